What follows belongs to an exercise in optimizing a design on an open flow for small area; a production flow would make more cautious choices.
Function was checked by simulation only, so behaviour that the tests miss may differ from the original.
The runs stand in the order in which they began. Some may have run side by side, so a run need not build on the results above it, and the first need not be the original design.
The series may have gaps, and a smaller design here may also do less where the tests do not look.

==> design/flow/design.v <==
module nectx (
    input             clk,
    input             rst,
    input      [31:0] top,
    input             host_we,
    input      [2:0]  host_addr,
    input      [31:0] host_wdata,
    output reg [31:0] host_rdata,
    output     [31:0] carrier
);
    localparam [3:0] PH_IDLE           = 4'd0;
    localparam [3:0] PH_LEAD_MARK      = 4'd1;
    localparam [3:0] PH_LEAD_SPACE     = 4'd2;
    localparam [3:0] PH_BIT_MARK       = 4'd3;
    localparam [3:0] PH_BIT_SPACE      = 4'd4;
    localparam [3:0] PH_TRAIL_MARK     = 4'd5;
    localparam [3:0] PH_RPT_LEAD_MARK  = 4'd6;
    localparam [3:0] PH_RPT_SPACE      = 4'd7;
    localparam [3:0] PH_RPT_TRAIL_MARK = 4'd8;
    localparam [1:0] RPT_IDLE      = 2'd0;
    localparam [1:0] RPT_REPEATING = 2'd1;
    localparam [1:0] RPT_STOPPING  = 2'd2;
    localparam [7:0] OP_DECODE_RAW        = 8'h01;
    localparam [7:0] OP_ENCODE_RAW        = 8'h02;
    localparam [7:0] OP_SEND_BYTES        = 8'h03;
    localparam [7:0] OP_SEND_REPEAT_FRAME = 8'h04;
    localparam [7:0] OP_SEND              = 8'h05;
    localparam [7:0] OP_SEND_RAW          = 8'h06;
    localparam [7:0] OP_STOP_REPEAT       = 8'h07;
    localparam [7:0] OP_CONFIGURE         = 8'h08;
    reg [31:0] arg;          
    reg [7:0]  cmd_op;
    reg [6:0]  dur_m;        
    reg        rc_v;         
    reg [23:0] rc;           
    reg [24:0] r_decode;
    reg [3:0]  phase;
    reg [4:0]  bit_idx;
    reg        owner;
    reg        ill;
    reg        ovr;
    reg [6:0]  duty;
    reg [1:0]  rpt;
    reg        busy;
    reg [10:0] cnt;          
    reg [6:0]  acc;          
    reg [6:0]  mduty;        
    wire is_mark = (phase == PH_LEAD_MARK) || (phase == PH_BIT_MARK) ||
                   (phase == PH_TRAIL_MARK) || (phase == PH_RPT_LEAD_MARK) ||
                   (phase == PH_RPT_TRAIL_MARK);
    wire [38:0] on_product = top * mduty;
    wire [38:0] on_quot    = on_product / 39'd100;
    assign carrier = is_mark ? on_quot[31:0] : 32'd0;
    wire [31:0] status = {16'd0, bit_idx, phase, owner, ovr, ill,
                          (carrier != 32'd0), rpt, busy};
    always @(*) begin
        case (host_addr)
            3'd0:    host_rdata = arg;
            3'd1:    host_rdata = {24'd0, cmd_op};
            3'd2:    host_rdata = status;
            3'd3:    host_rdata = {21'd0, dur_m, (dur_m[6] | dur_m[5] | dur_m[3]), 3'd0};
            3'd4:    host_rdata = {rc_v ? ~rc[23:16] : 8'd0, rc};
            3'd5:    host_rdata = {7'd0, r_decode};
            3'd6:    host_rdata = {25'd0, duty};
            default: host_rdata = 32'd0;
        endcase
    end
    wire        hi_zero   = (arg[15:8] == 8'd0);
    wire [7:0]  enc_high  = hi_zero ? ~arg[7:0] : arg[15:8];
    wire        dec_valid = (arg[23:16] == ~arg[31:24]);
    wire [7:0]  dec_high  = (arg[15:8] == ~arg[7:0]) ? 8'd0 : arg[15:8];
    wire [7:0] byte0 = arg[7:0];
    wire [7:0] byte1 = arg[15:8];
    wire [7:0] byte2 = arg[23:16];
    wire [7:0] byte3 = arg[31:24];
    wire b0 = byte0[bit_idx[2:0]];
    wire b1 = byte1[bit_idx[2:0]];
    wire b2 = byte2[bit_idx[2:0]];
    wire b3 = byte3[bit_idx[2:0]];
    reg  fbit;
    always @(*) begin
        case (bit_idx[4:3])
            2'd0: fbit = b0;
            2'd1: fbit = (cmd_op != OP_SEND_BYTES && hi_zero) ? ~b0 : b1;
            2'd2: fbit = b2;
            default: fbit = (cmd_op == OP_SEND) ? ~b2 : b3;
        endcase
    end
    wire       issue  = host_we && (host_addr == 3'd1) && !busy;
    wire [7:0] iss_op = host_wdata[7:0];
    reg iss_legal;
    always @(*) begin
        case (iss_op)
            OP_DECODE_RAW:        iss_legal = 1'b1;
            OP_ENCODE_RAW:        iss_legal = (arg[31:24] == 8'd0);
            OP_SEND_BYTES:        iss_legal = 1'b1;
            OP_SEND_REPEAT_FRAME: iss_legal = (arg == 32'd0);
            OP_SEND:              iss_legal = (arg[31:25] == 7'd0);
            OP_SEND_RAW:          iss_legal = 1'b1;
            OP_STOP_REPEAT:       iss_legal = (arg == 32'd0);
            OP_CONFIGURE:         iss_legal = (arg[31:8] == 24'd0);
            default:              iss_legal = 1'b0;
        endcase
    end
    wire iss_ok   = issue && iss_legal;
    wire iss_join = iss_ok && ((iss_op == OP_SEND_BYTES) || (iss_op == OP_SEND_REPEAT_FRAME) ||
                               (iss_op == OP_SEND) || (iss_op == OP_STOP_REPEAT) ||
                               ((iss_op == OP_SEND_RAW) && dec_valid));
    wire iss_cfg  = iss_ok && (iss_op == OP_CONFIGURE);
    wire [7:0] n_op = issue ? iss_op : cmd_op;
    wire [6:0] n_duty = iss_cfg ? ((arg[7:0] >= 8'd1 && arg[7:0] <= 8'd100) ? arg[6:0] : 7'd33)
                                : duty;
    wire running  = (phase != PH_IDLE);
    wire ivl_end  = running && (cnt[6:0] == 7'd0);
    wire trail    = (phase == PH_TRAIL_MARK) || (phase == PH_RPT_TRAIL_MARK);
    wire frm_end  = ivl_end && trail;
    wire fg_end   = frm_end && !owner;
    wire bg_end   = frm_end && owner;
    wire auto_rpt = (cmd_op == OP_SEND) && arg[24];
    wire [1:0] rpt_a = (iss_join && rpt == RPT_REPEATING) ? RPT_STOPPING :
                       (fg_end && auto_rpt) ? RPT_REPEATING : rpt;
    wire bg_busy = running && !frm_end && owner;
    wire [1:0] rpt_b = (rpt_a == RPT_STOPPING && !bg_busy) ? RPT_IDLE : rpt_a;
    wire busy_a = iss_join | (busy & ~fg_end);
    wire join_n = busy_a && !(running && !owner);
    wire join_done = join_n && (rpt_b == RPT_IDLE);
    wire stop_done = join_done && (n_op == OP_STOP_REPEAT);
    wire fg_start  = join_done && !stop_done;
    wire bg_fire   = (rpt_b == RPT_REPEATING) && !running && (cnt == 11'd0);
    reg        do_enter;
    reg  [3:0] ent_phase;
    reg  [4:0] ent_idx;
    reg  [6:0] ent_cnt;
    always @(*) begin
        do_enter  = 1'b1;
        ent_phase = PH_IDLE;
        ent_idx   = 5'd0;
        ent_cnt   = 7'd0;
        if (fg_start) begin
            ent_phase = (n_op == OP_SEND_REPEAT_FRAME) ? PH_RPT_LEAD_MARK : PH_LEAD_MARK;
            ent_cnt   = 7'd127;
        end else if (bg_fire) begin
            ent_phase = PH_RPT_LEAD_MARK;
            ent_cnt   = 7'd127;
        end else if (ivl_end && !trail) begin
            case (phase)
                PH_LEAD_MARK:  begin ent_phase = PH_LEAD_SPACE; ent_cnt = 7'd63; end
                PH_LEAD_SPACE: begin ent_phase = PH_BIT_MARK;   ent_cnt = 7'd7;  end
                PH_BIT_MARK:   begin ent_phase = PH_BIT_SPACE;  ent_idx = bit_idx;
                                     ent_cnt = fbit ? 7'd23 : 7'd7; end
                PH_BIT_SPACE: begin
                    ent_cnt = 7'd7;
                    if (bit_idx != 5'd31) begin ent_phase = PH_BIT_MARK;   ent_idx = bit_idx + 5'd1; end
                    else                  begin ent_phase = PH_TRAIL_MARK; ent_idx = 5'd31;          end
                end
                PH_RPT_LEAD_MARK: begin ent_phase = PH_RPT_SPACE;      ent_cnt = 7'd31; end
                default:          begin ent_phase = PH_RPT_TRAIL_MARK; ent_cnt = 7'd7;  end
            endcase
        end else begin
            do_enter = 1'b0;
        end
    end
    wire frame_start = fg_start || bg_fire;
    always @(posedge clk) begin
        if (rst) begin
            arg      <= 32'd0;
            cmd_op   <= 8'd0;
            dur_m    <= 7'd0;
            rc_v     <= 1'b0;
            rc       <= 24'd0;
            r_decode <= 25'd0;
            phase    <= PH_IDLE;
            bit_idx  <= 5'd0;
            owner    <= 1'b0;
            ill      <= 1'b0;
            ovr      <= 1'b0;
            duty     <= 7'd33;
            rpt      <= RPT_IDLE;
            busy     <= 1'b0;
        end else begin
            if (host_we && host_addr == 3'd0 && !busy) arg <= host_wdata;
            if (host_we && host_addr <= 3'd1 && busy) ovr <= 1'b1;
            if (host_we && host_addr == 3'd2) begin
                ill <= ill & ~host_wdata[4];
                ovr <= ovr & ~host_wdata[5];
            end
            if (issue) begin
                cmd_op <= iss_op;
                if (!iss_legal) ill <= 1'b1;
            end
            if (iss_ok && iss_op == OP_DECODE_RAW)
                r_decode <= {dec_valid, arg[23:16], dec_high, arg[7:0]};
            if (iss_ok && iss_op == OP_ENCODE_RAW) begin
                rc_v <= 1'b1;
                rc   <= {arg[23:16], enc_high, arg[7:0]};
            end
            if (iss_ok && iss_op == OP_SEND_RAW && !dec_valid) dur_m <= 7'd0;
            duty <= n_duty;
            if (fg_end) dur_m <= acc;
            rpt  <= rpt_b;
            busy <= busy_a & ~stop_done;
            if (frm_end) phase <= PH_IDLE;
            if (do_enter) begin
                phase   <= ent_phase;
                bit_idx <= ent_idx;
            end
            if (frame_start) owner <= bg_fire;
        end
    end
    always @(posedge clk) begin
        if (do_enter)
            cnt <= {4'd0, ent_cnt};
        else if (frm_end)
            cnt <= {7'd97 - acc, 4'd3};
        else
            cnt <= cnt - 11'd1;
        if (frame_start)
            acc <= (ent_phase == PH_LEAD_MARK) ? 7'd44 : 7'd10;
        else if (do_enter && ent_phase == PH_BIT_SPACE && fbit)
            acc <= acc + 7'd1;
        if (do_enter)
            mduty <= n_duty;
    end
endmodule
==> design/flow/run.sh <==
#!/bin/bash
# synth_recipe.tcl (not shown) runs the flow's synth.tcl, then flattens the netlist and writes it again
# the make line also repeats each setting of config.mk as NAME=value (left out here)
make -C /OpenROAD-flow-scripts/flow DESIGN_CONFIG=/design/flow/config.mk WORK_HOME=/design/flow/orfs CLKGATE_MAP_FILE= SYNTH_SCRIPT=/design/flow/synth_recipe.tcl finish
==> design/flow/config.mk <==
export PLATFORM = sky130hd
export DESIGN_NAME = nectx
export DESIGN_NICKNAME = nectx
export VERILOG_FILES = /design/flow/design.v
export SDC_FILE = /design/flow/constraint.sdc
export NUM_CORES = 4
export LEC_CHECK = 0
export ABC_AREA = 1
export CAP_MARGIN = 20
export CORE_MARGIN = 2
export CORE_UTILIZATION = 40
export SLEW_MARGIN = 20
==> design/flow/constraint.sdc <==
create_clock -name core_clock -period 40.0 [get_ports {clk}]
set_input_delay 8.0000 -clock core_clock [delete_from_list [all_inputs] [get_ports {clk}]]
set_output_delay 8.0000 -clock core_clock [all_outputs]
set_load 0.01 [all_outputs]
==> summary.txt, run 1 <==
The number of antenna diodes in the final layout is 0. The classification of the worst-slack hold path is reg2reg. The initial antenna violation count is 1. The tightest hold path in the finished design has a slack of 390 ps. Input and output buffers added on the ports amount to 133.

The wire length per cell was 14.7 um. Derived from the worst setup path, the maximum achievable clock frequency is 28.3 MHz. The slew at the pin closest to its max-slew limit came out at 1080 ps. Clock skew on the completed layout was measured at 8.51 ps.

The final critical path time including I/O delays and setup came out at 35370 ps. Largest family of logic cells by synthesized area: simple AND/OR/NAND/NOR gates. Number of hold-slack violations in the final timing report: 0. The clock passes through at most 2 buffers.

The largest individual stage delay along the critical path comes from the cell clkdlybuf4s50_1. The maximum fanout encountered on the critical timing path is 9, and the number of max-slew violations in the final report is 0. The total congestion overflow was 0.

The later-pin clock latency in the skew report was 430 ps; the global placement routability congestion was 0.930. The fraction of synthesized area in multiplexers is 0.0922%. The commonest non-fill, non-tap cell in the layout was nand2_1.

Core footprint: 53700 um^2. The die is 237 um tall. Setup repair after global routing left no endpoint under its margin. The largest single stage delay on the critical path is 600 ps.

Global routing used 21.5% of the available tracks across all layers. Of the total synthesized cell area, the portion taken by XOR and XNOR cells is 2.38%. Post-CTS timing repair inserted 0 buffers for setup. The tools report the endpoint kind of the worst setup timing path as an output port.

TritonCTS built the clock tree. The run finished with no timing, DRC or antenna violations. The run gives 99.4 mm as the first-pass GRT wire length. In this run, the number of DRC markers left after iteration 0 of detailed routing was 1176.

The tools report the starting density of the core as 40.4%. For this run, the leading register cell type out of synthesis is dfxtp_1. The count of mapped cells out of synthesis was 3265; the simple-gate share of the synthesized area was 40.1%. In this run, post-CTS hold repair placed 0 buffers. The die covers 56200 um^2. Sequential area share after synthesis: 13.9%.

The number of nets handed over by synthesis was 3546. Using the TritonRoute via totals, the vias-per-cell ratio works out to 4.97. The H-tree depth reported by CTS is 4, and the share of post-route cells with drive strength above 1 is 16.0%. Final wirelength: 59.9 mm. In the layout the commonest cells are nand2_1 (778), inv_1 (593), nor2_1 (201). In this design, the critical path's most frequently occurring cell is nand2_4. The overall die width was 237 um.

During I/O placement, the number of pins put on the boundary was 134. After Yosys synthesis, full adders, half adders and majority gates account for 17.3% of the synthesized area. CTS placed an instance of clkbuf_16 at the clock tree root. At the worst endpoint, the required time is 32000 ps. Relative to the synthesized area, the layout overhead comes to 12.4%. Once detail routing completed, the nets flagged for antenna violations numbered 0. In this run, synthesis produced a sequential element count of 144. The run gives 5 as the first-pass iteration count of the detailed router. In this run, CTS created clock tree buffers numbering 17.

The logs give 0 ps for the sum of negative setup slack and 70 for the number of distinct library cells after synthesis. The run gives 0 as the post-detailed-route DRC marker count. The data arrival time of the worst path came out at 27370 ps. The area of the mapped netlist was 21700 um^2; the clock transition at the registers of the reported paths was 60 ps. The proportion of register bits with asynchronous set or reset after synthesis came out at 0%. Across the run, the number of max-cap violations was 0. After layout, the worst path uses 88.4% of the clock period. The worst pin sits at a relative slew slack of 27.4%. Counting flops with a built-in enable in the synthesized netlist gives 14.

The worst setup path is of the in2out kind. The post-cts resize count is 0. In the final design database the tool counted 3647 nets.

Setup violations remaining at the end of the flow were counted as 0. The routed layout has 20300 vias. The run gives 85 as the number of placement rows. The tools report the startpoint kind of the worst setup timing path as a primary input. The post-detailed-placement half-perimeter wirelength was 48.6 mm. The number of global-route vias before repair was 19300; the largest net degree at the start of global routing was 62. CTS saw 144 sinks. The area fraction in compound gates after synthesis came out at 12.4%. Yosys warning count: 1. The average size of a mapped cell is 6.65 um^2.
[cells in the mapped netlist, drive strengths merged (12+ instances only)]
master | number | area share (%)
a211oi | 22 | 0.76
a21oi | 159 | 3.7
clkbuf | 68 | 1.2
clkinv | 14 | 0.46
dfxtp | 130 | 12
edfxtp | 14 | 1.9
fa | 149 | 14
ha | 62 | 3.6
inv | 653 | 11
nand2 | 1070 | 24
nand3 | 197 | 5.6
nand4 | 73 | 3.2
nor2 | 239 | 5.1
nor3 | 31 | 0.74
nor4 | 22 | 0.63
o2111ai | 14 | 0.56
o211ai | 12 | 0.44
o21ai | 187 | 4.4
o221ai | 14 | 0.56
o22ai | 14 | 0.40
xnor2 | 21 | 0.88
xor2 | 35 | 1.5
[worst max-delay path, delay by kind of cell]
family                     cells  cell delay (ps)
buffers and inverters          9             1570
AOI/OAI and AO/OA              3              660
adders and majority gates      5             2520
and+or+nand+nor              153            14510
[layout make-up]
type                       instances  area (um^2)
timing repair buffer             150         1450
fill                            5533        29300
tap                              696          871
sequential                       144         3020
multi-input combinational       2377        15700
inverter                         676         2740
clock inverter                    12          129
clock buffer                      20          479
[per-stage QoR]
step,area [um^2],instances,setup WS [ps],utilization [%]
6_report,24400,4075,4630,45.4
5_1_grt,24400,4075,2520,45.4
4_1_cts,24400,4075,4510,45.4
3_5_place_dp,23800,4043,4570,44.3
3_3_place_gp,23800,4043,4720,44.3
2_1_floorplan,21700,3265,7750,-
[path summary, 6_finish.rpt]
check                           to  cells past startpoint  slack [ps]           start
hold / removal      cnt[0]$_DFF_P_                      1         390  cnt[0]$_DFF_P_
setup / recovery     host_rdata[3]                    170        4630         top[10]
setup reg to reg  acc[2]$_DFFE_PP_                     25       34710  cnt[0]$_DFF_P_
hold reg to reg     cnt[0]$_DFF_P_                      1         390  cnt[0]$_DFF_P_
[registers in the layout, indices dropped and copies added (netlist names)]
signal and cells:
duty 7, ill 1, ovr 1, dur_m 7
phase 4, rc 24, r_decode 25, owner 1
cmd_op 8, busy 1, cnt 11, bit_idx 5
rc_v 1, acc 7, rpt 2, arg 32
mduty 7
[per-layer routing]
layer	share of wire [%]	track usage, %	vias to the layer above
li1	-	-	10500
met1	51	31.6	9338
met2	44	34.5	398
met3	3.7	1.99	55
met4	1.5	4.01	0
met5	0	0	-
[cells by family after synthesis]
group / after synthesis
and+or+nand+nor: 1644
buffers and inverters: 744
AOI/OAI and AO/OA: 464
adders and majority gates: 211
DFF: 144
xor gates and xnor gates: 56
muxes: 2
Power of run 1 is not shown: default switching activity piles up to over one toggle a cycle in this logic, so the estimate is an artifact.
==> run 2: changes to the inputs <==
--- a/design/flow/design.v
+++ b/design/flow/design.v
@@ -48,7 +48,9 @@
     wire is_mark = (phase == PH_LEAD_MARK) || (phase == PH_BIT_MARK) ||
                    (phase == PH_TRAIL_MARK) || (phase == PH_RPT_LEAD_MARK) ||
                    (phase == PH_RPT_TRAIL_MARK);
-    wire [38:0] on_product = top * mduty;
+    reg [31:0] top_r;
+    always @(posedge clk) top_r <= top;
+    wire [38:0] on_product = top_r * mduty;
     wire [38:0] on_quot    = on_product / 39'd100;
     assign carrier = is_mark ? on_quot[31:0] : 32'd0;
     wire [31:0] status = {16'd0, bit_idx, phase, owner, ovr, ill,
==> design/flow/flow/run.sh (new file) <==
#!/bin/bash
# Own flow: the standard layout, except that synthesis maps the logic
# with an area-oriented ABC script (no ABC gate upsizing or buffering; the
# placer's timing repair sizes what the clock period needs) and extracts
# only full adders. Registers are mapped exactly as in the standard flow.
set -euo pipefail
WORK=$(pwd)
rm -rf "$WORK/myscripts"
cp -r "$FLOW_HOME/scripts" "$WORK/myscripts"
cp "$WORK/flow/abc_area.script" "$WORK/myscripts/abc_area.script"
cp "$WORK/flow/abc_area.script" "$WORK/myscripts/abc_speed.script"
sed -i 's/^  extract_fa {\*}\[dont_use_extract_fa_args\]$/  extract_fa -fa/' "$WORK/myscripts/synth.tcl"
grep -q '^  extract_fa -fa$' "$WORK/myscripts/synth.tcl"
sed "s#^make -C #make SCRIPTS_DIR=$WORK/myscripts -C #" standard.sh > mysynth.sh
grep -q "SCRIPTS_DIR=$WORK/myscripts" mysynth.sh
bash mysynth.sh synth > "$WORK/synth.log" 2>&1
bash standard.sh > "$WORK/layout.log" 2>&1
==> design/flow/flow/abc_area.script (new file) <==
strash
dc2
strash
dch -f
map -a
topo
==> design/flow/standard.sh (new file) <==
#!/bin/bash
# synth_recipe.tcl (not shown) runs the flow's synth.tcl, then flattens the netlist and writes it again
# the make line also repeats each setting of config.mk as NAME=value (left out here)
make -C /OpenROAD-flow-scripts/flow DESIGN_CONFIG=/design/flow/config.mk WORK_HOME=/design/flow/orfs CLKGATE_MAP_FILE= SYNTH_SCRIPT=/design/flow/synth_recipe.tcl "${@:-finish}"
removed: design/flow/run.sh
==> summary.txt, run 2 <==
The run finished with no timing, DRC or antenna violations. The top achievable clock speed was 25.5 MHz. By area the synthesized netlist is led by dfxtp_1 (20%), fa_1 (18%), nor2_1 (13%), clkinv_1 (9.7%), nand2_1 (8.0%). The dominant cell by count in the synthesized netlist is nor2_1. The startpoint identified for the worst register-to-register timing path is cnt[0]$_DFF_P_. The critical setup path kind is reg2out.

In this run the worst hold path is classified as reg2reg. For this block, the routed nets add up to 55.3 mm of wire. Sum of negative setup slack: 0 ps. Counting every instance in the synthesized netlist gives 2444. The tools report the post-route antenna net violation count as 0. The run gives 0 as the post-detailed-route DRC marker count. Setup repair after global routing could not meet its margin everywhere. The tools report the CTS root buffer as clkbuf_16. The die is 207 um wide.

For the global placement routability congestion, the log shows 0.903. The worst register-to-register path has a depth of 22. The tools report the violation count after the first detailed-routing iteration as 970.

The global-route usage over all layers came out at 24.6%. The worst register-to-register path ends at acc[1]$_DFFE_PP_. The number of cells on the worst hold path was 1. The run gives 1 as the Yosys warning count. The run gives 0 as the number of hold buffers added after cts. In the final layout, the share of cells above drive strength 1 is 27.6%.

The tools report the largest clock skew in the final design as 16.7 ps. The path with the worst hold slack has its endpoint at cnt[0]$_DFF_P_. The run gives 40.4% as the starting density of the core. Ranked by instance count, the synthesized netlist is headed by nor2_1 (569), clkinv_1 (425), nand2_1 (349). The startpoint identified for the worst hold timing path is cnt[0]$_DFF_P_. In the layout the commonest cells are nor2_1 (460), clkinv_1 (340), buf_4 (339). Clock-pin slew was measured on the worst setup and hold paths at 80 ps. Compared with the post-synthesis result, the final layout area differs by 43.4%. In this run the mean area of a mapped cell was 6.73 um^2. The tools report the number of global-route vias before repair as 17500. TritonCTS built the clock tree. The worst setup path is captured at an output port. The share of the Yosys chip area taken by registers is 22.3%.

Summing all multi-input logic gate instances after layout gives 12900 um^2. The later pin in the worst-skew pair is clocked with a latency of 450 ps. Counting flops with a built-in enable in the synthesized netlist gives 14.

The final critical-path share of the clock period was 98.2%; the total congestion overflow was 0. The count of state elements after synthesis works out to 176. Input and output buffers added on the ports amount to 133.

Counting I/O delays and the setup requirement, the final critical path takes 39270 ps. The routed layout has 18300 vias. The die covers 42700 um^2. 0 antenna diodes ended up in the layout.

Across the whole layout, storage elements account for 3660 um^2. In the routed layout, each cell is associated on average with a via count of 5.22. Counting the fill cells in the layout gives 3751. For the post-detailed-placement half-perimeter wirelength, the log shows 39.2 mm. In this run the core area contains 74 standard-cell rows. The maximum root-to-sink buffer count was 2; the proportion of register bits with asynchronous set or reset after synthesis was 0%. Data on the critical path is required at its endpoint by 32000 ps. The tools report the first-pass GRT wire length as 84.5 mm. The slowest stage of the critical path is the fa_2 cell.

Slew at the pin closest to its max-slew limit: 1050 ps. The number of max-slew violations in the final report was 0; the number of max-capacitance violations reported was 0. Entering global routing, the biggest net connects 61 pins.

The number of setup violations in the final report was 0; the area of the mapped netlist was 16400 um^2. Before antenna repair, the detailed router went through 5 iterations. The maximum single-stage delay on the critical path is 640 ps. In this run the worst path has a maximum fanout of 5. The number of buffers and inverters on the critical path is 57. The setup check on the worst reg-to-reg path leaves a slack of 33820 ps. Final hold slack: 415 ps. The tools report the initial antenna violation count as 0. Leaving out fill and tap cells, the most frequent cell in the layout is nor2_1. Kind of cell adding the most delay to the critical path: simple AND/OR/NAND/NOR gates. Number of distinct library cells after synthesis: 46. The data arrival time of the worst path came out at 31270 ps.

The largest area contributor in the synthesized netlist was dfxtp_1. The logs give 176 for the count of clock tree sinks and 0 for the number of hold-slack violations in the final timing report. The total I/O pin count came out at 134. Dividing the detail-routed wire length by the instance count gives 15.8 um. Area share of the largest cell type after synthesis: 19.7%. The die is 207 um tall. The layout net count was 3173. In this run the standard cell core region covers 40700 um^2.

The worst slew slack as a fraction of its limit was 29.7%. The clock tree synthesis step divided the H-tree into 4 levels. For this run, the leading register cell type out of synthesis is dfxtp_1. In the final layout, the registers with the most flip-flops are arg: 32 flops, top_r: 32 flops, r_decode: 25 flops. The number of nets produced by synthesis was 2663; the total CTS buffers was 17.

The tools report the startpoint kind of the worst setup timing path as a flop.
==> run 2: cell families (layout without fill, tap and decap cells) <==
kind of cell | Yosys count | count (layout) | synth area share (%)
buf+inv | 425 | 948 | 9.70
xor+xnor | 86 | 86 | 4.58
compound gates | 487 | 487 | 17.3
mux | 3 | 3 | 0.190
flops | 176 | 176 | 22.3
simple gates | 1118 | 1118 | 27.8
fa+ha+maj | 149 | 149 | 18.1
==> run 2: what timing repair did <==
| item | CTS | global route |
|---|---|---|
| setup endpoints to repair | 5 | 8 |
| pin swaps | 64 | 206 |
| setup buffers | 55 | 99 |
| gates resized for setup | 137 | 413 |
| hold endpoints to repair | 0 | 0 |
==> run 2: per-layer routing <==
| metal | up-vias | wire [um] | GRT usage, % |
|---|---|---|---|
| met5 | - | 0 | 0 |
| met3 | 106 | 2360 | 2.94 |
| met4 | 0 | 1750 | 7.93 |
| met1 | 8748 | 23100 | 30.4 |
| met2 | 459 | 28100 | 44.4 |
| li1 | 8961 | - | - |
==> run 2: how the worst max path moves through the flow <==
stage                        from       endpoint  cells after the start
2_1_floorplan  mduty[3]$_DFFE_PP_  host_rdata[3]                    261
3_3_place_gp     top_r[3]$_DFF_P_  host_rdata[3]                    265
3_5_place_dp     top_r[3]$_DFF_P_  host_rdata[3]                    261
4_1_cts        mduty[3]$_DFFE_PP_  host_rdata[3]                    270
5_1_grt        mduty[2]$_DFFE_PP_  host_rdata[3]                    260
6_report       mduty[1]$_DFFE_PP_  host_rdata[3]                    261
==> run 2: area by class of cell <==
type                            instances  share of cell area (%)
Clock inverter                         15                   0.774
Sequential cell                       176                    15.5
Inverter                              425                    7.02
Tap cell                              532                    2.82
Timing Repair Buffer                  491                    17.3
Clock buffer                           17                    1.80
Multi-Input combinational cell       1843                    54.7
==> run 2: stage by stage <==
step	cells	instance area [um^2]	utilization, %	setup WS [ps]
after global routing	3499	23600	57.9	-1320
after detailed placement	3319	20100	49.3	-2020
after floorplan	2444	16500	-	26.5
final	3499	23600	57.9	735
after global placement	3319	20100	49.3	-244
after CTS	3406	21500	52.9	-141
Power of run 2 is left out for the same reason.
==> run 3: changes to the inputs <==
--- a/design/flow/design.v
+++ b/design/flow/design.v
@@ -30,9 +30,12 @@
     localparam [7:0] OP_CONFIGURE         = 8'h08;
     reg [31:0] arg;          
     reg [7:0]  cmd_op;
-    reg [6:0]  dur_m;        
+    reg        op_v;         
+    reg        dur_v;        
+    reg [6:0]  dur_m;
     reg        rc_v;         
-    reg [23:0] rc;           
+    reg [23:0] rc;
+    reg        rd_v;         
     reg [24:0] r_decode;
     reg [3:0]  phase;
     reg [4:0]  bit_idx;
@@ -53,16 +56,17 @@
     wire [38:0] on_product = top_r * mduty;
     wire [38:0] on_quot    = on_product / 39'd100;
     assign carrier = is_mark ? on_quot[31:0] : 32'd0;
+    wire on_nz = (on_product[38:7] != 32'd0) || (on_product[6:0] >= 7'd100);
     wire [31:0] status = {16'd0, bit_idx, phase, owner, ovr, ill,
-                          (carrier != 32'd0), rpt, busy};
+                          (is_mark & on_nz), rpt, busy};
     always @(*) begin
         case (host_addr)
             3'd0:    host_rdata = arg;
-            3'd1:    host_rdata = {24'd0, cmd_op};
+            3'd1:    host_rdata = op_v ? {24'd0, cmd_op} : 32'd0;
             3'd2:    host_rdata = status;
-            3'd3:    host_rdata = {21'd0, dur_m, (dur_m[6] | dur_m[5] | dur_m[3]), 3'd0};
-            3'd4:    host_rdata = {rc_v ? ~rc[23:16] : 8'd0, rc};
-            3'd5:    host_rdata = {7'd0, r_decode};
+            3'd3:    host_rdata = dur_v ? {21'd0, dur_m, 4'd8} : 32'd0;
+            3'd4:    host_rdata = rc_v ? {~rc[23:16], rc} : 32'd0;
+            3'd5:    host_rdata = rd_v ? {7'd0, r_decode} : 32'd0;
             3'd6:    host_rdata = {25'd0, duty};
             default: host_rdata = 32'd0;
         endcase
@@ -166,11 +170,10 @@
     always @(posedge clk) begin
         if (rst) begin
             arg      <= 32'd0;
-            cmd_op   <= 8'd0;
-            dur_m    <= 7'd0;
+            op_v     <= 1'b0;
+            dur_v    <= 1'b0;
             rc_v     <= 1'b0;
-            rc       <= 24'd0;
-            r_decode <= 25'd0;
+            rd_v     <= 1'b0;
             phase    <= PH_IDLE;
             bit_idx  <= 5'd0;
             owner    <= 1'b0;
@@ -187,18 +190,14 @@
                 ovr <= ovr & ~host_wdata[5];
             end
             if (issue) begin
-                cmd_op <= iss_op;
+                op_v <= 1'b1;
                 if (!iss_legal) ill <= 1'b1;
             end
-            if (iss_ok && iss_op == OP_DECODE_RAW)
-                r_decode <= {dec_valid, arg[23:16], dec_high, arg[7:0]};
-            if (iss_ok && iss_op == OP_ENCODE_RAW) begin
-                rc_v <= 1'b1;
-                rc   <= {arg[23:16], enc_high, arg[7:0]};
-            end
-            if (iss_ok && iss_op == OP_SEND_RAW && !dec_valid) dur_m <= 7'd0;
+            if (iss_ok && iss_op == OP_DECODE_RAW) rd_v <= 1'b1;
+            if (iss_ok && iss_op == OP_ENCODE_RAW) rc_v <= 1'b1;
+            if (iss_ok && iss_op == OP_SEND_RAW && !dec_valid) dur_v <= 1'b0;
             duty <= n_duty;
-            if (fg_end) dur_m <= acc;
+            if (fg_end) dur_v <= 1'b1;
             rpt  <= rpt_b;
             busy <= busy_a & ~stop_done;
             if (frm_end) phase <= PH_IDLE;
@@ -210,6 +209,12 @@
         end
     end
     always @(posedge clk) begin
+        if (issue) cmd_op <= iss_op;
+        if (iss_ok && iss_op == OP_DECODE_RAW)
+            r_decode <= {dec_valid, arg[23:16], dec_high, arg[7:0]};
+        if (iss_ok && iss_op == OP_ENCODE_RAW)
+            rc <= {arg[23:16], enc_high, arg[7:0]};
+        if (fg_end) dur_m <= acc;
         if (do_enter)
             cnt <= {4'd0, ent_cnt};
         else if (frm_end)
==> design/flow/flow/run.sh (replaced) <==
#!/bin/bash
# Own flow: the standard layout, except that
#  * synthesis maps the logic with an area-oriented ABC script (no ABC gate
#    upsizing or buffering; the placer's timing repair sizes what the clock
#    period needs) and extracts only full adders; registers are mapped
#    exactly as in the standard flow;
#  * the port buffers that global placement inserts on every input and
#    output are sky130_fd_sc_hd__buf_1.
set -euo pipefail
WORK=$(pwd)
rm -rf "$WORK/myscripts"
cp -r "$FLOW_HOME/scripts" "$WORK/myscripts"
cp "$WORK/flow/abc_area.script" "$WORK/myscripts/abc_area.script"
cp "$WORK/flow/abc_area.script" "$WORK/myscripts/abc_speed.script"
sed -i 's/^  extract_fa {\*}\[dont_use_extract_fa_args\]$/  extract_fa -fa/' "$WORK/myscripts/synth.tcl"
grep -q '^  extract_fa -fa$' "$WORK/myscripts/synth.tcl"
sed "s#^make -C #make SCRIPTS_DIR=$WORK/myscripts -C #" standard.sh > mysynth.sh
grep -q "SCRIPTS_DIR=$WORK/myscripts" mysynth.sh
sed "s#^make -C #make 'BUFFER_PORTS_ARGS=-buffer_cell sky130_fd_sc_hd__buf_1' -C #" standard.sh > mylayout.sh
grep -q "BUFFER_PORTS_ARGS" mylayout.sh
bash mysynth.sh synth > "$WORK/synth.log" 2>&1
bash mylayout.sh > "$WORK/layout.log" 2>&1
--- a/design/flow/config.mk
+++ b/design/flow/config.mk
@@ -8,5 +8,5 @@
 export ABC_AREA = 1
 export CAP_MARGIN = 20
 export CORE_MARGIN = 2
-export CORE_UTILIZATION = 40
+export CORE_UTILIZATION = 60
 export SLEW_MARGIN = 20
==> summary.txt, run 3 <==
The total I/O pin count was 134. The library cell used most frequently in the layout, excluding fill and tap cells, is clkinv_1. Summing every instance area after synthesis gives 16400 um^2. The classification of the worst-slack hold path is reg2reg. The final hold slack came out at 412 ps. The worst hold path startpoint was cnt[0]$_DFF_P_. After synthesis, the cell types taking the most area are fa_1 (18%), dfxtp_1 (13%), edfxtp_1 (13%), nor2_1 (11%), clkinv_1 (9.8%).

The worst setup path is of the reg2out kind. The clock transition at the registers of the reported paths was 70 ps. STA classifies the critical path endpoint as an output port. The worst setup path is launched from a flop. For the required time at the worst-slack endpoint, the log shows 32000 ps. Largest area contributor in the synthesized netlist: fa_1.

The number of cells on the worst hold path was 1. After detailed routing, the average wire length per cell comes to 16.2 um. Counting flops with a built-in enable in the synthesized netlist gives 70. The run gives 0 as the number of max-slew violations in the final report. Entering global routing, the biggest net connects 64 pins. The proportion of register bits with asynchronous set or reset after synthesis is 0%, and the number of distinct library cells after synthesis is 44.

The run finished with no timing, DRC or antenna violations. The largest registers in the layout are arg: 32 flops, top_r: 32 flops, r_decode: 25 flops. The logs give 26.2% for the sequential area share after synthesis and 16600 for the number of vias in the routed layout. The global placement routability congestion was 0.956.

Ranked by instance count, the synthesized netlist is headed by nor2_1 (461), clkinv_1 (429), nand2_1 (403). TritonCTS built the clock tree. The count of state elements after synthesis is 179, and the number of hold-slack violations in the final timing report is 0. The final critical path time including I/O delays and setup was 38380 ps; the count of port buffers added during placement was 133. Reg-to-reg critical path startpoint: cnt[0]$_DFF_P_.

In this run, the number of DRC markers left after iteration 0 of detailed routing was 1279. Among all stages on the critical path, the largest delay is contributed by fa_1. The total congestion overflow was 0. The layout has 2165 filler cells. The count of nets left with antenna violations once routing finished came out at 0. Among all cell types in the netlist, the one instantiated most often is nor2_1.

The count of clock tree sinks is 179. After the last flow step, the layout net total stands at 2782. In this design, the critical path's most frequently occurring cell is nand2_2. Leaving out fill and tap cells, the most frequent cells in the layout are clkinv_1 (379), nor2_1 (375), nand2_1 (361). Setup violations remaining at the end of the flow were counted as 0.

The area share of the largest cell type after synthesis came out at 18.2%. The worst min-delay path endpoint is cnt[0]$_DFF_P_. The data arrival time of the worst path was 30380 ps; the share of post-route cells with drive strength above 1 was 17.6%. The run gives 31.7% as the global-route usage over all layers. The setup check on the worst reg-to-reg path leaves a slack of 33700 ps. When the netlist entered floorplanning its net count stood at 2529. After legalization and detailed placement, the total HPWL measured 34.8 mm. The number of placement rows came out at 60. The first-pass iteration count of the detailed router is 6, and the final wirelength is 47.4 mm. The die span in y was 169 um. The number of global-route vias before repair is 15500. The mean number of vias per cell works out to 5.67.

The core region is 26900 um^2. The slew at the pin closest to its max-slew limit was 954 ps. The cell count after synthesis came out at 2310. The average size of a mapped cell is 7.09 um^2, and the initial antenna violation count is 2.

The tools report the number of hold buffers added after cts as 0. The area growth from synthesis to layout is 21.6%. The run gives 1 as the Yosys warning count.

In the synthesized netlist the dominant register cell turns out to be dfxtp_1. From left edge to right edge, the die measures 169 um. Counting along the longest clock path gives a buffer depth of 2. The largest clock skew in the final design came out at 8.23 ps. Maximum fanout encountered on the critical timing path: 21. The CTS root buffer was clkbuf_16.

For this run, the top clock speed supported by timing is 26.1 MHz. The first global-routing pass estimated 73.6 mm of wire. Dividing the final minimum period by the clock period gives 95.9%.

For the worst slew slack as a fraction of its limit, the log shows 36.3%. Clock tree synthesis inserted a total of 17 buffers. Later-pin clock latency in the skew report: 440 ps. The starting density of the core is 60.9%, and the number of max-capacitance violations reported is 0. The worst register-to-register path has a depth of 26.

The worst register-to-register path ends at acc[1]$_DFFE_PP_. The H-tree depth reported by CTS is 4. The largest single stage delay on the critical path is 570 ps.

Area of the die: 28600 um^2. For the post-detailed-route DRC marker count, the log shows 0.
-- run 3: cell types whose count changed in the layout (fill, tap and decap cells not counted), sizes merged, moves of 47 or more --
cell,change
a21oi,-47
nand2,+54
edfxtp,+56
nor2,-108
buf,-127
dfxtp,-53
clkdlybuf4s50,-130
-- run 3: cell type report --
type	count	area [um^2]	share of cell area (%)
antenna	1	2.50	0.0126
clock buffer	17	425	2.14
clock inverter	15	146	0.735
inverter	429	1630	8.20
multi-input combinational	1702	11700	58.6
sequential	179	4290	21.5
tap	341	427	2.14
timing repair buffer	234	1330	6.65
-- run 3: per-layer routing --
| layer | vias to the layer above | track usage, % | part of all wire, % |
|---|---|---|---|
| met2 | 609 | 56.0 | 49 |
| met5 | - | 0 | 0 |
| met3 | 125 | 3.75 | 5.7 |
| li1 | 7982 | - | - |
| met4 | 0 | 13.7 | 4.0 |
| met1 | 7842 | 39.3 | 41 |
-- run 3: cells by family after synthesis --
kind of cell	synth area share [%]
DFF	26.2
and+or+nand+nor	26.8
muxes	0.0611
AOI/OAI and AO/OA	14.1
adders and majority gates	18.2
buffers and inverters	9.83
xor gates and xnor gates	4.81
-- run 3: how the worst max path moves through the flow --
stage	from	endpoint	slack [ps]	cells past startpoint
2_1_floorplan	mduty[6]$_DFFE_PP_	carrier[0]	1400	244
4_1_cts	mduty[6]$_DFFE_PP_	carrier[0]	9	257
3_3_place_gp	mduty[6]$_DFFE_PP_	carrier[0]	-150	256
5_1_grt	mduty[6]$_DFFE_PP_	carrier[0]	-830	249
6_report	mduty[1]$_DFFE_PP_	carrier[0]	1620	250
3_5_place_dp	mduty[6]$_DFFE_PP_	carrier[0]	-2040	251
-- run 3: timing repair --
item / 4_1_cts / 5_1_grt
setup buffers: 7 / 48
setup endpoints to repair: 4 / 7
pin swaps: 12 / 90
resized for setup: 94 / 276
-- run 3: critical path, delay by kind of cell (launching register included) --
family | cells | cell delay [ps]
flops | 1 | 510
fa+ha+maj | 4 | 2090
compound gates | 30 | 4470
buf+inv | 55 | 4540
xor+xnor | 9 | 1560
simple gates | 152 | 16610
-- run 3: per-stage QoR --
| stage | utilization, % | setup TNS [ps] | area [um^2] | setup WS, ps | std cells |
|---|---|---|---|---|---|
| 3_3_place_gp | 65.6 | -154 | 17600 | -154 | 2827 |
| 4_1_cts | 69.1 | 0 | 18600 | 8.73 | 2866 |
| 6_report | 74.1 | 0 | 19900 | 1620 | 2918 |
| 2_1_floorplan | - | 0 | 16400 | 1400 | 2310 |
| 3_5_place_dp | 65.6 | -4460 | 17600 | -2040 | 2827 |
| 5_1_grt | 74.1 | -1050 | 19900 | -828 | 2917 |
Power of run 3 is left out for the same reason.
==> run 4: changes to the inputs <==
--- a/design/flow/design.v
+++ b/design/flow/design.v
@@ -51,12 +51,72 @@
     wire is_mark = (phase == PH_LEAD_MARK) || (phase == PH_BIT_MARK) ||
                    (phase == PH_TRAIL_MARK) || (phase == PH_RPT_LEAD_MARK) ||
                    (phase == PH_RPT_TRAIL_MARK);
-    reg [31:0] top_r;
-    always @(posedge clk) top_r <= top;
-    wire [38:0] on_product = top_r * mduty;
-    wire [38:0] on_quot    = on_product / 39'd100;
-    assign carrier = is_mark ? on_quot[31:0] : 32'd0;
-    wire on_nz = (on_product[38:7] != 32'd0) || (on_product[6:0] >= 7'd100);
+    wire [4:0]  dq_r [0:26];
+    wire [25:0] dq_q;
+    assign dq_r[0] = {1'b0, top[31:28]};
+    genvar gk, gi;
+    generate
+        for (gk = 0; gk < 26; gk = gk + 1) begin : g_dq
+            wire [5:0] t = {dq_r[gk], top[27 - gk]};
+            assign dq_q[25 - gk] = (t >= 6'd25);
+            assign dq_r[gk + 1] = dq_q[25 - gk] ? (t - 6'd25) : t[4:0];
+        end
+    endgenerate
+    reg  [25:0] qt;
+    reg  [6:0]  rt;
+    always @(posedge clk) begin
+        qt <= dq_q;
+        rt <= {dq_r[26], top[1:0]};
+    end
+    wire [13:0] lo_acc [0:6];
+    assign lo_acc[0] = {7'h7f, ~(rt & {7{mduty[0]}})};
+    generate
+        for (gk = 1; gk < 7; gk = gk + 1) begin : g_lo
+            wire [8:0] c;
+            assign c[0] = 1'b1;
+            for (gi = 0; gi < 14; gi = gi + 1) begin : b
+                if (gi >= gk && gi - gk < 8) begin : fa
+                    wire a  = lo_acc[gk - 1][gi];
+                    wire bb = (gi - gk < 7) ? ~(rt[gi - gk] & mduty[gk]) : 1'b1;
+                    assign lo_acc[gk][gi] = a ^ bb ^ c[gi - gk];
+                    assign c[gi - gk + 1] = (a & bb) | (a & c[gi - gk]) | (bb & c[gi - gk]);
+                end else begin : pass
+                    assign lo_acc[gk][gi] = lo_acc[gk - 1][gi];
+                end
+            end
+        end
+    endgenerate
+    wire [13:0] lo_p = ~lo_acc[6];
+    wire [4:0] dl_r [0:7];
+    wire [6:0] on_lo;
+    assign dl_r[0] = lo_p[13:9];
+    generate
+        for (gk = 0; gk < 7; gk = gk + 1) begin : g_dl
+            wire [5:0] t = {dl_r[gk], lo_p[8 - gk]};
+            assign on_lo[6 - gk] = (t >= 6'd25);
+            assign dl_r[gk + 1] = on_lo[6 - gk] ? (t - 6'd25) : t[4:0];
+        end
+    endgenerate
+    wire [32:0] hi_acc [0:7];
+    assign hi_acc[0] = ~{26'd0, on_lo};
+    generate
+        for (gk = 0; gk < 7; gk = gk + 1) begin : g_hi
+            wire [27:0] c;
+            assign c[0] = 1'b1;
+            for (gi = 0; gi < 33; gi = gi + 1) begin : b
+                if (gi >= gk && gi - gk < 27) begin : fa
+                    wire a  = hi_acc[gk][gi];
+                    wire bb = (gi - gk < 26) ? ~(qt[gi - gk] & mduty[gk]) : 1'b1;
+                    assign hi_acc[gk + 1][gi] = a ^ bb ^ c[gi - gk];
+                    assign c[gi - gk + 1] = (a & bb) | (a & c[gi - gk]) | (bb & c[gi - gk]);
+                end else begin : pass
+                    assign hi_acc[gk + 1][gi] = hi_acc[gk][gi];
+                end
+            end
+        end
+    endgenerate
+    assign carrier = is_mark ? ~hi_acc[7][31:0] : 32'd0;
+    wire on_nz = (qt != 26'd0) || (on_lo != 7'd0);
     wire [31:0] status = {16'd0, bit_idx, phase, owner, ovr, ill,
                           (is_mark & on_nz), rpt, busy};
     always @(*) begin
==> summary.txt, run 4 <==
The global-route usage over all layers is 31.0%, and the number of max-slew violations in the final report is 0. The later-pin clock latency in the skew report was 450 ps. After detailed routing, the number of remaining DRC violations is 0. On the final layout, the worst clock skew is 24.8 ps.

The count of mapped cells out of synthesis was 2014. The run finished with no timing, DRC or antenna violations. The cell with the largest stage delay on the worst path was edfxtp_1. For the layout net count, the log shows 2440.

Number of hold buffers added after cts: 0. The H-tree was split into 4 levels. The data arrival time of the worst path came out at 30020 ps.

Summed over all instances, the cell type with the most area after synthesis is fa_1. Cells with a size suffix above 1 make up 3.33% of the layout. Across the run, the number of max-cap violations was 0. By area the synthesized netlist is led by fa_1 (24%), dfxtp_1 (14%), edfxtp_1 (13%), nor2_1 (10%), clkinv_1 (8.4%). The worst setup path is of the reg2out kind. Leaving out fill and tap cells, the most frequent cells in the layout are nor2_1 (422), clkinv_1 (352), nand2_1 (266). The detailed router finished its first iteration with 1032 violations. The initial antenna violation count was 3. The largest family of logic cells by synthesized area was adder cells. The floorplan has 59 rows. The wire length per cell is 16.3 um, and the global placement routability congestion is 0.901. The number of distinct library cells after synthesis is 36. CTS root buffer: clkbuf_16. Relative to the synthesized area, the layout overhead comes to 10.6%.

Pin placement for this block handled 134 I/O pins. Summed over all nets, the half-perimeter wirelength after detailed placement is 32.4 mm. After detailed routing, the total wire length is 41.3 mm. The synthesized netlist devotes 23.1% of its cell area to simple gates.

The tools report the count of clock tree sinks as 180. For the area of the mapped netlist, the log shows 15700 um^2. Required time at the worst-slack endpoint: 32000 ps. The adder and majority cell fraction of the synthesized area came out at 24.3%. Setup repair after global routing left no endpoint under its margin.

Setup total negative slack on the finished layout was measured at 0 ps. The slew at the pin closest to its max-slew limit was 1050 ps; the number of enable-type register cells in the synthesized netlist was 70. For the number of nets produced by synthesis, the log shows 2274.

The largest net degree at the start of global routing came out at 45. The tightest min-delay check is of the reg2reg type. The number of hold-slack violations in the final timing report is 0. The logs give 27.5% for the sequential area share after synthesis and 1 for the Yosys warning count. The overall die width was 166 um. In the final layout, the registers with the most flip-flops are arg: 32 flops, qt: 26 flops, r_decode: 25 flops. Clock-pin slew was measured on the worst setup and hold paths at 90 ps.

The proportion of register bits with asynchronous set or reset after synthesis came out at 0%. The count of port buffers added during placement came out at 133. The area share of the largest cell type after synthesis is 24.3%. The number of buffers and inverters on the critical path came out at 12.

The die covers 27400 um^2. The first global-routing pass estimated 65.8 mm of wire. Each instance of the synthesized netlist takes up on average 7.78 um^2. TritonCTS created 17 clock buffers. In this design, the largest share of critical-path delay is due to adder cells.

The run gives 13300 as the number of global-route vias before repair. Most flop-heavy register: arg. In the synthesized netlist the dominant register cell turns out to be dfxtp_1.

The fraction of synthesized area in multiplexers is 0.128%, and the first-pass iteration count of the detailed router is 6. The core footprint is 25800 um^2. The number of setup violations in the final report came out at 0. The area fraction in compound gates after synthesis came out at 12.8%.

The die span in y works out to 166 um. The worst setup path is captured at an output port. In this design, the critical path's most frequently occurring cell is fa_1.

The mean number of vias per cell works out to 5.59. After layout, the worst path uses 95.0% of the clock period. The most common cell in the synthesized netlist is nor2_1. The maximum single-stage delay on the critical path was 680 ps; the post-route antenna net violation count was 0. The register with the most flip-flops in the layout has 32 of them. The count of state elements after synthesis works out to 180.

Commonest non-fill, non-tap cell in the layout: nor2_1. Final critical path time including I/O delays and setup: 38020 ps. For this block, the via count after detailed routing is 14100. Derived from the worst setup path, the maximum achievable clock frequency is 26.3 MHz. TritonCTS built the clock tree. Measured against its own limit, the worst slew margin works out to 29.4%. The clock passes through at most 2 buffers. Ranked by instance count, the synthesized netlist is headed by nor2_1 (422), clkinv_1 (352), nand2_1 (266). The tools report the startpoint kind of the worst setup timing path as a flop. The xor/xnor share of the synthesized area was 3.80%; the total congestion overflow was 0. The maximum fanout encountered on the critical timing path works out to 14. For this configuration, the core starts out at a cell density of 60.6%.
==> run 4: changes by cell type after synthesis, moves of 5 or more <==
cell	delta
nand2_1	-137
clkinv_1	-77
fa_1	+41
nor2_1	-39
nand3_1	-30
xnor2_1	-18
a21oi_1	-17
nor3_1	+14
and2_2	-13
o22ai_1	-12
o211ai_1	-10
nand4_1	+8
o21ai_0	+5
==> run 4: area by class of cell <==
type / instances / area, um^2
fillers: 2330 / 8520
well taps: 335 / 419
multi-input cells: 1482 / 10000
repair buffers: 147 / 618
clock buffers: 17 / 425
inverters: 352 / 1330
flip-flops and latches: 180 / 4300
diodes: 1 / 2.50
clock inverters: 15 / 176
==> run 4: timing repair <==
action	4_1_cts	5_1_grt
setup endpoints to repair	0	2
setup buffers	0	4
resized for setup	0	1
==> run 4: logic make-up (layout without fill, tap and decap cells) <==
kind of cell / after synthesis / count (layout)
AOI/OAI and AO/OA: 351 / 351
xor gates and xnor gates: 68 / 68
adders and majority gates: 190 / 190
buffers and inverters: 352 / 531
DFF: 180 / 180
muxes: 2 / 2
other: 0 / 1
and+or+nand+nor: 871 / 871
==> run 4: layer usage <==
layer	vias up	track usage, %	wire length (um)
met5	-	0	27
li1	6926	-	-
met2	452	53.7	20200
met4	4	9.60	896
met1	6692	40.5	17800
met3	66	4.40	2420
==> run 4: stage by stage <==
step           setup WS (ps)  std cells  cell area, um^2  utilization, %  hold WS, ps
2_1_floorplan           4340       2014            15700               -          379
3_3_place_gp            2650       2491            16700            64.5          391
3_5_place_dp            1860       2492            16700            64.5          395
4_1_cts                 1390       2524            17300            66.9          414
5_1_grt                  301       2528            17300            67.0          434
6_report                1980       2529            17300            67.0          415
==> run 4: final timing paths <==
check | cells past startpoint | slack, ps | start | to
setup / recovery | 103 | 1980 | mduty[1]$_DFFE_PP_ | carrier[31]
hold / removal | 1 | 410 | cnt[0]$_DFF_P_ | cnt[0]$_DFF_P_
setup reg to reg | 25 | 33950 | cnt[0]$_DFF_P_ | acc[1]$_DFFE_PP_
hold reg to reg | 1 | 410 | cnt[0]$_DFF_P_ | cnt[0]$_DFF_P_
Power of run 4 is left out for the same reason.
==> run 5: changes to the inputs <==
--- a/design/flow/config.mk
+++ b/design/flow/config.mk
@@ -8,5 +8,5 @@
 export ABC_AREA = 1
 export CAP_MARGIN = 20
 export CORE_MARGIN = 2
-export CORE_UTILIZATION = 60
+export CORE_UTILIZATION = 75
 export SLEW_MARGIN = 20
==> summary.txt, run 5 <==
The clock transition at the registers of the reported paths came out at 90 ps. The mean number of vias per cell works out to 6.16. The first TritonRoute pass finished after 6 iterations. The count of state elements after synthesis was 180; the routed length on met3 was 4.33 mm. In the post-synthesis netlist, the cell with the most instances is nor2_1.

The classification of the worst-slack hold path is reg2reg. For the count of clock tree sinks, the log shows 180. The average size of a mapped cell is 7.78 um^2. TritonCTS built the clock tree. The mapped netlist covers 15700 um^2. In the synthesized netlist the dominant register cell turns out to be dfxtp_1.

The detailed router used layers up to and including met4. Ranked by instance count, the synthesized netlist is headed by nor2_1 (422), clkinv_1 (352), nand2_1 (266). The tools report the number of max-capacitance violations reported as 0.

The post-detailed-route DRC marker count came out at 0. The commonest non-fill, non-tap cell in the layout is nor2_1. Setup violations remaining at the end of the flow were counted as 0. The run gives 2014 as the count of mapped cells out of synthesis.

The number of flip-flops in the largest register works out to 32. The worst register-to-register path begins at cnt[0]$_DFF_P_. The tools report the number of placement rows as 52. Yosys attributes the largest share of cell area to fa_1 (24%), dfxtp_1 (14%), edfxtp_1 (13%), nor2_1 (10%), clkinv_1 (8.4%).

CTS root buffer: clkbuf_16. Among cell families on the critical path, the largest total delay comes from adder cells. For this block, the routed nets add up to 44.8 mm of wire.

The final critical-path share of the clock period came out at 96.8%. Measured in cells, the most critical reg-to-reg path has a length of 25. Global routing used 40.7% of the available tracks. The data arrival time of the worst path is 30710 ps, and the total length of routed met2 wires is 22.1 mm. For this block, wires on met1 add up to 16.1 mm.

Slew at the pin closest to its max-slew limit: 1060 ps. Dividing the detail-routed wire length by the instance count gives 18.1 um. The number of max-slew violations in the final report was 0; the H-tree depth reported by CTS was 4. Entering global routing, the biggest net connects 65 pins. The worst slew slack as a fraction of its limit was 28.5%; the number of cells on the worst hold path was 1.

Startpoint kind of the worst setup timing path: a flop. Across the routed clock network, the largest skew measured is 18.7 ps. The maximum root-to-sink buffer count is 2. The maximum fanout encountered on the critical timing path is 6. The most flop-heavy register is arg. Summed over all instances, the cell type with the most area after synthesis is fa_1. For this design the top-level I/O count stands at 134. The worst setup path is captured at an output port. The library cells used most frequently in the layout, excluding fill and tap cells, are nor2_1 (422), clkinv_1 (349), nand2_1 (266). Worst min-delay path endpoint: cnt[0]$_DFF_P_. The logs give 0 for the post-route antenna net violation count and 0 for the number of hold-slack violations in the final timing report. In this run the biggest area consumer among cell types represents 24.3% of the synthesized area. The clock reaches the later pin of the worst-skew pair after 460 ps. In this run the tool buffered the top-level ports with 133 buffer cells.

Together, buffers and inverters on the worst path number 12. The worst-case register-to-register setup slack is 33360 ps. The net count of the finished layout is 2448. The Yosys warning count is 1, and the proportion of register bits with asynchronous set or reset after synthesis is 0%. The number of antenna repair diodes was 0; the initial antenna violation count was 0.

The endpoint identified for the worst register-to-register timing path is acc[4]$_SDFFCE_PP0P_. The required time at the worst-slack endpoint was 32000 ps. The initial utilization of the core area, before any placement, comes to 76.9%. Once detailed placement completed, the half-perimeter wirelength came to 32.0 mm. The share of post-route cells with drive strength above 1 is 3.82%.

Among the stages of the critical path, the cell type that occurs most often is fa_1. The run gives 25.8 MHz as the top achievable clock speed. Buffers inserted during clock tree synthesis total 17. Die span in y: 149 um.

The tools report the first-pass GRT wire length as 70.5 mm. The tools report the post-route worst setup slack as 1290 ps. For this design, the slowest cell found on the critical path is fa_1.

Relative to the synthesized area, the layout overhead comes to 10.7%. The maximum single-stage delay on the critical path is 560 ps. Critical setup path kind: reg2out. Overall die width: 149 um.

The total congestion overflow is 0, and the core footprint is 20400 um^2. The number of vias in the routed layout is 15200. The number of enable-type register cells in the synthesized netlist is 70. The tools report the violation count after the first detailed-routing iteration as 1598. When the netlist entered floorplanning its net count stood at 2274. Subtracting the final worst setup slack from the clock period gives 38710 ps. The largest registers in the layout are arg: 32 flops, qt: 26 flops, r_decode: 25 flops. The number of global-route vias before repair came out at 14800.

Pre-CTS setup slack: 1870 ps. The run finished with no timing, DRC or antenna violations. After synthesis, the netlist uses 36 different library cells. The global placement routability congestion is 0.964. For the area of the die, the log shows 22100 um^2. The worst hold path startpoint is cnt[0]$_DFF_P_. For this run, the register share of the synthesized area comes to 27.5%.
[run 5: cell count changes in the layout (fill, tap and decap cells not counted), moves of 2 or more]
cell,change
inv_8,-5
inv_12,+2
clkinv_8,+3
inv_6,+2
buf_4,+8
clkinv_4,-2
clkinv_1,-3
[run 5: worst max path at each step]
stage	start	end	slack [ps]	cells after the start
4_1_cts	mduty[0]$_DFFE_PP_	carrier[31]	1110	102
2_1_floorplan	mduty[1]$_DFFE_PP_	carrier[31]	4340	100
6_report	mduty[0]$_DFFE_PP_	carrier[31]	1290	102
3_5_place_dp	mduty[0]$_DFFE_PP_	carrier[31]	1870	102
3_3_place_gp	mduty[0]$_DFFE_PP_	carrier[31]	2840	105
5_1_grt	mduty[0]$_DFFE_PP_	carrier[31]	-30	104
[run 5: routing by layer]
layer / up-vias / GRT usage, %
met5: - / 0
met4: 0 / 18.0
met3: 234 / 6.69
met2: 938 / 71.5
met1: 7120 / 49.6
li1: 6924 / -
[run 5: final cells by class]
| type | instances | area [um^2] |
|---|---|---|
| multi-input cells | 1482 | 10000 |
| flip-flops and latches | 180 | 4300 |
| fillers | 1200 | 3020 |
| inverters | 352 | 1330 |
| repair buffers | 155 | 684 |
| clock buffers | 17 | 425 |
| well taps | 270 | 338 |
| clock inverters | 15 | 218 |
[run 5: what timing repair did]
action | CTS | global route
setup endpoints to repair | 0 | 2
gates resized for setup | 0 | 2
setup buffers | 0 | 12
hold buffers | 0 | 0
[run 5: kinds of logic (layout without fill, tap and decap cells)]
group	count (synthesis)	count (layout)	synth area share, %
AND/OR/NAND/NOR	871	871	23.1
buffers and inverters	352	539	8.43
AO/OA/AOI/OAI	351	351	12.8
adder cells (fa/ha/maj)	190	190	24.3
flip-flops	180	180	27.5
XOR/XNOR	68	68	3.80
multiplexers	2	2	0.128
[run 5: metrics by stage]
| step | instance area, um^2 | hold WS, ps | util, % | instances | setup TNS (ps) |
|---|---|---|---|---|---|
| final | 17300 | 422 | 85.2 | 2471 | 0 |
| after global routing | 17300 | 442 | 85.2 | 2471 | -25.8 |
| after CTS | 17200 | 417 | 84.5 | 2457 | 0 |
| after detailed placement | 16600 | 395 | 81.4 | 2425 | 0 |
| after global placement | 16600 | 390 | 81.4 | 2425 | 0 |
| after floorplan | 15700 | 379 | - | 2014 | 0 |
Power of run 5 is left out for the same reason.
==> run 6: changes to the inputs <==
--- a/design/flow/config.mk
+++ b/design/flow/config.mk
@@ -9,4 +9,6 @@
 export CAP_MARGIN = 20
 export CORE_MARGIN = 2
 export CORE_UTILIZATION = 75
+export CTS_BUF_LIST = sky130_fd_sc_hd__clkbuf_8 sky130_fd_sc_hd__clkbuf_16
+export CTS_CLUSTER_SIZE = 30
 export SLEW_MARGIN = 20
==> summary.txt, run 6 <==
The post-detailed-placement half-perimeter wirelength was 32.0 mm. The biggest area contributor in the post-synthesis netlist is fa_1. The sequential area share after synthesis was 27.5%. In the layout the commonest cells are nor2_1 (422), clkinv_1 (349), nand2_1 (266).

The wire length per cell was 18.1 um; the number of setup violations in the final report was 0. The overall die width came out at 149 um. The final layout contains routed wiring with a total length of 44.8 mm.

The area of the mapped netlist came out at 15700 um^2. The commonest non-fill, non-tap cell in the layout was nor2_1. TritonCTS built the clock tree.

Compared with the post-synthesis result, the final layout area differs by 10.7%. The first detailed-routing pass ran for 6 iterations. On the worst path, the slowest cell contributes a delay of 560 ps.

In this run, the number of DRC markers left after iteration 0 of detailed routing was 1598. Among all cell types in the netlist, the one instantiated most often is nor2_1. The tool flagged a number of max-cap violations equal to 0. The later-pin clock latency in the skew report is 460 ps, and the top achievable clock speed is 25.8 MHz. The total I/O pin count was 134; the required time at the worst-slack endpoint was 32000 ps. The final critical-path share of the clock period was 96.8%.

The floorplan step set the die height to 149 um. The largest clock skew in the final design was 18.7 ps. The run finished with no timing, DRC or antenna violations. The synthesized design contains 180 register bits. By count the netlist is led by nor2_1 (422), clkinv_1 (352), nand2_1 (266). The run gives 180 as the count of clock tree sinks. For this run, asynchronously set or reset flops after synthesis account for 0%. For this run, the leading register cell type out of synthesis is dfxtp_1. More flip-flops sit in one register than any other, and that register is arg. The worst path meets setup with 1290 ps of slack. The register with the most flip-flops in the layout has 32 of them.

The cell with the largest stage delay on the worst path was fa_1. At the pin with the least slew margin, the transition time is 1060 ps. The initial antenna violation count came out at 0. The root buffer cell chosen for the clock tree is clkbuf_16. Yosys warning count: 1. By instance count, the cell type seen most on the critical path is fa_1. The maximum fanout encountered on the critical timing path was 6; the average size of a mapped cell was 7.78 um^2. Once detail routing completed, the nets flagged for antenna violations numbered 0. Starting density of the core: 76.9%. The H-tree depth reported by CTS was 4. The repair_antennas step left the layout with diodes totalling 0. TritonCTS created 17 clock buffers. The maximum root-to-sink buffer count was 2; the global placement routability congestion was 0.964. The post-detailed-route DRC marker count is 0.

The mean number of vias per cell works out to 6.16. The tightest min-delay check is of the reg2reg type. Of the cells placed in the final design, the portion with a size suffix greater than 1 is 3.82%. Entering global routing, the biggest net connects 65 pins. Counting flops with a built-in enable in the synthesized netlist gives 70. By area the synthesized netlist is led by fa_1 (24%), dfxtp_1 (14%), edfxtp_1 (13%), nor2_1 (10%), clkinv_1 (8.4%). Global routing consumed, over all layers together, 40.7% of the routing resources. In this run the tool buffered the top-level ports with 133 buffer cells.

In the synthesized netlist, the number of instances is 2014. The number of global-route vias before repair came out at 14800. After floorplanning, the core was divided into 52 placement rows. The pre-CTS setup slack is 1870 ps. The first-pass GRT wire length was 70.5 mm. The logs give 0 for the number of max-slew violations in the final report and 85.2% for the core utilization of the finished layout. In the final layout, the registers with the most flip-flops are arg: 32 flops, qt: 26 flops, r_decode: 25 flops. Data arrival time of the worst path: 30710 ps. The tools report the total congestion overflow as 0. Counting I/O delays and the setup requirement, the final critical path takes 38710 ps. Synthesis instantiated 36 different standard cells from the library. The floorplan step defined a die boundary enclosing 22100 um^2.

The kind of cell adding the most delay to the critical path is adder cells. The area share of the largest cell type after synthesis is 24.3%. Core footprint: 20400 um^2.

The number of buffers and inverters on the critical path was 12; the number of vias in the routed layout was 15200. In the final design database the tool counted 2448 nets. The critical setup path kind was reg2out. The worst slew slack as a fraction of its limit is 28.5%. The startpoint kind of the worst setup timing path is a flop. Synthesis produced a netlist with a net count of 2274. Endpoint kind of the worst setup timing path: an output port. The number of hold-slack violations in the final timing report was 0.

The clock transition at the registers of the reported paths was 90 ps.
[run 6: cell counts in the layout (fill, tap and decap cells not counted)]
No cell type changed its count.
[run 6: area by class of cell]
class                   instances  area (um^2)
multi-input cells            1482        10000
flip-flops and latches        180         4300
fillers                      1200         3020
inverters                     352         1330
repair buffers                155          684
clock buffers                  17          425
well taps                     270          338
clock inverters                15          218
[run 6: logic make-up after synthesis]
family	after synthesis	share of synthesized area, %
AND/OR/NAND/NOR	871	23.1
buffers and inverters	352	8.43
AO/OA/AOI/OAI	351	12.8
adder cells (fa/ha/maj)	190	24.3
flip-flops	180	27.5
XOR/XNOR	68	3.80
multiplexers	2	0.128
[run 6: routing by layer]
metal | global-route usage, % | part of all wire (%) | vias up
met1 | 49.6 | 36 | 7120
met3 | 6.69 | 9.7 | 234
met2 | 71.5 | 49 | 938
met4 | 18.0 | 4.9 | 0
li1 | - | - | 6924
met5 | 0 | 0 | -
[run 6: final timing paths]
path	to	from	depth (start not counted)	slack [ps]
hold / removal	cnt[0]$_DFF_P_	cnt[0]$_DFF_P_	1	420
setup reg to reg	acc[4]$_SDFFCE_PP0P_	cnt[0]$_DFF_P_	25	33360
setup / recovery	carrier[31]	mduty[0]$_DFFE_PP_	102	1290
hold reg to reg	cnt[0]$_DFF_P_	cnt[0]$_DFF_P_	1	420
[run 6: stage by stage]
| step | instances | hold WS, ps | TNS [ps] | cell area [um^2] |
|---|---|---|---|---|
| detailed placement | 2425 | 395 | 0 | 16600 |
| finish | 2471 | 422 | 0 | 17300 |
| global placement | 2425 | 390 | 0 | 16600 |
| floorplan | 2014 | 379 | 0 | 15700 |
| CTS | 2457 | 417 | 0 | 17200 |
| global route | 2471 | 442 | -25.8 | 17300 |
[run 6: what timing repair did]
item / in CTS / in global routing
hold buffers: 0 / 0
setup endpoints to repair: 0 / 2
setup buffers: 0 / 12
hold endpoints to repair: 0 / 0
resized for setup: 0 / 2
[run 6: worst register-to-register path, cell delays in order, from the launching register on]
cell	delay, ps
dfxtp_1	340
nor2_1	150
clkinv_1	110
nor2_1	220
nand2_1	140
nor2_1	120
clkinv_1	120
nor2_1	110
clkinv_1	110
nor2_1	100
clkinv_1	130
nor2_1	150
clkinv_1	160
nor2_1	490
clkinv_1	320
nor2_1	280
buf_4	260
nand3_1	180
a21oi_1	270
o21bai_1	200
nand4_1	200
nand2_1	460
clkinv_1	460
a21oi_1	290
nand3b_1	100
o21ai_0	810
Power of run 6 is left out for the same reason.
==> run 7: changes to the inputs <==
--- a/design/flow/design.v
+++ b/design/flow/design.v
@@ -51,33 +51,35 @@
     wire is_mark = (phase == PH_LEAD_MARK) || (phase == PH_BIT_MARK) ||
                    (phase == PH_TRAIL_MARK) || (phase == PH_RPT_LEAD_MARK) ||
                    (phase == PH_RPT_TRAIL_MARK);
-    wire [4:0]  dq_r [0:26];
-    wire [25:0] dq_q;
+    wire [4:0]  dq_r [0:27];
+    wire [26:0] dq_q;
     assign dq_r[0] = {1'b0, top[31:28]};
     genvar gk, gi;
     generate
-        for (gk = 0; gk < 26; gk = gk + 1) begin : g_dq
+        for (gk = 0; gk < 27; gk = gk + 1) begin : g_dq
             wire [5:0] t = {dq_r[gk], top[27 - gk]};
-            assign dq_q[25 - gk] = (t >= 6'd25);
-            assign dq_r[gk + 1] = dq_q[25 - gk] ? (t - 6'd25) : t[4:0];
-        end
-    endgenerate
-    reg  [25:0] qt;
-    reg  [6:0]  rt;
+            assign dq_q[26 - gk] = (t >= 6'd25);
+            assign dq_r[gk + 1] = dq_q[26 - gk] ? (t - 6'd25) : t[4:0];
+        end
+    endgenerate
+    reg  [26:0] qa;
+    reg  [5:0]  ra;
     always @(posedge clk) begin
-        qt <= dq_q;
-        rt <= {dq_r[26], top[1:0]};
-    end
-    wire [13:0] lo_acc [0:6];
-    assign lo_acc[0] = {7'h7f, ~(rt & {7{mduty[0]}})};
+        qa <= dq_q;
+        ra <= {dq_r[27], top[0]};
+    end
+    wire       on_v = qa[0] & mduty[0];
+    wire [12:0] lo_acc [0:6];
+    wire [6:0]  lo_cin = {1'b0, on_v, on_v, 2'b00, on_v, 1'b0};
+    assign lo_acc[0] = {7'h7f, ~(ra & {6{mduty[0]}})};
     generate
         for (gk = 1; gk < 7; gk = gk + 1) begin : g_lo
-            wire [8:0] c;
-            assign c[0] = 1'b1;
-            for (gi = 0; gi < 14; gi = gi + 1) begin : b
-                if (gi >= gk && gi - gk < 8) begin : fa
+            wire [7:0] c;
+            assign c[0] = ~lo_cin[gk];
+            for (gi = 0; gi < 13; gi = gi + 1) begin : b
+                if (gi >= gk && gi - gk < 7) begin : fa
                     wire a  = lo_acc[gk - 1][gi];
-                    wire bb = (gi - gk < 7) ? ~(rt[gi - gk] & mduty[gk]) : 1'b1;
+                    wire bb = (gi - gk < 6) ? ~(ra[gi - gk] & mduty[gk]) : 1'b1;
                     assign lo_acc[gk][gi] = a ^ bb ^ c[gi - gk];
                     assign c[gi - gk + 1] = (a & bb) | (a & c[gi - gk]) | (bb & c[gi - gk]);
                 end else begin : pass
@@ -86,37 +88,37 @@
             end
         end
     endgenerate
-    wire [13:0] lo_p = ~lo_acc[6];
-    wire [4:0] dl_r [0:7];
-    wire [6:0] on_lo;
-    assign dl_r[0] = lo_p[13:9];
-    generate
-        for (gk = 0; gk < 7; gk = gk + 1) begin : g_dl
-            wire [5:0] t = {dl_r[gk], lo_p[8 - gk]};
-            assign on_lo[6 - gk] = (t >= 6'd25);
-            assign dl_r[gk + 1] = on_lo[6 - gk] ? (t - 6'd25) : t[4:0];
-        end
-    endgenerate
-    wire [32:0] hi_acc [0:7];
-    assign hi_acc[0] = ~{26'd0, on_lo};
-    generate
-        for (gk = 0; gk < 7; gk = gk + 1) begin : g_hi
-            wire [27:0] c;
-            assign c[0] = 1'b1;
-            for (gi = 0; gi < 33; gi = gi + 1) begin : b
-                if (gi >= gk && gi - gk < 27) begin : fa
-                    wire a  = hi_acc[gk][gi];
-                    wire bb = (gi - gk < 26) ? ~(qt[gi - gk] & mduty[gk]) : 1'b1;
-                    assign hi_acc[gk + 1][gi] = a ^ bb ^ c[gi - gk];
+    wire [12:0] lo_p = ~lo_acc[6];
+    wire [4:0] dl_r [0:6];
+    wire [5:0] on_lo;
+    assign dl_r[0] = lo_p[12:8];
+    generate
+        for (gk = 0; gk < 6; gk = gk + 1) begin : g_dl
+            wire [5:0] t = {dl_r[gk], lo_p[7 - gk]};
+            assign on_lo[5 - gk] = (t >= 6'd25);
+            assign dl_r[gk + 1] = on_lo[5 - gk] ? (t - 6'd25) : t[4:0];
+        end
+    endgenerate
+    wire [33:0] hi_acc [0:6];
+    assign hi_acc[0] = {7'h7f, ~(qa & {27{mduty[0]}})};
+    generate
+        for (gk = 1; gk < 7; gk = gk + 1) begin : g_hi
+            wire [28:0] c;
+            assign c[0] = ~on_lo[gk - 1];
+            for (gi = 0; gi < 34; gi = gi + 1) begin : b
+                if (gi >= gk && gi - gk < 28) begin : fa
+                    wire a  = hi_acc[gk - 1][gi];
+                    wire bb = (gi - gk < 27) ? ~(qa[gi - gk] & mduty[gk]) : 1'b1;
+                    assign hi_acc[gk][gi] = a ^ bb ^ c[gi - gk];
                     assign c[gi - gk + 1] = (a & bb) | (a & c[gi - gk]) | (bb & c[gi - gk]);
                 end else begin : pass
-                    assign hi_acc[gk + 1][gi] = hi_acc[gk][gi];
+                    assign hi_acc[gk][gi] = hi_acc[gk - 1][gi];
                 end
             end
         end
     endgenerate
-    assign carrier = is_mark ? ~hi_acc[7][31:0] : 32'd0;
-    wire on_nz = (qt != 26'd0) || (on_lo != 7'd0);
+    assign carrier = is_mark ? ~hi_acc[6][32:1] : 32'd0;
+    wire on_nz = (qa[26:1] != 26'd0) || (qa[0] && mduty[6:1] != 6'd0) || (on_lo != 6'd0);
     wire [31:0] status = {16'd0, bit_idx, phase, owner, ovr, ill,
                           (is_mark & on_nz), rpt, busy};
     always @(*) begin
--- a/design/flow/config.mk
+++ b/design/flow/config.mk
@@ -8,7 +8,5 @@
 export ABC_AREA = 1
 export CAP_MARGIN = 20
 export CORE_MARGIN = 2
-export CORE_UTILIZATION = 75
-export CTS_BUF_LIST = sky130_fd_sc_hd__clkbuf_8 sky130_fd_sc_hd__clkbuf_16
-export CTS_CLUSTER_SIZE = 30
+export CORE_UTILIZATION = 60
 export SLEW_MARGIN = 20
==> summary.txt, run 7 <==
The flow ran to the end and the layout has no timing, DRC or antenna violations. The global-route usage over all layers was 31.3%. TritonCTS built the clock tree. The tree is rooted in a clkbuf_16.

The tree built by TritonCTS fans out to 180 sinks. The detailed router finished its first iteration with 1119 violations. The largest registers in the layout are arg: 32 flops, qa: 27 flops, r_decode: 25 flops. Measured against its own limit, the worst slew margin works out to 31.4%.

The number of enable-type register cells in the synthesized netlist works out to 70. The number of setup violations in the final report was 0; the total setup buffers inserted after CTS was 0. The logs give 0 for the number of hold-slack violations in the final timing report and 0 for the number of max-capacitance violations reported.

The top cell type by area accounts for 24.6% of the synthesized area. The synthesized design contains 180 register bits. The library cell used most frequently in the layout, excluding fill and tap cells, is nor2_1. The number of max-slew violations in the final report is 0. Final critical path time including I/O delays and setup: 37300 ps. For this run, the top clock speed supported by timing is 26.8 MHz.

STA classifies the critical path startpoint as a flop. In this run, post-CTS repair resized a total of 0 instances. In the synthesized netlist the async set-or-reset flop fraction comes to 0%.

The largest single stage delay on the critical path is 950 ps. Across the routed clock network, the largest skew measured is 16.5 ps. At the pin with the least slew margin, the transition time is 1020 ps.

The die is 165 um tall. The wire length per cell is 16.1 um, and the final cell count without fillers is 2494. The initial utilization of the core area, before any placement, comes to 61.4%.

The tools report the number of global-route vias before repair as 13500. The number of buffers and inverters on the critical path works out to 20. Once placement completed, the tool counted placed cells totaling 2462.

The synthesized netlist occupies a cell area of 15500 um^2. For the final wirelength, the log shows 40.2 mm. In this run the horizontal extent of the chip is 165 um. The required time at the worst-slack endpoint came out at 32000 ps.

The worst hold path belongs to the class reg2reg. H-tree depth reported by CTS: 4. The kind of cell with the highest combined delay along the critical path is adder cells. Among all cell types in the netlist, the one instantiated most often is nor2_1. Input and output buffers added on the ports amount to 133. The sequential area share after synthesis is 27.7%. Data on the critical path arrives at its endpoint at 29300 ps. In the routed layout, each cell is associated on average with a via count of 5.63. Clock latency on the worst-skew pair, taken at its later pin, is 440 ps. The tools report the endpoint kind of the worst setup timing path as an output port. The most numerous cell type found on the critical path is fa_1. Total congestion overflow: 0. The largest area contributor in the synthesized netlist was fa_1. Synthesis produced a netlist with a net count of 2246.

Ranked by flip-flop count, first place goes to arg. The worst setup path is of the reg2out kind. By area the synthesized netlist is led by fa_1 (25%), dfxtp_1 (14%), edfxtp_1 (14%), nor2_1 (9.8%), clkinv_1 (9.0%). TritonCTS created 17 clock buffers. The logs give 415 ps for the final hold slack and 25300 um^2 for the core footprint. Synthesis instantiated 40 different standard cells from the library.

The pre-antenna-repair detailed-routing pass consisted of 5 iterations. For this block, the via count after detailed routing is 14000. In the final design database the tool counted 2412 nets. Compared with the post-synthesis result, the final layout area differs by 10.7%. The count of mapped cells out of synthesis was 1985; the number of hold buffers added after cts was 0.

The first global-routing pass estimated 66.8 mm of wire. For the Yosys warning count, the log shows 1. Summing all multi-input logic gate instances after layout gives 9880 um^2. Setup repair after global routing left no endpoint under its margin.

Once detail routing completed, the nets flagged for antenna violations numbered 0. Clock-pin slew was measured on the worst setup and hold paths at 80 ps. The post-detailed-route DRC marker count is 0, and the total I/O pin count is 134. In the layout the commonest cells are nor2_1 (407), clkinv_1 (370), nand2_1 (263). The register cell area after layout came out at 4300 um^2.

Of the cells placed in the final design, the portion with a size suffix greater than 1 is 3.14%. Post-detailed-placement half-perimeter wirelength: 31.8 mm. The tools report the sum of negative setup slack as 0 ps. In the finished design, the share of the clock period the worst path needs comes to 93.3%. The die covers 27200 um^2. The global placement routability congestion was 0.929; the largest net degree at the start of global routing was 65. Dividing the synthesized area by the synthesized cell count gives 7.82 um^2. The maximum fanout encountered on the critical timing path works out to 29. The logs give 2 for the maximum root-to-sink buffer count and 0 for the initial antenna violation count. Number of flip-flops in the largest register: 32. The layout has 2253 filler cells. The top flip-flop cell by instance count after synthesis is dfxtp_1. The commonest cells after synthesis are nor2_1 (407), clkinv_1 (370), nand2_1 (263). The cell with the largest stage delay on the worst path is edfxtp_1. 0 antenna diodes ended up in the layout. The number of placement rows came out at 58.
-- run 7: cell types whose count changed in the layout (fill, tap and decap cells not counted), moves of 12 or more --
cell      previous run  this run
nand4_1             29        17
nor2_1             422       407
o21ai_0            141       127
nor3_1              48        27
clkinv_1           349       370
nand3_1             59        72
-- run 7: final timing paths --
path / start / to / slack [ps] / depth (start not counted)
max: mduty[0]$_DFFE_PP_ / carrier[31] / 2700 / 104
min: cnt[0]$_DFF_P_ / cnt[0]$_DFF_P_ / 410 / 1
max reg2reg: cnt[0]$_DFF_P_ / acc[3]$_SDFFCE_PP1P_ / 34240 / 24
min reg2reg: cnt[0]$_DFF_P_ / cnt[0]$_DFF_P_ / 410 / 1
-- run 7: final cells by class --
class,count,area share (%)
flip-flops and latches,180,25.1
well taps,330,2.40
repair buffers,147,3.52
multi-input cells,1435,57.5
inverters,370,8.09
clock buffers,18,2.50
clock inverters,14,0.896
-- run 7: through the flow --
step	cell area (um^2)	setup WS (ps)	util, %
floorplan	15500	5200	-
global placement	16600	4040	65.7
detailed placement	16600	3290	65.7
CTS	17200	2670	68.0
global route	17200	889	68.0
finish	17200	2700	68.0
-- run 7: kinds of logic (layout without fill, tap and decap cells) --
family | count (synthesis) | in the layout | synth area share [%]
AND/OR/NAND/NOR | 827 | 827 | 21.8
AO/OA/AOI/OAI | 356 | 356 | 13.5
adder cells (fa/ha/maj) | 191 | 191 | 24.6
buffers and inverters | 370 | 549 | 8.95
flip-flops | 180 | 180 | 27.7
XOR/XNOR | 61 | 61 | 3.44
-- run 7: layer usage --
layer / global-route usage [%] / share of wire, % / up-vias
li1: - / - / 6780
met1: 42.5 / 43 / 6675
met2: 52.7 / 47 / 503
met3: 4.17 / 6.6 / 77
met4: 9.80 / 2.7 / 0
met5: 0 / 0 / -
-- run 7: worst register-to-register path: stages (launching register included) --
cell and delay, ps:
dfxtp_1 330, nor2_1 140, clkinv_1 100, nor2_1 170, nand2_1 120, nor2_1 110, clkinv_1 110, nor2_1 120
clkinv_1 110, nor2_1 110, clkinv_1 140, nor2_1 190, clkinv_1 200, nor2_1 540, clkinv_1 330, nor2_1 250
nand2_1 120, a21oi_1 260, o21bai_1 210, nand4_1 230, nand2_1 460, clkinv_1 440, a21oi_1 280, nand4_1 110
nand2_1 280
Power of run 7 is left out for the same reason.
==> run 8: changes to the inputs <==
==> design/flow/flow/abc_area.script (replaced) <==
strash
dc2
&get -n
&deepsyn -T 60
&put
dch -f
map -a
topo
==> summary.txt, run 8 <==
The flow ran to the end and the layout has no timing, DRC or antenna violations. The maximum fanout encountered on the critical timing path came out at 30. After layout, the worst path uses 93.3% of the clock period.

Final wirelength: 40.1 mm. The root buffer cell chosen for the clock tree is clkbuf_16. The average instance in the mapped netlist occupies 7.79 um^2. In this run the remaining antenna-violating nets after routing total 0. The area of the mapped netlist came out at 15400 um^2. From synthesis to final layout, the design area changed by 10.4%. Setup repair after global routing left no endpoint under its margin.

The most flop-heavy register is arg. The H-tree generated during clock tree synthesis spans 4 levels. The count of port buffers added during placement is 133, and the number of distinct library cells after synthesis is 39. The total setup buffers inserted after CTS was 0.

The final critical path time including I/O delays and setup is 37320 ps. After detailed routing, the number of vias per cell comes to 5.54. Among all cell types in the netlist, the one instantiated most often is clkinv_1. Leaving out fill and tap cells, the most frequent cells in the layout are clkinv_1 (429), nor2_1 (404), nand2_1 (283).

The startpoint identified for the worst register-to-register timing path is cnt[1]$_DFF_P_. Setup violations remaining at the end of the flow were counted as 0. The logs give 0 for the number of antenna repair diodes and 0 for the number of max-slew violations in the final report. The endpoint kind of the worst setup timing path is an output port. For the total CTS buffers, the log shows 17.

For the worst slew slack as a fraction of its limit, the log shows 31.5%. Of the cells placed in the final design, the portion with a size suffix greater than 1 is 2.74%. The detailed router placed 13800 vias in this run.

Data arrives at the worst endpoint at 29320 ps. Most numerous cell on the critical path: fa_1. In this run the worst hold path is classified as reg2reg. At the end of routability-driven placement, the weighted congestion stood at 0.921. For the area of the die, the log shows 27000 um^2.

In this run the biggest area consumer among cell types represents 24.8% of the synthesized area. The detailed router finished its first iteration with 970 violations. The top achievable clock speed was 26.8 MHz; the worst-case register-to-register setup slack was 34470 ps. Buffers inserted to repair hold after CTS numbered 0.

Clock-pin slew was measured on the worst setup and hold paths at 70 ps. The first global-routing pass estimated 65.9 mm of wire. The largest registers in the layout are arg: 32 flops, qa: 27 flops, r_decode: 25 flops. The Yosys warning count came out at 1. Summed over all instances, the cell type with the most area after synthesis is fa_1. The number of cells on the worst reg-to-reg path is 26. The startpoint kind of the worst setup timing path was a flop. The proportion of register bits with asynchronous set or reset after synthesis works out to 0%.

The commonest cells after synthesis are clkinv_1 (430), nor2_1 (404), nand2_1 (284). The die span in y was 164 um; the post-detailed-route DRC marker count was 0. For this run, the leading register cell type out of synthesis is dfxtp_1. The logs give 0 for the number of hold-slack violations in the final timing report and 31.7 mm for the post-detailed-placement half-perimeter wirelength.

The synthesized design contains 70 enable-type register cells. The worst register-to-register path ends at cnt[4]$_DFF_P_. For the worst-skew pair, the clock arrives at the later sink with an insertion delay of 450 ps. Number of global-route vias before repair: 13400. The worst hold path terminates at cnt[0]$_DFF_P_.

The tree built by TritonCTS fans out to 180 sinks. The number of cells on the worst hold path was 1; the number of filler instances in the final layout was 2238. The total overflow left after global routing is 0. In this run, post-CTS repair resized a total of 0 instances. The logs give 61.2% for the starting density of the core and 2239 for the number of nets produced by synthesis.

In this design, the stage delay of the slowest critical-path cell is 1020 ps. The number of flip-flops in the largest register was 32; the core footprint was 25200 um^2. First-pass iteration count of the detailed router: 5. 134 I/O pins were placed. After the last flow step, the layout net total stands at 2400. The sequential area share after synthesis was 27.9%; the required time at the worst-slack endpoint was 32000 ps. At the pin with the least slew margin, the transition time is 1020 ps. TritonCTS built the clock tree. Across every metal layer, demand over resource in global routing totals 31.2%. The cell with the largest stage delay on the worst path is edfxtp_1. The count of state elements after synthesis is 180. The overall die width was 164 um.

For the final routed database, the setup TNS stands at 0 ps. Counting every instance in the synthesized netlist gives 1978. Entering global routing, the biggest net connects 35 pins. The run gives 0 as the number of max-capacitance violations reported. The clock passes through at most 2 buffers. The commonest non-fill, non-tap cell in the layout was clkinv_1. The tools report the worst hold path startpoint as cnt[0]$_DFF_P_. By startpoint and endpoint, the worst setup path is classified as reg2out. Yosys attributes the largest share of cell area to fa_1 (25%), dfxtp_1 (14%), edfxtp_1 (14%), clkinv_1 (10%), nor2_1 (9.8%).

Clock skew on the completed layout was measured at 22.2 ps. After detailed routing, the average wire length per cell comes to 16.2 um. The run gives 0 as the initial antenna violation count. In this run the core area contains 58 standard-cell rows.
## run 8: cell count changes after synthesis, sizes merged, moves of 7 or more
cell,change
nor4,-9
o22ai,+36
xor2,-10
clkinv,+60
o221ai,+7
o21ai,-56
nand2,+21
nand3,-32
a21oi,-38
nor3,+23
## run 8: how the worst max path moves through the flow
stage | end | startpoint | cells past startpoint | slack, ps
6_report | carrier[31] | mduty[0]$_DFFE_PP_ | 100 | 2680
4_1_cts | carrier[31] | mduty[0]$_DFFE_PP_ | 100 | 2620
3_5_place_dp | carrier[31] | mduty[0]$_DFFE_PP_ | 102 | 3170
5_1_grt | carrier[31] | mduty[0]$_DFFE_PP_ | 106 | 920
2_1_floorplan | carrier[31] | mduty[0]$_DFFE_PP_ | 105 | 5450
3_3_place_gp | carrier[31] | mduty[0]$_DFFE_PP_ | 100 | 3890
## run 8: logic make-up (layout without fill, tap and decap cells)
kind of cell | Yosys count | count (layout) | share of synthesized area [%]
AO/OA/AOI/OAI | 303 | 303 | 12.4
XOR/XNOR | 46 | 46 | 2.62
flip-flops | 180 | 180 | 27.9
buffers and inverters | 430 | 604 | 10.5
AND/OR/NAND/NOR | 828 | 828 | 21.8
adder cells (fa/ha/maj) | 191 | 191 | 24.8
## run 8: per-stage QoR
| stage | hold WS (ps) | cells | instance area [um^2] | utilization (%) | setup WS, ps |
|---|---|---|---|---|---|
| floorplan | 379 | 1978 | 15400 | - | 5450 |
| global placement | 390 | 2450 | 16400 | 65.1 | 3890 |
| detailed placement | 396 | 2450 | 16400 | 65.1 | 3170 |
| CTS | 413 | 2482 | 17000 | 67.5 | 2620 |
| global route | 424 | 2482 | 17000 | 67.5 | 918 |
| finish | 412 | 2482 | 17000 | 67.5 | 2680 |
## run 8: metal layers
layer / track usage [%] / wire length [um]
met1: 41.6 / 17400
met2: 53.6 / 19400
met3: 4.47 / 2480
met4: 8.77 / 832
met5: 0 / 0
## run 8: cell type report
cell class | instances | area (um^2) | share of cell area, %
tap | 330 | 413 | 2.43
clock inverter | 14 | 183 | 1.07
clock buffer | 18 | 429 | 2.52
inverter | 430 | 1610 | 9.49
timing repair buffer | 142 | 567 | 3.33
sequential | 180 | 4300 | 25.3
multi-input combinational | 1368 | 9490 | 55.8
## run 8: critical path, delay by kind of cell, from the launching register on
family                   cells  cell delay, ps
buffers and inverters       20            2120
XOR/XNOR                     2             490
adder cells (fa/ha/maj)     51           20750
AO/OA/AOI/OAI                8            1430
flip-flops                   1            1020
AND/OR/NAND/NOR             19            3070
Power of run 8 is left out for the same reason.
==> run 9: changes to the inputs <==
==> design/flow/flow/abc_area.script (replaced) <==
strash
dc2
&get -n
&deepsyn -T 30
&put
dch -f
map -a
topo
--- a/design/flow/config.mk
+++ b/design/flow/config.mk
@@ -8,5 +8,5 @@
 export ABC_AREA = 1
 export CAP_MARGIN = 20
 export CORE_MARGIN = 2
-export CORE_UTILIZATION = 60
+export CORE_UTILIZATION = 65
 export SLEW_MARGIN = 20
==> summary.txt, run 9 <==
The die covers 25000 um^2. STA puts the critical path data arrival time at 29150 ps. After layout, the worst path uses 92.9% of the clock period. nor2_1 is the most common cell in the netlist. The worst hold path begins at cnt[0]$_DFF_P_. The post-route antenna net violation count was 0. The post-detailed-route DRC marker count is 0. The classification of the worst-slack hold path is reg2reg.

The clock reaches the later pin of the worst-skew pair after 460 ps. After synthesis, the largest area contributor takes up 24.8% of total cell area. After synthesis, flip-flops and latches occupy 27.9% of the total area. The summed area of non-filler cells in the final layout is 17100 um^2.

The run gives 0 as the number of setup violations in the final report. The tools report the number of hold-slack violations in the final timing report as 0. The slowest stage of the critical path belongs to the cell edfxtp_1.

In this run the critical register-to-register path is launched from arg[3]$_SDFFE_PP0P_. Proportion of register bits with asynchronous set or reset after synthesis: 0%. The first routing iteration left 1106 violations. For the number of max-slew violations in the final report, the log shows 0. Entering global routing, the biggest net connects 34 pins. The number of enable-type register cells in the synthesized netlist is 70. The final layout contains routed wiring with a total length of 41.3 mm. Clock-pin slew was measured on the worst setup and hold paths at 90 ps. The critical path depth was 102; the count of state elements after synthesis was 180. The endpoint identified for the worst register-to-register timing path is acc[4]$_SDFFCE_PP0P_. More flip-flops sit in one register than any other, and that register is arg. The number of nets handed over by synthesis was 2232. The number of cells on the worst reg-to-reg path was 21; the core utilization of the finished layout was 73.1%.

The first-pass GRT wire length came out at 65.8 mm. At the end of routability-driven placement, the weighted congestion stood at 0.937. Area of the mapped netlist: 15400 um^2. The Yosys warning count came out at 1.

From synthesis to final layout, the design area changed by 11.0%. Pin placement for this block handled 134 I/O pins. The routed layout has 14100 vias.

The tightest hold path in the finished design has a slack of 417 ps. The tools report the layout net count as 2396. In this run the standard cell core region covers 23400 um^2. The first detailed-routing pass took 5 iterations. Tracing the worst setup path back leads to its startpoint at mduty[0]$_DFFE_PP_. By count the netlist is led by nor2_1 (430), clkinv_1 (406), nand2_1 (264). Startpoint kind of the worst setup timing path: a flop. After layout, the minimum clock period comes to 37150 ps. The global-route usage over all layers was 34.0%. Buffers added to address setup during post-CTS repair amount to 0. The cell that appears most often on the critical path is fa_1. After clock tree synthesis, the repair step resized 0 gates.

The die is 158 um tall. Dividing the detail-routed wire length by the instance count gives 16.7 um. The maximum fanout encountered on the critical timing path works out to 30.

The number of max-capacitance violations reported came out at 0. Setup repair after global routing left no endpoint under its margin. For the pin with the worst max-slew slack, the measured transition is 1060 ps.

The sum of negative setup slack is 0 ps, and the number of cells on the worst hold path is 1. In this run, CTS created clock tree buffers numbering 17. For the placed standard-cell area, the log shows 16400 um^2. The clock arrives with 25.9 ps of skew. The flow ran to the end and the layout has no timing, DRC or antenna violations.

The top cell types in the final layout, fill and taps aside, are nor2_1 (430), clkinv_1 (406), nand2_1 (263). Mean number of vias per cell: 5.72. The number of antenna repair diodes came out at 0.

The overall die width is 158 um. The maximum single-stage delay on the critical path was 1030 ps. The critical path contains buffers and inverters numbering 20 combined. For the top achievable clock speed, the log shows 26.9 MHz. Counting distinct cell types in the post-synthesis netlist gives 41. The number of flip-flops in the largest register was 32.

Clock tree synthesis selected as its root buffer the cell clkbuf_16. The tools report the number of placement rows as 56. The kind of cell adding the most delay to the critical path was adder cells. Input and output buffers added on the ports amount to 133. Share of post-route cells with drive strength above 1: 3.45%. The required time at the worst-slack endpoint is 32000 ps.

For this configuration, the core starts out at a cell density of 65.9%. Top flip-flop cell by instance count after synthesis: dfxtp_1. After synthesis, the mean cell area works out to 7.82 um^2. The tools report the number of global-route vias before repair as 13300. The worst setup path is of the reg2out kind. The largest registers in the layout are arg: 32 flops, qa: 27 flops, r_decode: 25 flops.

TritonCTS built the clock tree. The count of mapped cells out of synthesis is 1971. Sorting the synthesized cells by area gives the leading types as fa_1 (25%), dfxtp_1 (14%), edfxtp_1 (14%), nor2_1 (10%), clkinv_1 (9.9%). For the post-detailed-placement half-perimeter wirelength, the log shows 31.9 mm. Largest area contributor in the synthesized netlist: fa_1. In this run the deepest clock path goes through 2 buffers. Counting every sink on the clock net gives 180. For flop-to-flop paths, the worst setup slack is 33890 ps. Worst min-delay path endpoint: cnt[0]$_DFF_P_. For this run the aggregate overflow at the end of global routing stands at 0.

Commonest non-fill, non-tap cell in the layout: nor2_1. In this run the number of H-tree levels came out at 4. The endpoint kind of the worst setup timing path is an output port.

Buffers inserted to repair hold after CTS numbered 0. Headroom to the max-slew limit came out at 28.9%. Initial antenna violation count: 0.
[run 9: changes by cell type after synthesis, sizes merged, moves of 9 or more]
| cell | before | now |
|---|---|---|
| nand2 | 284 | 264 |
| clkinv | 430 | 406 |
| and3 | 1 | 10 |
| nor3 | 54 | 32 |
| nor2 | 404 | 430 |
| nand3 | 41 | 58 |
[run 9: through the flow]
step           setup slack (ps)  cells
6_report                   2850   2467
5_1_grt                    1180   2467
4_1_cts                    2890   2466
3_5_place_dp               3490   2434
3_3_place_gp               4000   2433
2_1_floorplan              5380   1971
[run 9: cell type report]
| class | instances | area (um^2) |
|---|---|---|
| inverter | 406 | 1520 |
| sequential | 180 | 4300 |
| tap | 319 | 399 |
| clock buffer | 17 | 425 |
| fill | 1840 | 6300 |
| timing repair buffer | 145 | 617 |
| multi-input combinational | 1385 | 9620 |
| clock inverter | 15 | 214 |
[run 9: per-layer routing]
metal	up-vias	GRT usage, %	wire (um)
met2	575	56.8	19700
met4	0	13.6	1510
li1	6706	-	-
met1	6741	45.5	17000
met5	-	0	0
met3	101	4.33	3010
[run 9: worst max-delay path by stage]
stage	end
final	carrier[31]
after global routing	carrier[31]
after CTS	carrier[31]
after detailed placement	carrier[31]
after global placement	carrier[31]
after floorplan	carrier[31]
[run 9: cells by family after synthesis]
kind of cell,after synthesis,share of synthesized area [%]
flops,180,27.9
fa+ha+maj,191,24.8
buf+inv,406,9.89
xor+xnor,47,2.67
compound gates,301,12.2
mux,1,0.0649
simple gates,845,22.4
Power of run 9 is left out for the same reason.

[what the ideal ports hide]
The flow's constraints put no driver on any port. The routed layouts listed below were extracted and timed again, unchanged, in two steps. Step 1 (the two cells are an assumption about what drives the block):
set clk [get_ports {clk}]
set_driving_cell -lib_cell sky130_fd_sc_hd__clkbuf_16 $clk
set_driving_cell -lib_cell sky130_fd_sc_hd__buf_2 [delete_from_list [all_inputs] $clk]
Step 2 adds t to the input delays and takes it off the output delays; t is the mean of the earliest and latest rising clock arrival at the registers after step 1. Input paths then give back, and output paths get back, about the clock's delay inside the block. a / b / c = ideal / step 1 / step 2; a / b = the first two.
run	t, ns	setup slack, ns	latest minus earliest clock arrival (ns)
run 1	0.474	4.628 / 4.601 / 4.601	0.008 / 0.009
run 2	0.496	0.735 / 0.684 / 1.181	0.018 / 0.017
run 3	0.485	1.625 / 1.578 / 2.063	0.008 / 0.008
run 4	0.490	1.983 / 1.928 / 2.418	0.025 / 0.026
run 5	0.497	1.293 / 1.244 / 1.742	0.019 / 0.019
run 6	0.497	1.293 / 1.244 / 1.742	0.019 / 0.019
run 7	0.484	2.697 / 2.648 / 3.132	0.017 / 0.017
run 8	0.489	2.682 / 2.633 / 3.122	0.023 / 0.023
run 9	0.496	2.853 / 2.802 / 3.298	0.026 / 0.026
After both steps setup and hold are still met in every run listed. For run 1, which loses most, drivers alone change the setup slack by -0.027 ns; drivers and shift together by -0.027 ns.
